This design comes from an exercise in tuning for a short achievable clock period and few clock cycles on the open sky130 flow, not from production work. Only simulation tests tie the RTL to the original design; equivalence was not proved. The runs stand in the order in which they began. Some may have run side by side, so a run need not build on the results above it, and the first need not be the original design. The series may have gaps, and a smaller design here may also do less where the tests do not look.

--- flow/design.v ---
module aqa32_core (
    input  wire        clk,
    input  wire        rst,           
    output reg         mem_req,
    output reg         mem_we,
    output reg  [7:0]  mem_addr,
    output reg  [31:0] mem_wdata,
    input  wire        mem_ready,
    input  wire [31:0] mem_rdata,
    output reg         out_valid,
    output reg         out_chr,       
    output reg  [31:0] out_value,
    input  wire        inp_avail,
    output reg         inp_take,
    output reg         halted,
    output reg         fault,
    output reg  [2:0]  fault_code,
    output reg  [31:0] fault_pc
);
    localparam [31:0] MEM_WORDS = 32'd256;
    localparam [31:0] DEV_DEC   = 32'd1;
    localparam [31:0] DEV_CHR   = 32'd2;
    localparam [31:0] CHAR_MAX  = 32'h0010FFFF;
    localparam [4:0] OP_LDR = 5'd0,  OP_STR = 5'd1,  OP_ADD = 5'd2,  OP_SUB = 5'd3,
                     OP_MOV = 5'd4,  OP_CMP = 5'd5,  OP_B   = 5'd6,  OP_BEQ = 5'd7,
                     OP_BNE = 5'd8,  OP_BGT = 5'd9,  OP_BLT = 5'd10, OP_AND = 5'd11,
                     OP_ORR = 5'd12, OP_EOR = 5'd13, OP_MVN = 5'd14, OP_LSL = 5'd15,
                     OP_LSR = 5'd16, OP_HALT = 5'd17, OP_INP = 5'd18, OP_OUT = 5'd19;
    localparam [2:0] F_RANGE  = 3'd2, F_OPCODE = 3'd3, F_MODE = 3'd4,
                     F_DEVICE = 3'd5, F_CHAR   = 3'd6;
    localparam [2:0] S_FETCH = 3'd0, S_WAIT = 3'd1, S_EXEC = 3'd2,
                     S_MEM   = 3'd3, S_LOAD = 3'd4, S_STOP = 3'd5;
    reg  [2:0]  state;
    reg  [31:0] pc;           
    reg  [31:0] rf [0:12];    
    reg  [31:0] ir;
    reg  signed [32:0] cmp;
    reg  [7:0]  ls_addr;
    reg  [31:0] ls_data;
    integer i;
    wire [4:0]  opcode   = ir[31:27];
    wire [3:0]  rn       = ir[26:23];
    wire [3:0]  rd       = ir[22:19];
    wire [2:0]  mode     = ir[18:16];
    wire [15:0] operand2 = ir[15:0];
    wire legal_opcode = opcode < 5'd20;
    wire legal_mode   = mode < 3'd2;
    wire uses_rn = (opcode == OP_ADD) || (opcode == OP_SUB) || (opcode == OP_AND) ||
                   (opcode == OP_ORR) || (opcode == OP_EOR) || (opcode == OP_LSL) ||
                   (opcode == OP_LSR) || (opcode == OP_CMP) || (opcode == OP_OUT);
    wire uses_rd = (opcode == OP_LDR) || (opcode == OP_STR) || (opcode == OP_ADD) ||
                   (opcode == OP_SUB) || (opcode == OP_MOV) || (opcode == OP_AND) ||
                   (opcode == OP_ORR) || (opcode == OP_EOR) || (opcode == OP_MVN) ||
                   (opcode == OP_LSL) || (opcode == OP_LSR);
    wire writes_rd = uses_rd && (opcode != OP_STR) && (opcode != OP_LDR);
    function [31:0] read_reg(input [3:0] idx);
        if (idx == 4'd13) read_reg = pc;
        else if (idx < 4'd13) read_reg = rf[idx];
        else read_reg = 32'd0;
    endfunction
    wire [31:0] a = read_reg(rn);
    wire [31:0] c = read_reg(rd);
    wire [31:0] b = read_reg(operand2[3:0]);
    wire [31:0] op2 = (mode == 3'd0) ? b : {16'd0, operand2};
    wire f_mode  = !legal_mode;
    wire f_op2   = (mode == 3'd0) && (operand2 >= 16'd14);
    wire f_rn    = uses_rn && (rn >= 4'd14);
    wire f_rd    = uses_rd && (rd >= 4'd14);
    wire f_data  = ((opcode == OP_LDR) || (opcode == OP_STR)) && (op2 >= MEM_WORDS);
    wire f_dev   = (opcode == OP_OUT) && (op2 != DEV_DEC) && (op2 != DEV_CHR);
    wire f_char  = (opcode == OP_OUT) && (op2 == DEV_CHR) && (a > CHAR_MAX);
    reg       exec_fault;
    reg [2:0] exec_code;
    always @(*) begin
        exec_fault = 1'b1;
        exec_code  = F_RANGE;
        if (!legal_opcode)                     exec_code = F_OPCODE;
        else if (f_mode)                       exec_code = F_MODE;
        else if (f_op2 || f_rn || f_rd || f_data) exec_code = F_RANGE;
        else if (f_dev)                        exec_code = F_DEVICE;
        else if (f_char)                       exec_code = F_CHAR;
        else                                   exec_fault = 1'b0;
    end
    reg [31:0] alu_y;
    always @(*) begin
        case (opcode)
            OP_ADD:  alu_y = a + op2;
            OP_SUB:  alu_y = a - op2;
            OP_AND:  alu_y = a & op2;
            OP_ORR:  alu_y = a | op2;
            OP_EOR:  alu_y = a ^ op2;
            OP_MVN:  alu_y = ~op2;
            OP_LSL:  alu_y = (op2 >= 32'd32) ? 32'd0 : (a << op2[4:0]);
            OP_LSR:  alu_y = (op2 >= 32'd32) ? 32'd0 : (a >> op2[4:0]);
            default: alu_y = op2;           
        endcase
    end
    wire signed [32:0] cmp_diff = $signed({1'b0, a}) - $signed({1'b0, op2});
    reg taken;
    always @(*) begin
        case (opcode)
            OP_B:    taken = 1'b1;
            OP_BEQ:  taken = (cmp == 33'sd0);
            OP_BNE:  taken = (cmp != 33'sd0);
            OP_BGT:  taken = (cmp > 33'sd0);
            OP_BLT:  taken = (cmp < 33'sd0);
            default: taken = 1'b0;
        endcase
    end
    always @(*) begin
        mem_req   = 1'b0;
        mem_we    = 1'b0;
        mem_addr  = pc[7:0];
        mem_wdata = ls_data;
        if (state == S_FETCH) begin
            mem_req = (pc < MEM_WORDS);
        end else if (state == S_MEM) begin
            mem_req  = 1'b1;
            mem_we   = (opcode == OP_STR);
            mem_addr = ls_addr;
        end
    end
    always @(*) begin
        inp_take = (state == S_EXEC) && !exec_fault && (opcode == OP_INP) && inp_avail;
    end
    always @(posedge clk) begin
        if (rst) begin
            state      <= S_FETCH;
            pc         <= 32'd0;
            ir         <= 32'd0;
            cmp        <= 33'sd0;
            ls_addr    <= 8'd0;
            ls_data    <= 32'd0;
            out_valid  <= 1'b0;
            out_chr    <= 1'b0;
            out_value  <= 32'd0;
            halted     <= 1'b0;
            fault      <= 1'b0;
            fault_code <= 3'd0;
            fault_pc   <= 32'd0;
            for (i = 0; i < 13; i = i + 1)
                rf[i] <= 32'd0;
        end else begin
            out_valid <= 1'b0;
            case (state)
                S_FETCH: begin
                    if (pc >= MEM_WORDS) begin
                        fault      <= 1'b1;
                        fault_code <= F_RANGE;
                        fault_pc   <= pc;
                        state      <= S_STOP;
                    end else if (mem_ready) begin
                        pc    <= pc + 32'd1;
                        state <= S_WAIT;
                    end
                end
                S_WAIT: begin
                    ir    <= mem_rdata;
                    state <= S_EXEC;
                end
                S_EXEC: begin
                    if (exec_fault) begin
                        fault      <= 1'b1;
                        fault_code <= exec_code;
                        fault_pc   <= pc - 32'd1;
                        state      <= S_STOP;
                    end else begin
                        state <= S_FETCH;
                        case (opcode)
                            OP_LDR, OP_STR: begin
                                ls_addr <= op2[7:0];
                                ls_data <= c;
                                state   <= S_MEM;
                            end
                            OP_CMP: cmp <= cmp_diff;
                            OP_B, OP_BEQ, OP_BNE, OP_BGT, OP_BLT: begin
                                if (taken) pc <= op2;
                            end
                            OP_HALT: begin
                                halted <= 1'b1;
                                state  <= S_STOP;
                            end
                            OP_INP: begin
                                if (!inp_avail) state <= S_EXEC;
                            end
                            OP_OUT: begin
                                out_valid <= 1'b1;
                                out_chr   <= (op2 == DEV_CHR);
                                out_value <= a;
                            end
                            default: begin
                                if (writes_rd) begin
                                    if (rd == 4'd13) pc <= alu_y;
                                    else rf[rd] <= alu_y;
                                end
                            end
                        endcase
                    end
                end
                S_MEM: begin
                    if (mem_ready)
                        state <= (opcode == OP_LDR) ? S_LOAD : S_FETCH;
                end
                S_LOAD: begin
                    if (rd == 4'd13) pc <= mem_rdata;
                    else rf[rd] <= mem_rdata;
                    state <= S_FETCH;
                end
                default: ;    
            endcase
        end
    end
endmodule
--- flow/run.sh ---
#!/bin/bash
# synth_recipe.tcl (not shown) runs the flow's synth.tcl, then flattens the netlist and writes it again
# the make line also repeats each setting of config.mk as NAME=value (left out here)
make -C /OpenROAD-flow-scripts/flow DESIGN_CONFIG=/design/flow/config.mk WORK_HOME=/design/flow/orfs CLKGATE_MAP_FILE= SYNTH_SCRIPT=/design/flow/synth_recipe.tcl finish
--- flow/config.mk ---
export PLATFORM = sky130hd
export DESIGN_NAME = aqa32_core
export DESIGN_NICKNAME = aqa32_core
export VERILOG_FILES = /design/flow/design.v
export SDC_FILE = /design/flow/constraint.sdc
export NUM_CORES = 4
export LEC_CHECK = 0
export CAP_MARGIN = 20
export CORE_MARGIN = 2
export CORE_UTILIZATION = 40
export PLACE_DENSITY = 0.6
export SLEW_MARGIN = 20
--- flow/constraint.sdc ---
create_clock -name core_clock -period 12.0 [get_ports {clk}]
set_input_delay 2.4000 -clock core_clock [delete_from_list [all_inputs] [get_ports {clk}]]
set_output_delay 2.4000 -clock core_clock [all_outputs]
set_load 0.01 [all_outputs]
==> results.py, run 1 <==
metrics = {
    "synth": {
        "synth_simple_gate_area_frac": 0.133,
        "synth_edf_count": 512,
        "muxShareOfSynthArea": 0.227,
        "synthFlopType": "edfxtp_1",
        "synth_comb_area_leader": "multiplexers",
        "ys_ff_latch": 735,
        "synthAdderAreaFrac": 0.0336,
        "synth_area_um2": 50700,
        "yosysWarnings": 1,
        "synth_seq_area_share": 0.391,
        "synth_area_leader_cell": "edfxtp_1",
        "synth_top_cell_area_share": 0.303,
        "yosys-top-cells-area": "edfxtp_1 (30%), mux4_2 (18%), dfxtp_1 (8.8%)",
        "synth_compound_area_frac": 0.144,
        "synthArstFlopShare": 0,
        "syn_inst": 4795,
        "ys_types": 102,
        "synth-xor-area-share": 0.0235,
        "syn_area_per_cell_um2": 10.6,
    },
    "detailed_routing": {
        "wl_per_cell_um": 36.1,
        "viasPerCell": 6.91,
        "vias": 45200,
        "drt_iter0_markers": 7443,
        "routed_wl_mm": 236,
        "drc": 0,
        "dr.pass1.iters": 8,
        "detail-route-antenna-nets": 0,
    },
    "cts": {
        "cts_setup_buffers": 0,
        "ctsHoldBuffers": 0,
        "cts_made_buffers": 86,
        "cts.reportedPaths.clkPinSlew_ns": 0.06,
        "clk_latency_ns": 0.72,
        "cts_resized": 0,
        "cts_sinks": 735,
        "tritoncts": "built",
        "h-tree-depth": 3,
        "clockRootBuffer": "clkbuf_16",
        "ctsLongestPathBuffers": 3,
    },
    "global_route": {
        "grt-ovfl-total": 0,
        "grt_pass1_vias": 42900,
        "grt_usage": 0.355,
        "grt_max_degree": 85,
        "antenna_found_initial": 8,
        "grt_pass1_wl_mm": 328,
    },
    "floorplanning": {
        "die_h_um": 360,
        "coreArea_um2": 126000,
        "start_util": 0.404,
        "io_pins": 150,
        "rows": 130,
        "die_w_um": 360,
        "die_area_um2": 130000,
    },
    "outcome": {
        "outcome": "complete, no violations",
    },
    "critical_path": {
        "cp-start-kind": "flip-flop",
        "path_class": "flip-flop to output pin",
        "cp.required_ns": 9.60,
        "cp_max_fo": 56,
        "crit_arrival_ns": 6.68,
        "critPathCaptureType": "output pin",
    },
    "sta": {
        "finalSetupViolations": 0,
        "finalCritPeriodShare": 0.756,
        "layout_setup_ws_ns": 2.92,
        "relSlewSlack": 0.166,
        "tns_ns": 0,
        "final.setup_skew_ns": 0.0635,
        "worst_slew_pin_slew_ns": 1.24,
        "fin_crit_ns": 9.08,
        "rsz0062_at_grt": "false",
        "max_freq_mhz": 110,
        "hold_viol": 0,
        "slew_viol_final": 0,
    },
    "placement": {
        "dp_hpwl_mm": 161,
        "place_congestion": 1.12,
        "pre_cts_slack_ns": 3.36,
        "io_buffers": 149,
    },
    "flow_run": {
        "max_cap_viol_count": 0,
    },
    "finish": {
        "drive_above_1_share": 0.183,
        "nets": 4996,
        "layout_commonest_cell": "nor2_1",
        "final_util": 0.456,
        "layout-area-overhead-vs-synth_pct": 13.0,
        "final_cell_mix": "nor2_1 (736), edfxtp_1 (512), mux4_2 (411)",
        "num-fill-cells": 11700,
    },
    "min_path": {
        "hold_class": "flip-flop to flip-flop",
    },
}
==> area by class of cell <==
type,instances,area [µm²],share of cell area
Clock inverter,54,718,0.0125
Sequential cell,735,19900,0.347
Multi-Input combinational cell,3517,28800,0.503
Tap cell,1650,2060,0.0360
Inverter,136,513,0.00895
Clock buffer,106,2310,0.0403
Antenna cell,4,10.0,0.000175
Timing Repair Buffer,349,3000,0.0523
==> worst max-delay path, stage by stage (launching register included) <==
cell and delay, ns:
dfxtp_4 0.83, buf_4 0.80, nor2b_1 0.34, a22oi_1 0.68
nand2_1 0.34, o31ai_1 0.37, nand4_1 0.32, nor4_4 0.47
nand3_2 0.12, buf_4 0.27, o31a_1 0.41, nor3_4 0.17
and3_1 0.20, clkdlybuf4s50_1 0.55
==> stage by stage <==
step                      instances  cell area [µm²]  hold WS, ns
final                          6551            57300        0.449
after global routing           6547            57300        0.470
after CTS                      6545            57300        0.452
after detailed placement       6385            54300        0.444
after global placement         6384            54300        0.436
after floorplan                4826            50900        0.427
==> cells in the mapped netlist, drive strengths merged, types with 18 or more instances <==
library cell and instances:
a211oi 123, mux2i 204, and2 22, dfxtp 223, o221ai 25, nand3 65
nand2b 28, o21bai 18, a221oi 81, o211ai 50, o21ai 125, nor3 125
nand4 26, a22oi 83, nor4 20, o21a 21, or3 18, nor2b 23
xor2 36, inv 131, a21o 23, clkbuf 267, edfxtp 512, nor2 737
ha 133, xnor2 100, buf 171, a31oi 35, and3 27, mux4 411
mux2 19, a21oi 268, o22ai 32, nand2 378
==> per-layer routing <==
| layer | routed length (µm) | GRT usage | vias to the layer above | share of wire |
|---|---|---|---|---|
| li1 | - | - | 18300 | - |
| met5 | 13 | 0 | - | 0.000055 |
| met1 | 83500 | 0.442 | 22300 | 0.35 |
| met3 | 32400 | 0.116 | 875 | 0.14 |
| met4 | 20600 | 0.253 | 2 | 0.087 |
| met2 | 99900 | 0.518 | 3676 | 0.42 |
==> kinds of logic after synthesis <==
kind of cell               count (synthesis)
other                                      1
xor gates and xnor gates                 136
muxes                                    634
buffers and inverters                    574
adders and majority gates                135
and+or+nand+nor                         1531
DFF                                      735
AOI/OAI and AO/OA                       1049
==> final timing paths <==
path / end / cells past startpoint / startpoint / slack, ns
setup / recovery: inp_take / 13 / flip-flop / 2.92
hold / removal: cmp[14] / 2 / cmp[14] / 0.45
setup reg to reg: rf[15][28] / 27 / flip-flop / 3.06
hold reg to reg: cmp[14] / 2 / cmp[14] / 0.45
==> sequential cells by signal, indices dropped and copies added, names as in the netlist, 8 cells and up, named ones only <==
name / cells
cmp: 33
ls_addr: 8
ls_data: 32
rf: 512
fault_pc: 32
out_value: 32
ir: 32
pc: 32
Testbench counts, summed over its fixed seeds: cycles 106,449.
Power of run 1 is not shown: the default activity estimate is doubtful for this run.
==> inputs of run 2 (changes only) <==
==> flow/design.v (replaced) <==
module aqa32_core (
    input  wire        clk,
    input  wire        rst,           
    output wire        mem_req,
    output wire        mem_we,
    output wire [7:0]  mem_addr,
    output wire [31:0] mem_wdata,
    input  wire        mem_ready,
    input  wire [31:0] mem_rdata,
    output wire        out_valid,
    output wire        out_chr,       
    output wire [31:0] out_value,
    input  wire        inp_avail,
    output wire        inp_take,
    output reg         halted,
    output reg         fault,
    output reg  [2:0]  fault_code,
    output reg  [31:0] fault_pc
);
    localparam [4:0] OP_LDR = 5'd0,  OP_STR = 5'd1,  OP_ADD = 5'd2,  OP_SUB = 5'd3,
                     OP_MOV = 5'd4,  OP_CMP = 5'd5,  OP_B   = 5'd6,  OP_BEQ = 5'd7,
                     OP_BNE = 5'd8,  OP_BGT = 5'd9,  OP_BLT = 5'd10, OP_AND = 5'd11,
                     OP_ORR = 5'd12, OP_EOR = 5'd13, OP_MVN = 5'd14, OP_LSL = 5'd15,
                     OP_LSR = 5'd16, OP_HALT = 5'd17, OP_INP = 5'd18, OP_OUT = 5'd19;
    localparam [2:0] F_RANGE  = 3'd2, F_OPCODE = 3'd3, F_MODE = 3'd4,
                     F_DEVICE = 3'd5, F_CHAR   = 3'd6;
    integer i;
    reg         stopped;
    reg         rk;           
    reg  [31:0] rpc;          
    reg         wait_e;       
    reg         wait_l;       
    reg         dv;           
    reg  [31:0] dpc;
    reg         dsrc;         
    reg  [31:0] ibuf;
    reg         lwb;          
    reg  [3:0]  lwb_rd;
    reg  [7:0]  lwb_addr;
    reg         avail_ok;     
    reg  [31:0] rf  [0:12];
    reg  [3:0]  rfl [0:12];   
    reg         ic_v   [0:31];
    reg  [2:0]  ic_tag [0:31];
    reg  [31:0] ic_d   [0:31];
    reg         x_v;
    reg  [31:0] x_pc;
    reg         x_port;       
    reg         x_ldr, x_str, x_jr, x_out, x_inp, x_cmp, x_wrf;
    reg  [3:0]  x_rd;
    reg  [31:0] x_a, x_b, x_c;
    reg  [3:0]  x_bfl;
    reg         x_agt;
    reg  [8:0]  x_sel;        
    reg         x_shz;
    reg         fl_eq, fl_lt;
    function [3:0] vflags(input [31:0] v);
        vflags = {|v[31:8], v == 32'd1, v == 32'd2, v > 32'h0010FFFF};
    endfunction
    wire [31:0] x_add = x_a + x_b;
    wire [31:0] x_sub = x_a - x_b;
    wire [31:0] x_shl = x_a << x_b[4:0];
    wire [31:0] x_shr = x_a >> x_b[4:0];
    wire [31:0] x_res =
        ({32{x_sel[0]}} & x_add) |
        ({32{x_sel[1]}} & x_sub) |
        ({32{x_sel[2]}} & (x_a & x_b)) |
        ({32{x_sel[3]}} & (x_a | x_b)) |
        ({32{x_sel[4]}} & (x_a ^ x_b)) |
        ({32{x_sel[5]}} & ~x_b) |
        ({32{x_sel[6] & ~x_shz}} & x_shl) |
        ({32{x_sel[7] & ~x_shz}} & x_shr) |
        ({32{x_sel[8]}} & x_b);
    wire [3:0]  x_rfl = vflags(x_res);
    wire x_fdata  = (x_ldr || x_str) && x_bfl[3];
    wire x_fdev   = x_out && !x_bfl[2] && !x_bfl[1];
    wire x_fchr   = x_out && x_bfl[1] && x_agt;
    wire x_fault  = x_fdata || x_fdev || x_fchr;
    wire [2:0] x_code = x_fdata ? F_RANGE : x_fdev ? F_DEVICE : F_CHAR;
    wire x_stop   = x_v && x_fault;
    wire inp_ok   = avail_ok;
    wire x_hold   = x_v && !x_fault && ((x_port && (x_ldr || x_str) && !mem_ready) ||
                                        (x_inp && !inp_ok));
    wire x_done   = x_v && !x_fault && !x_hold;
    wire x_fwd    = x_v && x_wrf;
    wire c_eq = (x_v && x_cmp) ? (x_a == x_b) : fl_eq;
    wire c_lt = (x_v && x_cmp) ? (x_a <  x_b) : fl_lt;
    assign mem_req   = !stopped;
    assign mem_addr  = x_port ? x_b[7:0] : rpc[7:0];
    assign mem_we    = x_port && x_v && x_str && !x_fault;
    assign mem_wdata = x_c;
    assign out_valid = x_v && x_out && !x_fault;
    assign out_chr   = x_bfl[1];
    assign out_value = x_a;
    assign inp_take  = x_v && x_inp && !x_fault && inp_ok;
    wire x_acc = x_port && mem_ready;    
    wire f_acc = !x_port && rk && mem_ready;   
    wire [31:0] w    = dsrc ? ibuf : mem_rdata;
    wire [4:0]  op   = w[31:27];
    wire [3:0]  rn   = w[26:23];
    wire [3:0]  rdf  = w[22:19];
    wire [2:0]  md   = w[18:16];
    wire [15:0] o2   = w[15:0];
    wire        imm  = md[0];
    wire [31:0] dpc1 = dpc + 32'd1;
    wire [3:0]  pcfl = vflags(dpc1);
    function [31:0] rdval(input [3:0] idx);
        if (x_fwd && idx == x_rd) rdval = x_res;
        else if (idx == 4'd13) rdval = dpc1;
        else if (idx < 4'd13) rdval = rf[idx];
        else rdval = 32'd0;
    endfunction
    function [3:0] rdfl(input [3:0] idx);
        if (x_fwd && idx == x_rd) rdfl = x_rfl;
        else if (idx == 4'd13) rdfl = pcfl;
        else if (idx < 4'd13) rdfl = rfl[idx];
        else rdfl = 4'd0;
    endfunction
    wire [31:0] va   = rdval(rn);
    wire [31:0] vb   = rdval(o2[3:0]);
    wire [31:0] vc   = rdval(rdf);
    wire [3:0]  afl  = rdfl(rn);
    wire [3:0]  bfl  = rdfl(o2[3:0]);
    wire [3:0]  ifl  = {|o2[15:8], o2 == 16'd1, o2 == 16'd2, 1'b0};
    wire [31:0] op2  = imm ? {16'd0, o2} : vb;
    wire [3:0]  op2fl = imm ? ifl : bfl;
    wire is_ldr = (op == OP_LDR);
    wire is_str = (op == OP_STR);
    wire is_cmp = (op == OP_CMP);
    wire is_out = (op == OP_OUT);
    wire is_inp = (op == OP_INP);
    wire is_hlt = (op == OP_HALT);
    wire is_mov = (op == OP_MOV);
    wire is_br  = (op >= OP_B) && (op <= OP_BLT);
    wire is_alu = (op == OP_ADD) || (op == OP_SUB) || (op == OP_MOV) || (op == OP_AND) ||
                  (op == OP_ORR) || (op == OP_EOR) || (op == OP_MVN) || (op == OP_LSL) ||
                  (op == OP_LSR);
    wire uses_rn = (op == OP_ADD) || (op == OP_SUB) || (op == OP_AND) || (op == OP_ORR) ||
                   (op == OP_EOR) || (op == OP_LSL) || (op == OP_LSR) || is_cmp || is_out;
    wire uses_rd = is_ldr || is_str || is_alu;
    wire f_fetch = |dpc[31:8];
    wire f_opc   = (op >= 5'd20);
    wire f_mode  = md[2] | md[1];
    wire f_idx   = !imm && ((|o2[15:4]) || (o2[3:1] == 3'b111));
    wire f_rn    = uses_rn && (rn[3:1] == 3'b111);
    wire f_rd    = uses_rd && (rdf[3:1] == 3'b111);
    wire d_ff    = f_fetch | f_opc | f_mode | f_idx | f_rn | f_rd;
    wire [2:0] d_fcode = f_fetch ? F_RANGE : f_opc ? F_OPCODE : f_mode ? F_MODE : F_RANGE;
    reg taken;
    always @(*) begin
        case (op)
            OP_B:    taken = 1'b1;
            OP_BEQ:  taken = c_eq;
            OP_BNE:  taken = !c_eq;
            OP_BGT:  taken = !c_eq && !c_lt;
            OP_BLT:  taken = c_lt;
            default: taken = 1'b0;
        endcase
    end
    function reads(input [3:0] r);
        reads = (rn == r) || (!imm && o2[3:0] == r) || (is_str && rdf == r);
    endfunction
    wire ld_dep = (x_v && x_ldr && reads(x_rd)) || (lwb && reads(lwb_rd));
    wire st_dep = x_v && x_str && !dsrc && x_b[7:0] == dpc[7:0];
    wire        x_stc = x_v && x_str;
    wire [4:0]  sx    = dpc1[4:0];
    wire        hit_s = ic_v[sx] && ic_tag[sx] == dpc1[7:5] && !(|dpc1[31:8]) &&
                        !(x_stc && x_b[4:0] == sx);
    wire [4:0]  bx    = o2[4:0];
    wire        hit_b = imm && ic_v[bx] && ic_tag[bx] == o2[7:5] && !(|o2[15:8]) &&
                        !(x_stc && x_b[4:0] == bx);
    wire [31:0] cw    = ic_d[bx];
    wire a_retry = ld_dep || st_dep;
    wire a_stop  = d_ff || is_hlt;
    wire a_ldc   = is_ldr && hit_b;                           
    wire a_jpc   = is_alu && !is_mov && rdf == 4'd13;        
    wire a_jr    = !imm && ((is_br && taken) || (is_mov && rdf == 4'd13));
    wire a_ji    = imm && ((is_br && taken) || (is_mov && rdf == 4'd13));
    wire a_jc    = a_ldc && rdf == 4'd13;                     
    wire a_xport = (is_ldr && !hit_b) || is_str || a_jr;
    wire a_ldpc  = is_ldr && !hit_b && rdf == 4'd13;
    wire dgo = dv && !stopped && !x_stop && !x_hold;
    wire dex = dgo && !a_retry;                 
    reg         n_rk;
    reg  [31:0] n_rpc;
    reg         n_dv;
    reg  [31:0] n_dpc;
    reg         n_dsrc;
    reg  [31:0] n_ibuf;
    reg         n_wait_e, n_wait_l;
    always @(*) begin
        n_rk     = rk;
        n_rpc    = rpc;
        n_dv     = 1'b0;
        n_dpc    = dpc;
        n_dsrc   = 1'b0;
        n_ibuf   = a_ji ? cw : ic_d[sx];
        n_wait_e = wait_e;
        n_wait_l = wait_l;
        if (stopped || x_stop) begin
            n_rk = 1'b0;
        end else if (x_hold) begin
            n_rk  = 1'b1;
            n_rpc = x_pc + 32'd1;
        end else if (x_v && x_jr) begin
            n_rk = 1'b1;
            if (x_acc) begin
                n_rpc = x_b + 32'd1;
                n_dv  = 1'b1;
                n_dpc = x_b;
            end else begin
                n_rpc = x_b;
            end
        end else if (wait_e) begin
            if (x_v) begin
                n_rk     = 1'b1;
                n_rpc    = x_res;
                n_wait_e = 1'b0;
            end
        end else if (wait_l) begin
            n_rk = 1'b0;
            if (lwb && lwb_rd == 4'd13) begin
                n_rk     = 1'b1;
                n_rpc    = mem_rdata;
                n_wait_l = 1'b0;
            end
        end else if (dgo && a_retry) begin
            n_rk  = 1'b1;
            n_rpc = dpc;
        end else if (dgo && a_stop) begin
            n_rk = 1'b0;
        end else if (dgo && a_jpc) begin
            n_rk     = 1'b0;
            n_wait_e = 1'b1;
        end else if (dgo && a_ldpc) begin
            n_rk     = 1'b0;
            n_wait_l = 1'b1;
        end else if (dgo && a_jr) begin
            n_rk = 1'b0;
        end else if (dgo && (a_ji || a_jc)) begin
            n_rk  = 1'b1;
            n_rpc = a_jc ? cw : {16'd0, o2};
            if (a_ji && hit_b) begin
                n_rpc  = {16'd0, o2} + 32'd1;
                n_dv   = 1'b1;
                n_dsrc = 1'b1;
                n_dpc  = {16'd0, o2};
            end
        end else if (dgo && a_xport) begin
            n_rk  = 1'b1;
            n_rpc = dpc1;
            n_dv  = f_acc;
            n_dpc = rpc;
        end else if (dgo) begin
            n_rk = 1'b1;
            if (f_acc) begin
                n_rpc = rpc + 32'd1;
                n_dv  = 1'b1;
                n_dpc = rpc;
            end else if (hit_s) begin
                n_rpc  = dpc1 + 32'd1;
                n_dv   = 1'b1;
                n_dsrc = 1'b1;
                n_dpc  = dpc1;
            end else begin
                n_rpc = dpc1;
            end
        end else if (f_acc) begin
            n_rpc = rpc + 32'd1;
            n_dv  = 1'b1;
            n_dpc = rpc;
        end
    end
    always @(posedge clk) begin
        if (rst) begin
            stopped    <= 1'b0;
            rk         <= 1'b1;
            rpc        <= 32'd0;
            wait_e     <= 1'b0;
            wait_l     <= 1'b0;
            dv         <= 1'b0;
            dpc        <= 32'd0;
            dsrc       <= 1'b0;
            lwb        <= 1'b0;
            avail_ok   <= 1'b0;
            x_v        <= 1'b0;
            x_port     <= 1'b0;
            x_ldr      <= 1'b0;
            x_str      <= 1'b0;
            x_jr       <= 1'b0;
            x_out      <= 1'b0;
            x_inp      <= 1'b0;
            x_cmp      <= 1'b0;
            x_wrf      <= 1'b0;
            fl_eq      <= 1'b1;
            fl_lt      <= 1'b0;
            halted     <= 1'b0;
            fault      <= 1'b0;
            fault_code <= 3'd0;
            fault_pc   <= 32'd0;
            for (i = 0; i < 13; i = i + 1) begin
                rf[i]  <= 32'd0;
                rfl[i] <= 4'd0;
            end
            for (i = 0; i < 32; i = i + 1) begin
                ic_v[i]   <= 1'b0;
            end
        end else begin
            rk     <= n_rk;
            rpc    <= n_rpc;
            dv     <= n_dv;
            dpc    <= n_dpc;
            dsrc   <= n_dsrc;
            ibuf   <= n_ibuf;
            wait_e <= n_wait_e;
            wait_l <= n_wait_l;
            avail_ok <= inp_avail && !inp_take;
            lwb      <= x_v && x_ldr && x_acc && !x_fault;
            lwb_rd   <= x_rd;
            lwb_addr <= x_b[7:0];
            if (x_stop) begin
                stopped <= 1'b1;
                if (x_fault) begin
                    fault      <= 1'b1;
                    fault_code <= x_code;
                    fault_pc   <= x_pc;
                end else begin
                    halted <= 1'b1;
                end
            end else if (dex && a_stop) begin
                stopped <= 1'b1;
                if (d_ff) begin
                    fault      <= 1'b1;
                    fault_code <= d_fcode;
                    fault_pc   <= dpc;
                end else begin
                    halted <= 1'b1;
                end
            end
            if (x_done && x_cmp) begin
                fl_eq <= (x_a == x_b);
                fl_lt <= (x_a <  x_b);
            end
            for (i = 0; i < 13; i = i + 1) begin
                if (x_done && x_wrf && x_rd == i) begin
                    rf[i]  <= x_res;
                    rfl[i] <= x_rfl;
                end else if (lwb && lwb_rd == i) begin
                    rf[i]  <= mem_rdata;
                    rfl[i] <= vflags(mem_rdata);
                end
            end
            if (dv && !dsrc && !f_fetch) begin
                ic_v[dpc[4:0]]   <= 1'b1;
                ic_tag[dpc[4:0]] <= dpc[7:5];
                ic_d[dpc[4:0]]   <= mem_rdata;
            end
            if (lwb) begin
                ic_v[lwb_addr[4:0]]   <= 1'b1;
                ic_tag[lwb_addr[4:0]] <= lwb_addr[7:5];
                ic_d[lwb_addr[4:0]]   <= mem_rdata;
            end
            if (x_done && x_str) begin
                ic_v[x_b[4:0]]   <= 1'b1;
                ic_tag[x_b[4:0]] <= x_b[7:5];
                ic_d[x_b[4:0]]   <= x_c;
            end
            if (!x_hold) begin
                x_v    <= dex && !a_stop;
                x_port <= dex && !a_stop && a_xport;
            end
            if (!x_hold && dex) begin
                x_pc    <= dpc;
                x_ldr   <= is_ldr && !hit_b;
                x_str   <= is_str;
                x_jr    <= a_jr;
                x_out   <= is_out;
                x_inp   <= is_inp;
                x_cmp   <= is_cmp;
                x_wrf   <= (is_alu || a_ldc) && rdf != 4'd13;
                x_rd    <= rdf;
                x_a     <= va;
                x_b     <= a_ldc ? cw : op2;
                x_c     <= vc;
                x_bfl   <= op2fl;
                x_agt   <= afl[0];
                x_sel   <= {is_mov || a_ldc, op == OP_LSR, op == OP_LSL, op == OP_MVN,
                            op == OP_EOR, op == OP_ORR, op == OP_AND,
                            op == OP_SUB, op == OP_ADD};
                x_shz   <= |op2[31:5];
            end
        end
    end
endmodule
==> flow/flow/run.sh (new file) <==
#!/bin/bash
set -euo pipefail
bash standard.sh SETUP_SLACK_MARGIN=7 finish > standard.log 2>&1
==> flow/standard.sh (new file) <==
#!/bin/bash
# synth_recipe.tcl (not shown) runs the flow's synth.tcl, then flattens the netlist and writes it again
# the make line also repeats each setting of config.mk as NAME=value (left out here)
make -C /OpenROAD-flow-scripts/flow DESIGN_CONFIG=/design/flow/config.mk WORK_HOME=/design/flow/orfs CLKGATE_MAP_FILE= SYNTH_SCRIPT=/design/flow/synth_recipe.tcl "${@:-finish}"
--- a/flow/config.mk
+++ b/flow/config.mk
@@ -5,6 +5,7 @@
 export SDC_FILE = /design/flow/constraint.sdc
 export NUM_CORES = 4
 export LEC_CHECK = 0
+export ABC_CLOCK_PERIOD_IN_PS = 5000
 export CAP_MARGIN = 20
 export CORE_MARGIN = 2
 export CORE_UTILIZATION = 40
removed: flow/run.sh
==> run 2 against run 1 <==
- still clean on timing, DRC and antenna
- sequential cell count grew 1195
- hold slack gained 0.0027 ns
- die area grew 150%
- wire length grew to 3.1 times the previous value
- final area grew to 2.6 times the previous value
- sequential share of layout area grew 0.083 points
- worst setup slack gained 3.0 ns
- non-clock buffer count grew 633
- via count grew to 2.8 times the previous value
- first-iteration DRC count grew to 3.4 times the previous value
- synthesized cell count grew to 2.5 times the previous value
- largest cell class unchanged
- highest routed layer unchanged
==> results.py, run 2 <==
metrics = {
    "outcome": {
        "outcome": "complete, no violations",
    },
    "finish": {
        "largest_reg_flops": 1024,
        "final_cell_mix": "edfxtp_1 (1,310), nand2_1 (1,274), mux2_2 (1,086)",
        "final_area_um2": 149000,
        "layout_commonest_cell": "edfxtp_1",
        "layout-area-overhead-vs-synth_pct": 17.9,
        "num-fill-cells": 28300,
        "drive_above_1_share": 0.290,
        "fin_cells": 16400,
        "nets": 12200,
    },
    "synth": {
        "syn_inst": 12200,
        "synth_edf_count": 1310,
        "ys_ff_latch": 1930,
        "synth_comb_area_leader": "multiplexers",
        "synth_area_leader_cell": "edfxtp_1",
        "yosysWarnings": 3,
        "synth_seq_area_share": 0.410,
        "synthArstFlopShare": 0,
        "synth_compound_area_frac": 0.171,
        "synth_top_cell_area_share": 0.311,
        "synth_simple_gate_area_frac": 0.116,
        "syn_area_per_cell_um2": 10.4,
        "synth_commonest_cells": "nand2_1 (1,360), edfxtp_1 (1,310), clkbuf_1 (1,130)",
        "synthAdderAreaFrac": 0.0115,
        "synth.most_common_cell": "nand2_1",
        "synth_area_um2": 126000,
        "yosys-top-cells-area": "edfxtp_1 (31%), mux4_2 (11%), dfxtp_1 (9.8%)",
        "synthFlopType": "edfxtp_1",
        "ys_types": 99,
        "muxShareOfSynthArea": 0.233,
        "synth-xor-area-share": 0.0128,
    },
    "critical_path": {
        "reg2reg_from": "dsrc",
        "cp.required_ns": 12.64,
        "cp_max_fo": 7,
        "cp_cell_sequence": "buf_6, mux2i_4, buf_12, buf_16, buf_16, ha_4, inv_6, nor3_4, buf_12, nor4_1, o21a_4, buf_12, a211oi_4, o21ai_1, o211a_1, or4_4, nand4bb_1, or4_1, or4_1",
        "max_stage_delay_ns": 0.55,
        "cp.depth": 19,
        "reg2reg_to": "x_shz",
        "critPathCaptureType": "flip-flop",
        "cp_top_family": "simple AND/OR/NAND/NOR gates",
        "crit_arrival_ns": 6.75,
        "crit_path_frequent_cell": "buf_12",
        "cp-start-kind": "primary input",
        "reg2reg_depth": 16,
        "path_class": "primary input to flip-flop",
        "critPathBufInv": 7,
        "slowest_stage": "or4_4",
        "r2r_slack_ns": 6.12,
    },
    "cts": {
        "clk_latency_ns": 0.99,
        "tritoncts": "built",
        "cts.reportedPaths.clkPinSlew_ns": 0.06,
        "ctsLongestPathBuffers": 4,
        "cts_sinks": 1930,
        "cts_made_buffers": 223,
        "clockRootBuffer": "clkbuf_16",
        "ctsHoldBuffers": 0,
        "h-tree-depth": 4,
    },
    "global_route": {
        "grt_usage": 0.439,
        "grt_max_degree": 215,
        "antenna_found_initial": 74,
        "grt_pass1_wl_mm": 986,
        "grt-ovfl-total": 0,
        "grt_pass1_vias": 117000,
    },
    "detailed_routing": {
        "viasPerCell": 7.63,
        "drc": 0,
        "detail-route-antenna-nets": 0,
        "drt_iter0_markers": 25000,
        "dr.pass1.iters": 16,
        "vias": 125000,
        "routed_wl_mm": 733,
        "wl_per_cell_um": 44.7,
    },
    "sta": {
        "finalCritPeriodShare": 0.509,
        "fin_crit_ns": 6.11,
        "hold_viol": 0,
        "finalSetupViolations": 0,
        "relSlewSlack": 0.143,
        "tns_ns": 0,
        "max_freq_mhz": 164,
        "worst_slew_pin_slew_ns": 1.28,
        "slew_viol_final": 0,
        "rsz0062_at_grt": "true",
        "final.setup_skew_ns": 0.123,
    },
    "placement": {
        "dp.cells": 15600,
        "dpl_cell_area_um2": 133000,
        "io_buffers": 149,
        "dp_hpwl_mm": 431,
        "place_congestion": 1.05,
    },
    "floorplanning": {
        "coreArea_um2": 315000,
        "die_h_um": 566,
        "io_pins": 150,
        "die_w_um": 566,
        "rows": 206,
        "start_util": 0.401,
        "die_area_um2": 320000,
    },
    "flow_run": {
        "max_cap_viol_count": 0,
    },
    "min_path": {
        "hold_end": "halted",
        "hold_start": "halted",
        "hold_class": "flip-flop to flip-flop",
        "hold_depth": 2,
    },
}
-- run 2: changes by cell type after synthesis, moves of 253 or more --
cell / delta
clkbuf_1: +863
o21ai_0: +253
dfxtp_1: +397
edfxtp_1: +798
a22oi_1: +402
mux2_2: +1071
nand2_1: +982
a211oi_1: +316
-- run 2: per-layer routing --
layer	GRT usage	up-vias	wire, µm
met4	0.376	42	79500
met3	0.204	4104	118000
met1	0.508	61200	242000
met2	0.611	12800	294000
met5	0.00164	-	341
li1	-	46900	-
-- run 2: cell families after synthesis --
group                    count (synthesis)
buffers and inverters                 1526
AO/OA/AOI/OAI                         3029
multiplexers                          2063
XOR/XNOR                               184
adder cells (fa/ha/maj)                115
AND/OR/NAND/NOR                       3319
flip-flops                            1930
-- run 2: cell type report --
| class | instances | area, µm² | share of cell area |
|---|---|---|---|
| repair inverters | 3 | 26.3 | 0.000176 |
| diodes | 56 | 140 | 0.000941 |
| multi-input cells | 8718 | 73000 | 0.490 |
| clock inverters | 117 | 1380 | 0.00925 |
| clock buffers | 285 | 6050 | 0.0406 |
| repair buffers | 982 | 10700 | 0.0721 |
| well taps | 4160 | 5200 | 0.0349 |
| inverters | 147 | 673 | 0.00452 |
| flip-flops and latches | 1930 | 51800 | 0.347 |
-- run 2: how the worst max path moves through the flow --
| stage | to | startpoint | slack (ns) |
|---|---|---|---|
| finish | x_shz | mem_rdata[0] | 5.89 |
| CTS | x_shz | mem_rdata[0] | 6.16 |
| global placement | x_shz | mem_rdata[0] | 3.00 |
| floorplan | x_shz | mem_rdata[1] | 5.17 |
| detailed placement | x_shz | mem_rdata[0] | 2.95 |
| global route | x_shz | mem_rdata[0] | 5.94 |
-- run 2: timing repair --
action	4_1_cts	5_1_grt
pin swaps	94	72
setup buffers	229	56
endpoints found under the setup margin	2519	496
gates resized for setup	639	267
gates cloned	49	5
-- run 2: stage by stage --
step	hold slack, ns	util	setup slack [ns]
finish	0.452	0.473	5.89
global route	0.472	0.473	5.94
CTS	0.451	0.467	6.16
detailed placement	0.442	0.424	2.95
global placement	0.444	0.424	3.00
floorplan	0.403	-	5.17
-- run 2: worst register-to-register path, stage by stage (launching register included) --
cell and delay [ns]:
dfxtp_4 0.78, buf_4 0.79, mux2i_4 0.46, buf_12 0.19, nor3_4 0.07, buf_12 0.15
buf_12 0.13, a22o_1 0.24, a221oi_2 0.28, nand3_4 0.27, o21ai_2 0.21, a22o_1 0.19
o22ai_1 0.10, or4_4 0.58, nand4bb_1 0.22, or4_1 0.43, or4_1 0.50
Testbench counts for the RTL of run 2, summed over its fixed seeds: cycles 39,572.
Power of run 2 is not shown: the default activity estimate is doubtful for this run.
==> inputs of run 3 (changes only) <==
--- a/flow/design.v
+++ b/flow/design.v
@@ -31,15 +31,16 @@
     reg         wait_e;       
     reg         wait_l;       
     reg         dv;           
-    reg  [31:0] dpc;
     reg         dsrc;         
     reg  [31:0] ibuf;
+    reg  [31:0] fpc;          
+    reg  [31:0] ipc;          
+    wire [31:0] dpc = dsrc ? ipc : fpc;
     reg         lwb;          
     reg  [3:0]  lwb_rd;
     reg  [7:0]  lwb_addr;
     reg         avail_ok;     
     reg  [31:0] rf  [0:12];
-    reg  [3:0]  rfl [0:12];   
     reg         ic_v   [0:31];
     reg  [2:0]  ic_tag [0:31];
     reg  [31:0] ic_d   [0:31];
@@ -49,16 +50,14 @@
     reg         x_ldr, x_str, x_jr, x_out, x_inp, x_cmp, x_wrf;
     reg  [3:0]  x_rd;
     reg  [31:0] x_a, x_b, x_c;
-    reg  [3:0]  x_bfl;
-    reg         x_agt;
     reg  [8:0]  x_sel;        
-    reg         x_shz;
+    reg         x_bhi;        
+    reg         x_b1, x_b2;   
+    reg         x_agt;        
     reg         fl_eq, fl_lt;
-    function [3:0] vflags(input [31:0] v);
-        vflags = {|v[31:8], v == 32'd1, v == 32'd2, v > 32'h0010FFFF};
-    endfunction
     wire [31:0] x_add = x_a + x_b;
     wire [31:0] x_sub = x_a - x_b;
+    wire        x_shz = |x_b[31:5];       
     wire [31:0] x_shl = x_a << x_b[4:0];
     wire [31:0] x_shr = x_a >> x_b[4:0];
     wire [31:0] x_res =
@@ -71,10 +70,9 @@
         ({32{x_sel[6] & ~x_shz}} & x_shl) |
         ({32{x_sel[7] & ~x_shz}} & x_shr) |
         ({32{x_sel[8]}} & x_b);
-    wire [3:0]  x_rfl = vflags(x_res);
-    wire x_fdata  = (x_ldr || x_str) && x_bfl[3];
-    wire x_fdev   = x_out && !x_bfl[2] && !x_bfl[1];
-    wire x_fchr   = x_out && x_bfl[1] && x_agt;
+    wire x_fdata  = (x_ldr || x_str) && x_bhi;
+    wire x_fdev   = x_out && !x_b1 && !x_b2;
+    wire x_fchr   = x_out && x_b2 && x_agt;
     wire x_fault  = x_fdata || x_fdev || x_fchr;
     wire [2:0] x_code = x_fdata ? F_RANGE : x_fdev ? F_DEVICE : F_CHAR;
     wire x_stop   = x_v && x_fault;
@@ -87,12 +85,12 @@
     wire c_lt = (x_v && x_cmp) ? (x_a <  x_b) : fl_lt;
     assign mem_req   = !stopped;
     assign mem_addr  = x_port ? x_b[7:0] : rpc[7:0];
-    assign mem_we    = x_port && x_v && x_str && !x_fault;
+    assign mem_we    = x_port && x_v && x_str && !x_bhi;
     assign mem_wdata = x_c;
-    assign out_valid = x_v && x_out && !x_fault;
-    assign out_chr   = x_bfl[1];
+    assign out_valid = x_v && x_out && (x_b1 || (x_b2 && !x_agt));
+    assign out_chr   = x_b2;
     assign out_value = x_a;
-    assign inp_take  = x_v && x_inp && !x_fault && inp_ok;
+    assign inp_take  = x_v && x_inp && inp_ok;      
     wire x_acc = x_port && mem_ready;    
     wire f_acc = !x_port && rk && mem_ready;   
     wire [31:0] w    = dsrc ? ibuf : mem_rdata;
@@ -103,27 +101,16 @@
     wire [15:0] o2   = w[15:0];
     wire        imm  = md[0];
     wire [31:0] dpc1 = dpc + 32'd1;
-    wire [3:0]  pcfl = vflags(dpc1);
     function [31:0] rdval(input [3:0] idx);
         if (x_fwd && idx == x_rd) rdval = x_res;
         else if (idx == 4'd13) rdval = dpc1;
         else if (idx < 4'd13) rdval = rf[idx];
         else rdval = 32'd0;
     endfunction
-    function [3:0] rdfl(input [3:0] idx);
-        if (x_fwd && idx == x_rd) rdfl = x_rfl;
-        else if (idx == 4'd13) rdfl = pcfl;
-        else if (idx < 4'd13) rdfl = rfl[idx];
-        else rdfl = 4'd0;
-    endfunction
     wire [31:0] va   = rdval(rn);
     wire [31:0] vb   = rdval(o2[3:0]);
     wire [31:0] vc   = rdval(rdf);
-    wire [3:0]  afl  = rdfl(rn);
-    wire [3:0]  bfl  = rdfl(o2[3:0]);
-    wire [3:0]  ifl  = {|o2[15:8], o2 == 16'd1, o2 == 16'd2, 1'b0};
     wire [31:0] op2  = imm ? {16'd0, o2} : vb;
-    wire [3:0]  op2fl = imm ? ifl : bfl;
     wire is_ldr = (op == OP_LDR);
     wire is_str = (op == OP_STR);
     wire is_cmp = (op == OP_CMP);
@@ -173,7 +160,8 @@
     wire a_retry = ld_dep || st_dep;
     wire a_stop  = d_ff || is_hlt;
     wire a_ldc   = is_ldr && hit_b;                           
-    wire a_jpc   = is_alu && !is_mov && rdf == 4'd13;        
+    wire a_jpr   = op == OP_ADD && imm && rn == 4'd13 && rdf == 4'd13;   
+    wire a_jpc   = is_alu && !is_mov && rdf == 4'd13 && !a_jpr;   
     wire a_jr    = !imm && ((is_br && taken) || (is_mov && rdf == 4'd13));
     wire a_ji    = imm && ((is_br && taken) || (is_mov && rdf == 4'd13));
     wire a_jc    = a_ldc && rdf == 4'd13;                     
@@ -184,7 +172,6 @@
     reg         n_rk;
     reg  [31:0] n_rpc;
     reg         n_dv;
-    reg  [31:0] n_dpc;
     reg         n_dsrc;
     reg  [31:0] n_ibuf;
     reg         n_wait_e, n_wait_l;
@@ -192,7 +179,6 @@
         n_rk     = rk;
         n_rpc    = rpc;
         n_dv     = 1'b0;
-        n_dpc    = dpc;
         n_dsrc   = 1'b0;
         n_ibuf   = a_ji ? cw : ic_d[sx];
         n_wait_e = wait_e;
@@ -207,7 +193,6 @@
             if (x_acc) begin
                 n_rpc = x_b + 32'd1;
                 n_dv  = 1'b1;
-                n_dpc = x_b;
             end else begin
                 n_rpc = x_b;
             end
@@ -237,38 +222,33 @@
             n_wait_l = 1'b1;
         end else if (dgo && a_jr) begin
             n_rk = 1'b0;
-        end else if (dgo && (a_ji || a_jc)) begin
+        end else if (dgo && (a_ji || a_jc || a_jpr)) begin
             n_rk  = 1'b1;
-            n_rpc = a_jc ? cw : {16'd0, o2};
+            n_rpc = a_jc ? cw : a_jpr ? dpc1 + {16'd0, o2} : {16'd0, o2};
             if (a_ji && hit_b) begin
                 n_rpc  = {16'd0, o2} + 32'd1;
                 n_dv   = 1'b1;
                 n_dsrc = 1'b1;
-                n_dpc  = {16'd0, o2};
             end
         end else if (dgo && a_xport) begin
             n_rk  = 1'b1;
             n_rpc = dpc1;
             n_dv  = f_acc;
-            n_dpc = rpc;
         end else if (dgo) begin
             n_rk = 1'b1;
             if (f_acc) begin
                 n_rpc = rpc + 32'd1;
                 n_dv  = 1'b1;
-                n_dpc = rpc;
             end else if (hit_s) begin
                 n_rpc  = dpc1 + 32'd1;
                 n_dv   = 1'b1;
                 n_dsrc = 1'b1;
-                n_dpc  = dpc1;
             end else begin
                 n_rpc = dpc1;
             end
         end else if (f_acc) begin
             n_rpc = rpc + 32'd1;
             n_dv  = 1'b1;
-            n_dpc = rpc;
         end
     end
     always @(posedge clk) begin
@@ -279,7 +259,8 @@
             wait_e     <= 1'b0;
             wait_l     <= 1'b0;
             dv         <= 1'b0;
-            dpc        <= 32'd0;
+            fpc        <= 32'd0;
+            ipc        <= 32'd0;
             dsrc       <= 1'b0;
             lwb        <= 1'b0;
             avail_ok   <= 1'b0;
@@ -300,7 +281,6 @@
             fault_pc   <= 32'd0;
             for (i = 0; i < 13; i = i + 1) begin
                 rf[i]  <= 32'd0;
-                rfl[i] <= 4'd0;
             end
             for (i = 0; i < 32; i = i + 1) begin
                 ic_v[i]   <= 1'b0;
@@ -309,7 +289,8 @@
             rk     <= n_rk;
             rpc    <= n_rpc;
             dv     <= n_dv;
-            dpc    <= n_dpc;
+            fpc    <= x_port ? x_b : rpc;
+            ipc    <= a_ji ? {16'd0, o2} : dpc1;
             dsrc   <= n_dsrc;
             ibuf   <= n_ibuf;
             wait_e <= n_wait_e;
@@ -342,13 +323,10 @@
                 fl_lt <= (x_a <  x_b);
             end
             for (i = 0; i < 13; i = i + 1) begin
-                if (x_done && x_wrf && x_rd == i) begin
-                    rf[i]  <= x_res;
-                    rfl[i] <= x_rfl;
-                end else if (lwb && lwb_rd == i) begin
-                    rf[i]  <= mem_rdata;
-                    rfl[i] <= vflags(mem_rdata);
-                end
+                if (x_done && x_wrf && x_rd == i)
+                    rf[i] <= x_res;
+                else if (lwb && lwb_rd == i)
+                    rf[i] <= mem_rdata;
             end
             if (dv && !dsrc && !f_fetch) begin
                 ic_v[dpc[4:0]]   <= 1'b1;
@@ -369,7 +347,7 @@
                 x_v    <= dex && !a_stop;
                 x_port <= dex && !a_stop && a_xport;
             end
-            if (!x_hold && dex) begin
+            if (!x_hold) begin
                 x_pc    <= dpc;
                 x_ldr   <= is_ldr && !hit_b;
                 x_str   <= is_str;
@@ -381,13 +359,14 @@
                 x_rd    <= rdf;
                 x_a     <= va;
                 x_b     <= a_ldc ? cw : op2;
+                x_bhi   <= |op2[31:8];
+                x_b1    <= op2 == 32'd1;
+                x_b2    <= op2 == 32'd2;
+                x_agt   <= va > 32'h0010FFFF;
                 x_c     <= vc;
-                x_bfl   <= op2fl;
-                x_agt   <= afl[0];
                 x_sel   <= {is_mov || a_ldc, op == OP_LSR, op == OP_LSL, op == OP_MVN,
                             op == OP_EOR, op == OP_ORR, op == OP_AND,
                             op == OP_SUB, op == OP_ADD};
-                x_shz   <= |op2[31:5];
             end
         end
     end
==> flow/flow/run.sh (replaced) <==
#!/bin/bash
set -euo pipefail
bash standard.sh SETUP_SLACK_MARGIN=7.5 finish > standard.log 2>&1
==> run 3 against run 2 <==
- still clean on timing, DRC and antenna
- fmax up 6.2%
- via count up 4.1%
- critical path depth up 1
- register-to-register slack better by 0.35 ns
- wire length up 7.1%
- worst setup slack better by 0.36 ns
- synthesized cell count up 1.7%
- critical endpoint is now x_b1
- largest cell class unchanged
- highest routed layer unchanged
==> results.py, run 3 <==
metrics = {
    "synth": {
        "syn_inst": 12400,
        "ys_ff_latch": 1909,
        "yosysWarnings": 2,
        "synth_edf_count": 1309,
        "synthArstFlopShare": 0,
        "syn_area_per_cell_um2": 10.3,
        "synth_commonest_cells": "edfxtp_1 (1,309), nand2_1 (1,193), clkbuf_1 (1,148)",
        "synthFlopType": "edfxtp_1",
        "synth.most_common_cell": "edfxtp_1",
        "yosys-top-cells-area": "edfxtp_1 (31%), mux2_2 (9.7%), dfxtp_1 (9.4%)",
        "synth_seq_area_share": 0.404,
        "ys_types": 104,
        "synth_area_um2": 127000,
        "synth_top_cell_area_share": 0.309,
        "synth_area_leader_cell": "edfxtp_1",
    },
    "detailed_routing": {
        "routed_wl_mm": 785,
        "dr.pass1.iters": 22,
        "viasPerCell": 7.61,
        "drc": 0,
        "vias": 130000,
        "wl_per_cell_um": 45.9,
        "detail-route-antenna-nets": 0,
        "drt_iter0_markers": 28400,
    },
    "critical_path": {
        "path_class": "primary input to flip-flop",
        "cp-start-kind": "primary input",
        "crit_arrival_ns": 6.50,
        "reg2reg_from": "dsrc",
        "reg2reg_depth": 16,
        "cp_max_fo": 5,
        "cp_cell_sequence": "buf_12, buf_12, mux2i_4, buf_12, inv_16, buf_16, ha_4, and3_4, buf_12, buf_12, buf_6, a22o_1, a221oi_2, nand4_1, a221oi_2, a211o_1, o21ai_2, nor2_1, nand4_1, nor4_4",
        "max_stage_delay_ns": 0.50,
        "critPathCaptureType": "flip-flop",
        "reg2reg_to": "rpc[8]",
        "cp.required_ns": 12.74,
        "crit_path_frequent_cell": "buf_12",
        "r2r_slack_ns": 6.47,
        "slowest_stage": "nand4_1",
    },
    "finish": {
        "num-fill-cells": 27800,
        "final_cell_mix": "edfxtp_1 (1,309), nand2_1 (1,108), mux2_2 (1,077)",
        "largest_reg_flops": 1024,
        "layout_commonest_cell": "edfxtp_1",
        "layout-area-overhead-vs-synth_pct": 25.2,
        "nets": 12800,
        "drive_above_1_share": 0.324,
    },
    "sta": {
        "slew_viol_final": 0,
        "final.setup_skew_ns": 0.106,
        "finalCritPeriodShare": 0.480,
        "worst_slew_pin_slew_ns": 1.25,
        "hold_viol": 0,
        "max_freq_mhz": 174,
        "rsz0062_at_grt": "true",
        "relSlewSlack": 0.164,
        "finalSetupViolations": 0,
        "tns_ns": 0,
        "fin_crit_ns": 5.75,
        "hold_slack_ns": 0.458,
    },
    "min_path": {
        "hold_start": "ic_v[24]",
        "hold_class": "flip-flop to flip-flop",
        "hold_end": "ic_v[24]",
        "hold_depth": 1,
    },
    "placement": {
        "io_buffers": 149,
        "place_congestion": 1.03,
        "dp_hpwl_mm": 436,
    },
    "floorplanning": {
        "die_h_um": 568,
        "io_pins": 150,
        "die_area_um2": 322000,
        "die_w_um": 568,
        "start_util": 0.401,
        "rows": 207,
        "coreArea_um2": 317000,
    },
    "cts": {
        "clk_latency_ns": 1.00,
        "cts_sinks": 1909,
        "tritoncts": "built",
        "h-tree-depth": 4,
        "clockRootBuffer": "clkbuf_16",
        "cts.reportedPaths.clkPinSlew_ns": 0.06,
        "ctsLongestPathBuffers": 4,
        "cts_made_buffers": 221,
    },
    "global_route": {
        "grt_pass1_vias": 120000,
        "grt_usage": 0.464,
        "antenna_found_initial": 105,
        "grt-ovfl-total": 0,
        "grt_max_degree": 115,
        "grt_pass1_wl_mm": 1040,
    },
    "flow_run": {
        "max_cap_viol_count": 0,
    },
    "outcome": {
        "outcome": "complete, no violations",
    },
}
-- run 3: cell count changes after synthesis, sizes merged, moves of 56 or more --
| cell | before | now |
|---|---|---|
| nor2b | 20 | 171 |
| a311oi | 255 | 83 |
| nand2 | 1361 | 1194 |
| nor2 | 989 | 903 |
| mux2i | 380 | 582 |
| nand3 | 278 | 417 |
| o21ai | 386 | 273 |
| mux4 | 593 | 478 |
| xnor2 | 127 | 183 |
| a211oi | 438 | 699 |
-- run 3: per-layer routing --
metal,GRT usage,vias up,part of all wire
li1,-,48500,-
met1,0.529,63100,0.32
met2,0.626,13900,0.39
met3,0.234,4684,0.17
met4,0.419,80,0.12
met5,0.0297,-,0.0020
-- run 3: worst max-delay path by stage --
stage            startpoint  endpoint  slack [ns]  cells past startpoint
2_1_floorplan  mem_rdata[0]   rpc[24]        5.37                     25
3_3_place_gp   mem_rdata[0]    rpc[0]        2.43                     17
3_5_place_dp   mem_rdata[0]    rpc[8]        2.36                     16
4_1_cts        mem_rdata[0]     x_bhi        6.42                     19
5_1_grt        mem_rdata[0]      x_b1        6.32                     20
6_report       mem_rdata[0]      x_b1        6.25                     20
-- run 3: what timing repair did --
action | in CTS | in global routing
setup buffers | 483 | 167
gates cloned | 105 | 30
pin swaps | 259 | 218
hold buffers | 0 | 0
resized for setup | 1345 | 515
setup endpoints to repair | 3119 | 1486
-- run 3: stage by stage --
step / area (µm²) / util / setup WS, ns / std cells
2_1_floorplan: 129000 / - / 5.37 / 12400
3_3_place_gp: 134000 / 0.424 / 2.43 / 15800
3_5_place_dp: 134000 / 0.424 / 2.36 / 15800
4_1_cts: 155000 / 0.487 / 6.42 / 16800
5_1_grt: 159000 / 0.501 / 6.32 / 17100
6_report: 159000 / 0.502 / 6.25 / 17100
-- run 3: logic make-up after synthesis --
group,count (synthesis),synth area share
simple gates,3325,0.119
compound gates,3052,0.172
mux,2155,0.228
flops,1909,0.404
buf+inv,1561,0.0479
xor+xnor,238,0.0167
fa+ha+maj,132,0.0132
-- run 3: critical path: cells and delay by family --
kind | cells | cell delay, ns
AND/OR/NAND/NOR | 5 | 1.58
AO/OA/AOI/OAI | 5 | 1.05
buffers and inverters | 8 | 1.03
adder cells (fa/ha/maj) | 1 | 0.20
multiplexers | 1 | 0.18
-- run 3: cell type report --
cell class / instances / area, µm² / share of cell area
diodes: 80 / 200 / 0.00126
clock buffers: 258 / 5790 / 0.0364
clock inverters: 150 / 1690 / 0.0106
inverters: 190 / 906 / 0.00569
multi-input cells: 8918 / 76200 / 0.479
flip-flops and latches: 1909 / 51300 / 0.323
well taps: 4180 / 5230 / 0.0329
repair buffers: 1419 / 17700 / 0.111
repair inverters: 9 / 108 / 0.000676
Testbench counts for the RTL of run 3, summed over its fixed seeds: cycles 39,332.
Power of run 3 is not shown: the default activity estimate is doubtful for this run.
==> inputs of run 4 (changes only) <==
--- a/flow/design.v
+++ b/flow/design.v
@@ -41,6 +41,8 @@
     reg  [7:0]  lwb_addr;
     reg         avail_ok;     
     reg  [31:0] rf  [0:12];
+    reg  [2:0]  rfl [0:12];   
+    reg         jhit;         
     reg         ic_v   [0:31];
     reg  [2:0]  ic_tag [0:31];
     reg  [31:0] ic_d   [0:31];
@@ -50,7 +52,8 @@
     reg         x_ldr, x_str, x_jr, x_out, x_inp, x_cmp, x_wrf;
     reg  [3:0]  x_rd;
     reg  [31:0] x_a, x_b, x_c;
-    reg  [8:0]  x_sel;        
+    reg  [31:0] x_cw;         
+    reg  [9:0]  x_sel;        
     reg         x_bhi;        
     reg         x_b1, x_b2;   
     reg         x_agt;        
@@ -60,6 +63,9 @@
     wire        x_shz = |x_b[31:5];       
     wire [31:0] x_shl = x_a << x_b[4:0];
     wire [31:0] x_shr = x_a >> x_b[4:0];
+    function [2:0] vflags(input [31:0] v);
+        vflags = {|v[31:8], v == 32'd1, v == 32'd2};
+    endfunction
     wire [31:0] x_res =
         ({32{x_sel[0]}} & x_add) |
         ({32{x_sel[1]}} & x_sub) |
@@ -69,7 +75,8 @@
         ({32{x_sel[5]}} & ~x_b) |
         ({32{x_sel[6] & ~x_shz}} & x_shl) |
         ({32{x_sel[7] & ~x_shz}} & x_shr) |
-        ({32{x_sel[8]}} & x_b);
+        ({32{x_sel[8]}} & x_b) |
+        ({32{x_sel[9]}} & x_cw);
     wire x_fdata  = (x_ldr || x_str) && x_bhi;
     wire x_fdev   = x_out && !x_b1 && !x_b2;
     wire x_fchr   = x_out && x_b2 && x_agt;
@@ -81,6 +88,7 @@
                                         (x_inp && !inp_ok));
     wire x_done   = x_v && !x_fault && !x_hold;
     wire x_fwd    = x_v && x_wrf;
+    wire [2:0] x_rfl = vflags(x_res);
     wire c_eq = (x_v && x_cmp) ? (x_a == x_b) : fl_eq;
     wire c_lt = (x_v && x_cmp) ? (x_a <  x_b) : fl_lt;
     assign mem_req   = !stopped;
@@ -111,6 +119,13 @@
     wire [31:0] vb   = rdval(o2[3:0]);
     wire [31:0] vc   = rdval(rdf);
     wire [31:0] op2  = imm ? {16'd0, o2} : vb;
+    function [2:0] rdfl(input [3:0] idx);
+        if (x_fwd && idx == x_rd) rdfl = x_rfl;
+        else if (idx == 4'd13) rdfl = vflags(dpc1);
+        else if (idx < 4'd13) rdfl = rfl[idx];
+        else rdfl = 3'd0;
+    endfunction
+    wire [2:0]  bfl  = rdfl(o2[3:0]);
     wire is_ldr = (op == OP_LDR);
     wire is_str = (op == OP_STR);
     wire is_cmp = (op == OP_CMP);
@@ -164,9 +179,9 @@
     wire a_jpc   = is_alu && !is_mov && rdf == 4'd13 && !a_jpr;   
     wire a_jr    = !imm && ((is_br && taken) || (is_mov && rdf == 4'd13));
     wire a_ji    = imm && ((is_br && taken) || (is_mov && rdf == 4'd13));
-    wire a_jc    = a_ldc && rdf == 4'd13;                     
+    wire a_ldpc  = is_ldr && rdf == 4'd13;                    
     wire a_xport = (is_ldr && !hit_b) || is_str || a_jr;
-    wire a_ldpc  = is_ldr && !hit_b && rdf == 4'd13;
+    wire f_good  = f_acc && !jhit;
     wire dgo = dv && !stopped && !x_stop && !x_hold;
     wire dex = dgo && !a_retry;                 
     reg         n_rk;
@@ -175,6 +190,7 @@
     reg         n_dsrc;
     reg  [31:0] n_ibuf;
     reg         n_wait_e, n_wait_l;
+    reg         n_jhit;
     always @(*) begin
         n_rk     = rk;
         n_rpc    = rpc;
@@ -183,6 +199,7 @@
         n_ibuf   = a_ji ? cw : ic_d[sx];
         n_wait_e = wait_e;
         n_wait_l = wait_l;
+        n_jhit   = 1'b0;
         if (stopped || x_stop) begin
             n_rk = 1'b0;
         end else if (x_hold) begin
@@ -217,35 +234,20 @@
         end else if (dgo && a_jpc) begin
             n_rk     = 1'b0;
             n_wait_e = 1'b1;
-        end else if (dgo && a_ldpc) begin
-            n_rk     = 1'b0;
-            n_wait_l = 1'b1;
         end else if (dgo && a_jr) begin
             n_rk = 1'b0;
-        end else if (dgo && (a_ji || a_jc || a_jpr)) begin
-            n_rk  = 1'b1;
-            n_rpc = a_jc ? cw : a_jpr ? dpc1 + {16'd0, o2} : {16'd0, o2};
-            if (a_ji && hit_b) begin
-                n_rpc  = {16'd0, o2} + 32'd1;
-                n_dv   = 1'b1;
-                n_dsrc = 1'b1;
-            end
-        end else if (dgo && a_xport) begin
-            n_rk  = 1'b1;
-            n_rpc = dpc1;
-            n_dv  = f_acc;
+        end else if (dgo && (a_ji || a_jpr || a_ldpc)) begin
+            n_rk     = !a_ldpc || hit_b;
+            n_wait_l = a_ldpc && !hit_b;
+            n_rpc    = a_ji ? {16'd0, o2} : a_jpr ? dpc1 + {16'd0, o2} : cw;
+            n_dv     = a_ji && hit_b;
+            n_dsrc   = a_ji && hit_b;
+            n_jhit   = a_ji && hit_b;
         end else if (dgo) begin
-            n_rk = 1'b1;
-            if (f_acc) begin
-                n_rpc = rpc + 32'd1;
-                n_dv  = 1'b1;
-            end else if (hit_s) begin
-                n_rpc  = dpc1 + 32'd1;
-                n_dv   = 1'b1;
-                n_dsrc = 1'b1;
-            end else begin
-                n_rpc = dpc1;
-            end
+            n_rk   = 1'b1;
+            n_rpc  = (f_good || hit_s) ? dpc1 + 32'd1 : dpc1;
+            n_dv   = f_good || hit_s;
+            n_dsrc = !f_good && hit_s;
         end else if (f_acc) begin
             n_rpc = rpc + 32'd1;
             n_dv  = 1'b1;
@@ -258,6 +260,7 @@
             rpc        <= 32'd0;
             wait_e     <= 1'b0;
             wait_l     <= 1'b0;
+            jhit       <= 1'b0;
             dv         <= 1'b0;
             fpc        <= 32'd0;
             ipc        <= 32'd0;
@@ -281,6 +284,7 @@
             fault_pc   <= 32'd0;
             for (i = 0; i < 13; i = i + 1) begin
                 rf[i]  <= 32'd0;
+                rfl[i] <= 3'd0;
             end
             for (i = 0; i < 32; i = i + 1) begin
                 ic_v[i]   <= 1'b0;
@@ -295,6 +299,7 @@
             ibuf   <= n_ibuf;
             wait_e <= n_wait_e;
             wait_l <= n_wait_l;
+            jhit   <= n_jhit;
             avail_ok <= inp_avail && !inp_take;
             lwb      <= x_v && x_ldr && x_acc && !x_fault;
             lwb_rd   <= x_rd;
@@ -323,10 +328,13 @@
                 fl_lt <= (x_a <  x_b);
             end
             for (i = 0; i < 13; i = i + 1) begin
-                if (x_done && x_wrf && x_rd == i)
-                    rf[i] <= x_res;
-                else if (lwb && lwb_rd == i)
-                    rf[i] <= mem_rdata;
+                if (x_v && x_wrf && x_rd == i) begin
+                    rf[i]  <= x_res;
+                    rfl[i] <= x_rfl;
+                end else if (lwb && lwb_rd == i) begin
+                    rf[i]  <= mem_rdata;
+                    rfl[i] <= vflags(mem_rdata);
+                end
             end
             if (dv && !dsrc && !f_fetch) begin
                 ic_v[dpc[4:0]]   <= 1'b1;
@@ -358,13 +366,14 @@
                 x_wrf   <= (is_alu || a_ldc) && rdf != 4'd13;
                 x_rd    <= rdf;
                 x_a     <= va;
-                x_b     <= a_ldc ? cw : op2;
-                x_bhi   <= |op2[31:8];
-                x_b1    <= op2 == 32'd1;
-                x_b2    <= op2 == 32'd2;
+                x_b     <= op2;
+                x_cw    <= cw;
+                x_bhi   <= imm ? |o2[15:8]    : bfl[2];
+                x_b1    <= imm ? o2 == 16'd1  : bfl[1];
+                x_b2    <= imm ? o2 == 16'd2  : bfl[0];
                 x_agt   <= va > 32'h0010FFFF;
                 x_c     <= vc;
-                x_sel   <= {is_mov || a_ldc, op == OP_LSR, op == OP_LSL, op == OP_MVN,
+                x_sel   <= {is_ldr, is_mov, op == OP_LSR, op == OP_LSL, op == OP_MVN,
                             op == OP_EOR, op == OP_ORR, op == OP_AND,
                             op == OP_SUB, op == OP_ADD};
             end
==> flow/flow/run.sh (replaced) <==
#!/bin/bash
set -euo pipefail
bash standard.sh SETUP_SLACK_MARGIN=8 finish > standard.log 2>&1
==> flow/config.mk (replaced) <==
export PLATFORM = sky130hd
export DESIGN_NAME = aqa32_core
export DESIGN_NICKNAME = aqa32_core
export VERILOG_FILES = /design/flow/design.v
export SDC_FILE = /design/flow/constraint.sdc
export NUM_CORES = 4
export LEC_CHECK = 0
export ABC_CLOCK_PERIOD_IN_PS = 3000
export CAP_MARGIN = 20
export CORE_MARGIN = 2
export CORE_UTILIZATION = 50
export PLACE_DENSITY = 0.65
export SLEW_MARGIN = 20
==> run 4 against run 3 <==
- the flow now stops in global routing (5_1_grt)
- synthesized cell count up 10%
- synthesized area rose by 2.6%
==> results.py, run 4 <==
metrics = {
    "outcome": {
        "outcome": "stopped before the end",
        "stop_stage": "global routing (5_1_grt)",
        "first-error": "[ERROR GRT-0232] Routing congestion too high. Check the congestion heatmap in the GUI.",
    },
    "global_route": {
        "grt_usage": 0.705,
        "grt_max_degree": 85,
        "grt-ovfl-total": 1,
    },
    "synth": {
        "synth_top_cell_area_share": 0.309,
        "synth_area_um2": 130000,
        "synth.most_common_cell": "nand2_1",
        "synth_seq_area_share": 0.407,
        "yosysWarnings": 3,
        "synth_commonest_cells": "nand2_1 (2,343), edfxtp_1 (1,342), clkbuf_1 (1,189)",
        "synth_edf_count": 1342,
        "synthFlopType": "edfxtp_1",
        "syn_area_per_cell_um2": 9.55,
        "synth_area_leader_cell": "edfxtp_1",
        "synthArstFlopShare": 0,
        "syn_inst": 13700,
        "ys_ff_latch": 1982,
        "yosys-top-cells-area": "edfxtp_1 (31%), dfxtp_1 (9.8%), mux2_2 (8.2%)",
        "ys_types": 124,
    },
    "placement": {
        "dp_hpwl_mm": 443,
        "place_congestion": 1.07,
        "io_buffers": 149,
    },
    "cts": {
        "cts_sinks": 1982,
        "ctsHoldBuffers": 0,
        "clockRootBuffer": "clkbuf_16",
        "h-tree-depth": 4,
        "cts_made_buffers": 231,
        "ctsLongestPathBuffers": 4,
    },
    "floorplanning": {
        "die_h_um": 515,
        "die_w_um": 515,
        "io_pins": 150,
        "start_util": 0.503,
        "rows": 187,
    },
}
[run 4: cell types whose count changed after synthesis, moves of 201 or more]
cell      change
nand3_1     +506
a311oi_1    +201
mux2i_1     -229
o21ai_0     +228
nand2_1    +1150
a211oi_1    -253
[run 4: worst min-delay path by stage]
stage	slack (ns)	start	cells past startpoint	end
after CTS	0.48	ic_v[9]	1	ic_v[9]
after detailed placement	0.47	ic_v[9]	1	ic_v[9]
after global placement	0.45	ic_v[21]	1	ic_v[21]
after floorplan	0.42	x_rd[0]	0	lwb_rd[0]
[run 4: routing by layer]
metal | overflow | global-route usage
met4 | 0 | 0.668
met5 | 0 | 0.291
met3 | 0 | 0.547
met2 | 1 | 0.853
met1 | 0 | 0.730
[run 4: cells by family after synthesis]
logic type      share of synthesized area
compound gates                      0.163
xor+xnor                           0.0164
fa+ha+maj                          0.0124
buf+inv                            0.0491
flops                               0.407
mux                                 0.182
simple gates                        0.169
[run 4: through the flow]
stage                     cell area (µm²)  worst slack (ns)  std cells
after floorplan                    135000              5.81      13700
after CTS                          171000              7.00      17900
after global placement             137000              4.32      16200
after detailed placement           137000              4.30      16200
[run 4: repair_timing]
action,in CTS
endpoints found under the hold margin,0
resized for setup,2517
setup buffers,1003
endpoints found under the setup margin,3239
gates cloned,251
pin swaps,483
Testbench counts for the RTL of run 4, summed over its fixed seeds: cycles 39,335.

[static timing again, ports no longer ideal]
The flow's constraints put no driver on any port. The routed layouts listed below were extracted and timed again, unchanged, in two steps.
Step 1 assumes that a clkbuf_16 drives the clock port and a buf_2 every other input.
Step 2, shift: input delay + t, output delay - t, t = (earliest + latest rising clock arrival at the registers) / 2. This alone moves slack from input paths to output paths.
Three values: ideal ports, drivers, drivers and shift; two values: the first two.
run | t, ns | slack for setup (ns) | cell pins on the clock port's net
run 1 | 0.766 | 2.924 / 2.851 / 3.059 | 1
run 2 | 1.034 | 5.888 / 5.927 / 4.892 | 1
run 3 | 1.057 | 6.245 / 6.207 / 5.150 | 1
After both steps every run listed still meets setup and hold. The setup slack of run 3, which loses most, moves by -0.038 ns with the drivers and by -1.095 ns with both steps.
